This is an optimization exercise on Yosys and OpenROAD, whose aim is small area, a short achievable clock period and few clock cycles, not a production implementation.
At most, simulation tests tie the RTL to the original design; equivalence was not proved.
Runs are listed by start time; runs that overlapped did not see each other's results, and the first one shown may already differ from the original design.
Not every run is shown, and edits may drop behaviour that the tests do not exercise.
No functional check of the RTL was part of run 2.

--- flow/run.sh ---
#!/bin/bash
# synth_recipe.tcl (not shown) runs the flow's synth.tcl, then flattens the netlist and writes it again
# the make line also repeats each setting of config.mk as NAME=value (left out here)
make -C /OpenROAD-flow-scripts/flow DESIGN_CONFIG=/design/flow/config.mk WORK_HOME=/design/flow/orfs CLKGATE_MAP_FILE= SYNTH_SCRIPT=/design/flow/synth_recipe.tcl finish
--- flow/config.mk ---
export PLATFORM = sky130hd
export DESIGN_NAME = ma_filter
export DESIGN_NICKNAME = ma_filter
export VERILOG_FILES = /design/flow/design.v
export SDC_FILE = /design/flow/constraint.sdc
export NUM_CORES = 4
export LEC_CHECK = 0
export CAP_MARGIN = 20
export CORE_MARGIN = 2
export CORE_UTILIZATION = 40
export SLEW_MARGIN = 20
--- flow/constraint.sdc ---
create_clock -name core_clock -period 8.0 [get_ports {clk}]
set_input_delay 1.6000 -clock core_clock [delete_from_list [all_inputs] [get_ports {clk}]]
set_output_delay 1.6000 -clock core_clock [all_outputs]
set_load 0.01 [all_outputs]
--- flow/design.v ---
module ma_filter (
  input  wire         clk,
  input  wire         rst,         
  input  wire         cmd_valid,
  output wire         cmd_ready,
  input  wire         cmd_push,    
  input  wire [7:0]   cmd_n,       
  input  wire [31:0]  ts_in,       
  input  wire [127:0] in_data,     
  output reg          done,
  output reg  [1:0]   err,         
  output reg  [31:0]  ts_out,
  output reg  [127:0] out,         
  output reg  [255:0] num,         
  output reg  [39:0]  den,         
  output wire [13:0]  stat         
);
  localparam [15:0] SENT = 16'h8000;
  localparam [2:0] S_IDLE = 3'd0,
                   S_ACC  = 3'd1,
                   S_PREP = 3'd2,
                   S_DIV  = 3'd3,
                   S_DONE = 3'd4;
  localparam [1:0] E_OK = 2'd0, E_BAD_WINDOW = 2'd1, E_NOT_CONFIGURED = 2'd2;
  reg [2:0] state;
  reg [3:0] n_r;
  reg [3:0] widx_r;
  reg [3:0] seen_r;
  reg       tsv_r;
  reg [127:0] ring_v  [0:14];
  reg [31:0]  ring_ts [0:14];
  reg [3:0] wslot;       
  reg [3:0] k;           
  reg [3:0] cnt;         
  reg       steady_p;    
  reg signed [21:0] acc_num [0:7];
  reg [4:0]         acc_den [0:7];
  reg [20:0] dvd  [0:7];   
  reg [6:0]  rem  [0:7];
  reg [5:0]  dvsr [0:7];
  reg [4:0]  bitn;
  integer c, s;
  assign cmd_ready = (state == S_IDLE);
  assign stat = {(n_r != 4'd0) && (seen_r == n_r), tsv_r, seen_r, widx_r, n_r};
  wire       accept  = cmd_valid && cmd_ready;
  wire       n_ok    = (cmd_n >= 8'd3) && (cmd_n <= 8'd15) && cmd_n[0];
  wire [3:0] half_n  = (n_r - 4'd1) >> 1;
  wire [3:0] seen_nx = (seen_r == n_r) ? n_r : seen_r + 4'd1;
  wire [3:0] age_slot = (wslot >= k) ? (wslot - k) : (wslot + n_r - k);
  wire [3:0] mid_slot = (wslot >= half_n) ? (wslot - half_n) : (wslot + n_r - half_n);
  wire       w2 = !steady_p || ((k != 4'd0) && (k != n_r - 4'd1));
  reg [15:0] x;
  reg [21:0] mag;
  reg [6:0]  rtry;
  always @(posedge clk) begin
    done <= 1'b0;
    if (rst) begin
      state  <= S_IDLE;
      n_r    <= 4'd0;
      widx_r <= 4'd0;
      seen_r <= 4'd0;
      tsv_r  <= 1'b0;
      err    <= E_OK;
      ts_out <= 32'd0;
      out    <= {8{SENT}};
      num    <= 256'd0;
      den    <= 40'd0;
    end else begin
      case (state)
        S_IDLE: begin
          if (accept) begin
            if (!cmd_push) begin
              done <= 1'b1;
              if (!n_ok) begin
                err <= E_BAD_WINDOW;
              end else begin
                err    <= E_OK;
                n_r    <= cmd_n[3:0];
                widx_r <= 4'd0;
                seen_r <= 4'd0;
                tsv_r  <= 1'b0;
                for (s = 0; s < 15; s = s + 1) begin
                  ring_v[s]  <= {8{SENT}};
                  ring_ts[s] <= 32'd0;
                end
                ts_out <= 32'd0;
                out    <= {8{SENT}};
                num    <= 256'd0;
                den    <= 40'd0;
              end
            end else if (n_r == 4'd0) begin
              done <= 1'b1;
              err  <= E_NOT_CONFIGURED;
            end else begin
              ring_v[widx_r]  <= in_data;
              ring_ts[widx_r] <= ts_in;
              wslot    <= widx_r;
              widx_r   <= (widx_r == n_r - 4'd1) ? 4'd0 : widx_r + 4'd1;
              seen_r   <= seen_nx;
              tsv_r    <= (seen_nx > half_n);
              cnt      <= seen_nx;
              steady_p <= (seen_nx == n_r);
              k        <= 4'd0;
              for (c = 0; c < 8; c = c + 1) begin
                acc_num[c] <= 22'sd0;
                acc_den[c] <= 5'd0;
              end
              state <= S_ACC;
            end
          end
        end
        S_ACC: begin
          for (c = 0; c < 8; c = c + 1) begin
            x = ring_v[age_slot][16*c +: 16];
            if (x != SENT) begin
              if (w2) begin
                acc_num[c] <= acc_num[c] + {{5{x[15]}}, x, 1'b0};
                acc_den[c] <= acc_den[c] + 5'd2;
              end else begin
                acc_num[c] <= acc_num[c] + {{6{x[15]}}, x};
                acc_den[c] <= acc_den[c] + 5'd1;
              end
            end
          end
          k <= k + 4'd1;
          if (k == cnt - 4'd1)
            state <= S_PREP;
        end
        S_PREP: begin
          ts_out <= ring_ts[mid_slot];
          for (c = 0; c < 8; c = c + 1) begin
            mag = acc_num[c][21] ? -acc_num[c] : acc_num[c];
            dvd[c]  <= {mag[19:0], 1'b0} + {16'd0, acc_den[c]};
            dvsr[c] <= {acc_den[c], 1'b0};
            rem[c]  <= 7'd0;
          end
          bitn  <= 5'd0;
          state <= S_DIV;
        end
        S_DIV: begin
          for (c = 0; c < 8; c = c + 1) begin
            rtry = {rem[c][5:0], dvd[c][20]};
            if (rtry >= {1'b0, dvsr[c]}) begin
              rem[c] <= rtry - {1'b0, dvsr[c]};
              dvd[c] <= {dvd[c][19:0], 1'b1};
            end else begin
              rem[c] <= rtry;
              dvd[c] <= {dvd[c][19:0], 1'b0};
            end
          end
          bitn <= bitn + 5'd1;
          if (bitn == 5'd20)
            state <= S_DONE;
        end
        S_DONE: begin
          for (c = 0; c < 8; c = c + 1) begin
            if (acc_den[c] == 5'd0)
              out[16*c +: 16] <= SENT;
            else if (acc_num[c][21])
              out[16*c +: 16] <= -dvd[c][15:0];
            else
              out[16*c +: 16] <= dvd[c][15:0];
            num[32*c +: 32] <= {{10{acc_num[c][21]}}, acc_num[c]};
            den[5*c +: 5]   <= acc_den[c];
          end
          err   <= E_OK;
          done  <= 1'b1;
          state <= S_IDLE;
        end
        default: state <= S_IDLE;
      endcase
    end
  end
endmodule
==> results.tsv, run 1 <==
metric	value	unit
Worst Skew	0.0909	ns
footprint of the multi-input gates	71500	µm²
EDFF count, synth	3050	
post-layout minimum cycle time	7.32	ns
Final Hold Violating Endpoints	0	
final WL	605000	µm
Root Buffer	clkbuf_16	
Seq/Total Area, Yosys	56.0	%
Worst Path Required	8.68	ns
GP Congestion	0.863	
Wirelength per Cell	26.9	µm
gr usage total	25.9	%
final worst slack	0.679	ns
Cell Chain, Critical Path	ha_1, fa_1, xor2_1, ha_1, a21oi_1, o21ai_0, xnor2_1, xnor2_1, a221oi_4, buf_12, mux2_2, ha_1, inv_1, fa_1, nor2b_1, o31ai_1, a21o_1, a21oi_1, nor4b_1, o31ai_1, a41oi_1, nor4_1, a211o_1	
CP max-delay cell	a221oi_4	
worst slew pin tran	1.20	ns
DPL Wire Length	365000	µm
Post-CTS Setup Bufs	0	
final setup fails	0	
number of vias per cell	5.96	
status	no timing/DRC/antenna violations	
slowest stage delay, CP	0.85	ns
Ports	646	
Syn Nets	17100	
synth warn	6	
total gr overflow	0	
Die Area	449000	µm²
worst min path class	flip-flop to flip-flop	
fin crit share	91.5	%
ys flop type	edfxtp_1	
Port Buffers	645	
Starting DRT DRC Count	14400	
simple-gate share of the synthesized area	20.7	%
Rows	244	
FILL cells	39900	
CTS Hold Bufs	0	
cells on worst reg2reg path	23	
# clock sinks	3445	
register-to-register setup slack	0.68	ns
largest net degree at the start of global routing	217	
Post-DRT Antenna Nets	0	
number of global-route vias before repair	128000	
Worst setup EP type	flip-flop	
worst-case clock buffer depth	4	
insertion delay to the later sink of the worst-skew pair	1.01	ns
crit path launch type	flip-flop	
number of CTS-inserted buffers	382	
height of the chip	670	µm
post_cts resized	0	
Initial Util	40.2	%
CTS tree	done	
Compound-Gate Fraction of Synth Area	11.3	%
placed instance count	21800	
Mapped Area	178000	µm²
Area Overhead vs Synth	14.2	%
first-pass GRT wire length	886000	µm
Post-Syn Area per Cell	10.8	µm²
ys async rst share	0	%
ratio of cells with drive above 1 in the final layout	7.24	%
xor-xnor portion of the synthesized cell area	3.22	%
drt pass-1 iters	6	
Storage cell area	99500	µm²
initial antenna violation count	93	
critical path's most frequent cell	ha_1	
number of synthesized register bits	3445	
commonest non-fill, non-tap cell in the layout	edfxtp_1	
crit path kind	flip-flop to flip-flop	
via count	134000	
floorplan core area	442000	µm²
clk slew on worst S/H paths	0.06	ns
Setup TNS Final	0	ns
Min Hold Slack	0.452	ns
most frequent cells in the layout	3050 x edfxtp_1, 2933 x and3_1, 1416 x nand2_1, 941 x nor2_1, 850 x a211oi_1	
H-tree depth	5	
Rel. slew slack	19.2	%
cells after synthesis	16400	
Slew Viols, Final	0	
Die Wd	670	µm
Final #Nets	16900	
number of distinct library cells after synthesis	98	
mux cell area share after synthesis	1.16	%
Non-Filler Instances	22500	
dpl ws	0.875	ns
max_cap viols	0	
Max Fclk	137	MHz
largest family of logic cells by synthesized area	simple AND/OR/NAND/NOR gates	
adder-cell share of the synthesized area	3.56	%
DRC	0	
crit path max fanout	45	
arrival time worst endpoint	8.00	ns
unrepaired setup endpoints after global routing	no	
hold path cells	2	
## routing by layer
| layer | track usage, % | up-vias | wire length (µm) |
|---|---|---|---|
| met5 | 0 | - | 227 |
| met4 | 7.85 | 40 | 17600 |
| met3 | 5.03 | 844 | 51200 |
| met2 | 41.0 | 5403 | 275000 |
| met1 | 36.0 | 66900 | 261000 |
| li1 | - | 61000 | - |
## logic make-up after synthesis
logic type	count (synthesis)
AND/OR/NAND/NOR	6864
flip-flops	3445
AO/OA/AOI/OAI	2935
buffers and inverters	1838
XOR/XNOR	649
adder cells (fa/ha/maj)	483
multiplexers	195
## worst max-delay path, delay by kind of cell, from the launching register on
| kind | cells | cell delay [ns] |
|---|---|---|
| compound gates | 9 | 2.64 |
| fa+ha+maj | 5 | 1.48 |
| simple gates | 3 | 0.67 |
| xor+xnor | 3 | 0.58 |
| mux | 1 | 0.54 |
| buf+inv | 2 | 0.48 |
| flops | 1 | 0.41 |
## path summary, 6_finish.rpt
check / startpoint / to
min: ts_out[25] / ts_out[25]
max: n_r[0] / acc_num[6][20]
max reg2reg: n_r[0] / acc_num[6][20]
min reg2reg: ts_out[25] / ts_out[25]
## synth_stat cells (380+ instances only)
master	number	area, µm²
xnor2_1	386	3380
a21oi_1	518	2590
and3_1	2934	18400
edfxtp_1	3050	91600
nor2_1	943	3540
nand2_1	1433	5380
o21ai_0	442	2210
nand3_1	380	1900
a211oi_1	850	6380
clkbuf_1	1348	5060
ha_1	446	5580
dfxtp_1	395	7910
## cell type report
cell class | count | share of cell area (%)
diodes | 44 | 0.0543
clock inverters | 221 | 1.04
clock buffers | 479 | 5.15
multi-input cells | 11100 | 35.3
flip-flops and latches | 3445 | 49.1
well taps | 5904 | 3.64
inverters | 246 | 0.455
repair buffers | 1047 | 5.33
## state kept, by name, indices dropped and copies added (netlist names), 2 cells and up
signal,flops
ring_v,2048
ring_ts,512
acc_num,176
num,176
dvd,168
out,128
rem,48
acc_den,40
den,40
dvsr,40
ts_out,32
bitn,5
cnt,4
k,4
n_r,4
seen_r,4
widx_r,4
wslot,4
state,3
err,2
## through the flow
stage	utilization (%)	area (µm²)
2_1_floorplan	-	178000
3_3_place_gp	43.0	190000
3_5_place_dp	43.0	190000
4_1_cts	45.9	203000
5_1_grt	45.9	203000
6_report	45.9	203000
Testbench counts, summed over its fixed seeds: cycles 76,156.
Power of run 1 is not shown: the default activity estimate is doubtful for this run.
==> inputs of run 2 (changes only) <==
==> flow/design.v (replaced) <==
module ma_filter #(
  parameter [15:0] CUT = 16'b0001_0010_0100_1000
) (
  input  wire         clk,
  input  wire         rst,         
  input  wire         cmd_valid,
  output wire         cmd_ready,
  input  wire         cmd_push,    
  input  wire [7:0]   cmd_n,       
  input  wire [31:0]  ts_in,       
  input  wire [127:0] in_data,     
  output reg          done,
  output reg  [1:0]   err,         
  output reg  [31:0]  ts_out,
  output reg  [127:0] out,         
  output wire [255:0] num,         
  output reg  [39:0]  den,         
  output reg  [13:0]  stat         
);
  localparam [1:0] E_OK = 2'd0, E_BAD_WINDOW = 2'd1, E_NOT_CONFIGURED = 2'd2;
  integer c, s;
  reg         rdy_r;
  reg         v0;
  reg         push0;
  reg         nok0;
  reg [3:0]   n0;
  reg [31:0]  ts0;
  reg [127:0] x0;
  assign cmd_ready = rdy_r;
  always @(posedge clk) begin
    rdy_r <= !rst;
    v0    <= cmd_valid && rdy_r && !rst;
    push0 <= cmd_push;
    nok0  <= (cmd_n[7:4] == 4'd0) && cmd_n[0] && (cmd_n[3:1] != 3'd0);
    n0    <= cmd_n[3:0];
    ts0   <= ts_in;
    x0    <= in_data;
  end
  reg [3:0]   n_r;
  reg [3:0]   seen_r;
  reg [3:0]   widx_r;
  reg         tsv_r;
  reg [6:0]   jsel;                
  reg [127:0] hist [0:13];         
  reg [31:0]  tsh  [0:6];          
  wire       cfg     = (n_r != 4'd0);
  wire       do_push = v0 && push0 && cfg;
  wire       do_init = v0 && !push0 && nok0;
  wire       do_zero = v0 && (!cfg || (!push0 && nok0));
  wire [3:0] half_n  = n_r >> 1;   
  wire [3:0] seen_nx = (seen_r == n_r) ? n_r : seen_r + 4'd1;
  wire       steady_nx = (seen_nx == n_r);
  wire       tsv_nx  = (seen_nx > half_n);
  wire [3:0] widx_nx = (widx_r == n_r - 4'd1) ? 4'd0 : widx_r + 4'd1;
  reg [127:0] oldv;
  reg [31:0]  tsmid;
  always @(*) begin
    oldv  = 128'd0;
    tsmid = 32'd0;
    for (s = 0; s < 7; s = s + 1) begin
      oldv  = oldv  | (hist[2*s+1] & {128{jsel[s]}});
      tsmid = tsmid | (tsh[s] & {32{jsel[s]}});
    end
  end
  reg [16:0] dlt [0:7];
  reg [1:0]  dct [0:7];
  reg [15:0] xa, xb;
  reg        ea, eb;
  always @(*) begin
    for (c = 0; c < 8; c = c + 1) begin
      xa = x0[16*c +: 16];
      xb = oldv[16*c +: 16];
      ea = !(xa[15] && (xa[14:0] == 15'd0));
      eb = !(xb[15] && (xb[14:0] == 15'd0)) && steady_nx;
      xa[15] = xa[15] && ea;
      xb = xb & {16{eb}};
      dlt[c] = {xa[15], xa} - {xb[15], xb};
      dct[c] = {1'b0, ea} - {1'b0, eb};
    end
  end
  reg         v1, p1, z1, st1;
  reg [1:0]   err1;
  reg [13:0]  stat1;
  reg [31:0]  ts1;
  reg [16:0]  d1  [0:7];
  reg [1:0]   dc1 [0:7];
  always @(posedge clk) begin
    if (do_push) begin
      hist[0] <= x0;
      for (s = 1; s < 14; s = s + 1) hist[s] <= hist[s-1];
      tsh[0] <= ts0;
      for (s = 1; s < 7; s = s + 1) tsh[s] <= tsh[s-1];
    end
    for (c = 0; c < 8; c = c + 1) begin
      d1[c]  <= dlt[c];
      dc1[c] <= dct[c];
    end
    st1 <= steady_nx;
    p1  <= do_push;
    z1  <= do_zero;
    if (do_push)
      ts1 <= tsv_nx ? tsmid : 32'd0;
    else if (do_zero)
      ts1 <= 32'd0;
    if (rst) begin
      v1     <= 1'b0;
      n_r    <= 4'd0;
      seen_r <= 4'd0;
      widx_r <= 4'd0;
      tsv_r  <= 1'b0;
      stat1  <= 14'd0;
    end else begin
      v1 <= v0;
      err1 <= (v0 && !push0 && !nok0) ? E_BAD_WINDOW :
              (v0 && push0 && !cfg)   ? E_NOT_CONFIGURED : E_OK;
      if (do_init) begin
        n_r    <= n0;
        seen_r <= 4'd0;
        widx_r <= 4'd0;
        tsv_r  <= 1'b0;
        for (s = 0; s < 7; s = s + 1) jsel[s] <= (n0 == 2*s + 3);
        stat1  <= {6'd0, 4'd0, n0};
      end else if (do_push) begin
        seen_r <= seen_nx;
        widx_r <= widx_nx;
        tsv_r  <= tsv_nx;
        stat1  <= {steady_nx, tsv_nx, seen_nx, widx_nx, n_r};
      end else begin
        stat1  <= {cfg && (seen_r == n_r), tsv_r, seen_r, widx_r, n_r};
      end
    end
  end
  reg signed [19:0] tsum [0:7];
  reg        [3:0]  tcnt [0:7];
  reg        [20:0] num2 [0:7];
  reg        [4:0]  den2 [0:7];
  reg         v2;
  reg [1:0]   err2;
  reg [13:0]  stat2;
  reg [31:0]  ts2;
  reg [20:0] dd;
  always @(posedge clk) begin
    for (c = 0; c < 8; c = c + 1) begin
      dd = {{4{d1[c][16]}}, d1[c]};
      if (z1) begin
        tsum[c] <= 20'd0;
        tcnt[c] <= 4'd0;
        num2[c] <= 21'd0;
        den2[c] <= 5'd0;
      end else if (p1) begin
        tsum[c] <= tsum[c] + dd[19:0];
        tcnt[c] <= tcnt[c] + {{2{dc1[c][1]}}, dc1[c]};
        num2[c] <= {tsum[c], 1'b0} + (st1 ? dd : {dd[19:0], 1'b0});
        den2[c] <= {tcnt[c], 1'b0} + (st1 ? {{3{dc1[c][1]}}, dc1[c]} : {{2{dc1[c][1]}}, dc1[c], 1'b0});
      end
    end
    err2  <= err1;
    stat2 <= stat1;
    ts2   <= ts1;
    if (rst) v2 <= 1'b0;
    else     v2 <= v1;
  end
  localparam integer SB = 1 + 2 + 14 + 32;    
  localparam integer LB = 21 + 5 + 5 + 15;    
  wire [SB-1:0] sb_w [0:15];
  wire [LB-1:0] ln_w [0:15][0:7];
  assign sb_w[0] = {v2, err2, stat2, ts2};
  genvar gi, gc;
  generate
    for (gc = 0; gc < 8; gc = gc + 1) begin : g_in
      wire [20:0] nm = num2[gc];
      assign ln_w[0][gc] = {nm, den2[gc], nm[19:15] ^ {5{nm[20]}}, 15'd0};
    end
    for (gi = 0; gi < 15; gi = gi + 1) begin : g_step
      wire [SB-1:0] sb_n = sb_w[gi];
      wire [LB-1:0] ln_n [0:7];
      for (gc = 0; gc < 8; gc = gc + 1) begin : g_lane
        wire [20:0] nm = ln_w[gi][gc][45:25];
        wire [4:0]  dn = ln_w[gi][gc][24:20];
        wire [4:0]  rr = ln_w[gi][gc][19:15];
        wire [14:0] qq = ln_w[gi][gc][14:0];
        wire [5:0]  r6 = {rr, nm[14-gi] ^ nm[20]};
        wire [6:0]  t  = {1'b0, r6} - {2'b0, dn};
        wire        qb = !t[6];
        wire [4:0]  rn = qb ? t[4:0] : r6[4:0];
        wire [14:0] qn = qq | ({14'd0, qb} << (14 - gi));
        assign ln_n[gc] = {nm, dn, rn, qn};
      end
      if (CUT[gi]) begin : g_reg
        reg [SB-1:0] sb_q;
        reg [LB-1:0] ln_q [0:7];
        always @(posedge clk) begin
          sb_q <= sb_n;
          if (rst) sb_q[SB-1] <= 1'b0;
          for (c = 0; c < 8; c = c + 1) ln_q[c] <= ln_n[c];
        end
        assign sb_w[gi+1] = sb_q;
        for (gc = 0; gc < 8; gc = gc + 1) begin : g_o
          assign ln_w[gi+1][gc] = ln_q[gc];
        end
      end else begin : g_wire
        assign sb_w[gi+1] = sb_n;
        for (gc = 0; gc < 8; gc = gc + 1) begin : g_o
          assign ln_w[gi+1][gc] = ln_n[gc];
        end
      end
    end
  endgenerate
  wire [SB-1:0] sb_f;
  wire [LB-1:0] ln_f [0:7];
  generate
    if (CUT[15]) begin : g_fr
      reg [SB-1:0] sb_q;
      reg [LB-1:0] ln_q [0:7];
      always @(posedge clk) begin
        sb_q <= sb_w[15];
        if (rst) sb_q[SB-1] <= 1'b0;
        for (c = 0; c < 8; c = c + 1) ln_q[c] <= ln_w[15][c];
      end
      assign sb_f = sb_q;
      for (gc = 0; gc < 8; gc = gc + 1) begin : g_o
        assign ln_f[gc] = ln_q[gc];
      end
    end else begin : g_fw
      assign sb_f = sb_w[15];
      for (gc = 0; gc < 8; gc = gc + 1) begin : g_o
        assign ln_f[gc] = ln_w[15][gc];
      end
    end
  endgenerate
  reg [20:0] num_r [0:7];
  reg [20:0] fnm;
  reg [4:0]  fdn, frr;
  reg [14:0] fq;
  reg        fs, finc;
  generate
    for (gc = 0; gc < 8; gc = gc + 1) begin : g_num
      assign num[32*gc +: 32] = {{11{num_r[gc][20]}}, num_r[gc]};
    end
  endgenerate
  always @(posedge clk) begin
    for (c = 0; c < 8; c = c + 1) begin
      fnm  = ln_f[c][45:25];
      fdn  = ln_f[c][24:20];
      frr  = ln_f[c][19:15];
      fq   = ln_f[c][14:0];
      fs   = fnm[20];
      finc = ({frr, 1'b0} + {4'd0, fs, 1'b0}) >= {1'b0, fdn};
      num_r[c]       <= fnm;
      den[5*c +: 5]  <= fdn;
      out[16*c +: 16] <= (fdn == 5'd0) ? 16'h8000 :
                         ({1'b0, fq} ^ {16{fs}}) + {15'd0, finc ^ fs};
    end
    {err, stat, ts_out} <= sb_f[SB-2:0];
    if (rst) done <= 1'b0;
    else     done <= sb_f[SB-1];
  end
endmodule
==> run 2 against run 1 <==
Still clean. Critical path depth rose by 5. Non-clock buffer count decreased by 304. Clock-buffer cell count increased by 142.
==> results.tsv, run 2 <==
metric	value	unit	change
status	no timing/DRC/antenna violations		
CTS Hold Bufs	0		unchanged
Worst Path Required	8.88	ns	+0.20 ns
commonest non-fill, non-tap cell in the layout	dfxtp_1		
Synth area leaders	edfxtp_1 34%, dfxtp_1 29%, ha_1 7.7%		
CP max-delay cell	dfxtp_1		
worst min path class	flip-flop to flip-flop		
Port Buffers	645		unchanged
Mapped Area	182000	µm²	+2.7%
DPL Wire Length	277000	µm	-24%
most frequent cells in the layout	2642 x dfxtp_1, 2057 x edfxtp_1, 1118 x ha_1, 880 x nor2_1, 678 x xnor2_1		
ys async rst share	0	%	unchanged
FILL cells	40200		+0.80%
Storage cell area	115000	µm²	+15%
DRC	0		unchanged
Starting DRT DRC Count	8496		-41%
Slew Viols, Final	0		unchanged
Final Hold Violating Endpoints	0		unchanged
final setup fails	0		unchanged
number of distinct library cells after synthesis	85		-13%
GP Congestion	0.813		-5.7%
number of vias per cell	5.02		-16%
Syn Nets	15300		-10%
insertion delay to the later sink of the worst-skew pair	1.07	ns	+0.06 ns
Final #Nets	16100		-4.7%
Synth top area share	33.9	%	-18 points
count leader, synth	dfxtp_1		
number of global-route vias before repair	102000		-20%
final worst slack	0.737	ns	+0.0577 ns
arrival time worst endpoint	8.15	ns	+0.15 ns
gr usage total	16.7	%	-9.2 points
number of CTS-inserted buffers	472		+24%
Die Wd	679	µm	+1.4%
most instantiated cells after synthesis	2645 x dfxtp_1, 2057 x edfxtp_1, 1118 x ha_1, 882 x nor2_1, 678 x xnor2_1		
crit path max fanout	11		-76%
ratio of cells with drive above 1 in the final layout	9.27	%	+2.0 points
synth warn	16		+10
worst slew pin tran	1.15	ns	-0.0575 ns
clk slew on worst S/H paths	0.06	ns	about the same
Seq/Total Area, Yosys	62.9	%	+6.9 points
largest delay contributor family on the critical path	compound AO/OA/AOI/OAI gates		
crit path launch type	flip-flop		
via count	106000		-21%
Initial Util	40.1	%	-0.12 points
Worst Skew	0.103	ns	+0.0118 ns
unrepaired setup endpoints after global routing	no		
fin crit share	90.8	%	-0.72 points
Wirelength per Cell	18.9	µm	-30%
Root Buffer	clkbuf_16		
Top reg by flops	hist		
Post-Syn Area per Cell	13.1	µm²	+21%
Rel. slew slack	23.6	%	+4.4 points
Die Area	462000	µm²	+2.7%
total gr overflow	0		unchanged
CTS tree	done		
crit path kind	flip-flop to flip-flop		
Rows	248		+1.6%
Area Overhead vs Synth	16.3	%	
slowest stage delay, CP	0.71	ns	-0.14 ns
Ports	646		unchanged
cells after synthesis	13900		-15%
first-pass GRT wire length	610000	µm	-31%
final WL	399000	µm	-34%
Max Fclk	138	MHz	+0.80%
H-tree depth	5		unchanged
footprint of the multi-input gates	63300	µm²	-11%
height of the chip	679	µm	+1.4%
ys flop type	dfxtp_1		
post-layout minimum cycle time	7.26	ns	-0.0577 ns
Largest regs	hist x1792, g_step.g_reg.ln_q x1264, tsh x224		
CP bufs+invs	2		unchanged
area leader, netlist	edfxtp_1		
floorplan core area	455000	µm²	+3.0%
register-to-register setup slack	0.74	ns	+0.06 ns
initial antenna violation count	76		-18%
number of flip-flops in the largest register	1792		-13%
number of synthesized register bits	4702		+36%
drt pass-1 iters	9		+3
Post-CTS Setup Bufs	0		unchanged
max_cap viols	0		unchanged
largest net degree at the start of global routing	211		-2.8%
dpl ws	0.730	ns	-0.145 ns
Post-DRT Antenna Nets	0		unchanged
post_cts resized	0		unchanged
# clock sinks	4702		+36%
Worst setup EP type	flip-flop		
worst-case clock buffer depth	4		unchanged
Setup TNS Final	0	ns	unchanged
EDFF count, synth	2057		-33%
[run 2: cell count changes in the layout (fill, tap and decap cells not counted), sizes merged, moves of 403 or more]
| cell | before | now |
|---|---|---|
| dfxtp | 395 | 2645 |
| and3 | 2934 | 48 |
| nand2 | 1433 | 583 |
| inv | 259 | 662 |
| edfxtp | 3050 | 2057 |
| ha | 446 | 1118 |
| a211oi | 851 | 129 |
[run 2: area by class of cell]
class,count,share of cell area (%)
inverters,623,1.12
diodes,48,0.0566
multi-input cells,8113,29.8
clock inverters,277,1.68
well taps,6000,3.54
flip-flops and latches,4702,54.0
repair buffers,743,3.51
clock buffers,621,6.22
[run 2: stage by stage]
stage / hold slack (ns) / util, % / instances / cell area, µm²
final: 0.270 / 46.6 / 21100 / 212000
after global routing: 0.266 / 46.6 / 21100 / 212000
after CTS: 0.252 / 46.6 / 21100 / 212000
after detailed placement: 0.312 / 42.9 / 20200 / 195000
after global placement: 0.310 / 42.9 / 20200 / 195000
after floorplan: 0.310 / - / 13900 / 182000
[run 2: per-layer routing]
layer	GRT usage [%]	vias up	share of wire [%]
li1	-	51900	-
met1	24.8	51000	49
met2	25.5	2585	43
met3	2.69	561	5.9
met4	4.18	26	2.4
met5	0	-	0.040
[run 2: kinds of logic (layout without fill, tap and decap cells)]
group / Yosys count / after routing / share of synthesized area, %
mux: 709 / 709 / 4.25
other cells: 0 / 48 / 0
compound gates: 2508 / 2508 / 9.31
buf+inv: 1076 / 2264 / 2.46
xor+xnor: 1019 / 1019 / 4.94
simple gates: 2599 / 2599 / 6.75
flops: 4702 / 4702 / 62.9
fa+ha+maj: 1278 / 1278 / 9.42
[run 2: worst paths after layout]
kind                                     start                           to  cells past startpoint
hold / removal    g_step[12].g_reg.ln_q[6][44]                 num_r[6][19]                      0
setup reg to reg                   num2[4][20]  g_step[3].g_reg.ln_q[4][18]                     28
hold reg to reg   g_step[12].g_reg.ln_q[6][44]                 num_r[6][19]                      0
setup / recovery                   num2[4][20]  g_step[3].g_reg.ln_q[4][18]                     28
Power of run 2 is not shown: the default activity estimate is doubtful for this run.
==> inputs of run 3 (changes only) <==
==> flow/design.v (replaced) <==
module ma_filter #(
  parameter integer NST = 10,
  parameter [15:0]  R4  = 16'b0000_0010_1010_1010,
  parameter [15:0]  CUT = 16'b0000_0010_1010_1010
) (
  input  wire         clk,
  input  wire         rst,         
  input  wire         cmd_valid,
  output wire         cmd_ready,
  input  wire         cmd_push,    
  input  wire [7:0]   cmd_n,       
  input  wire [31:0]  ts_in,       
  input  wire [127:0] in_data,     
  output reg          done,
  output reg  [1:0]   err,         
  output reg  [31:0]  ts_out,
  output reg  [127:0] out,         
  output wire [255:0] num,         
  output reg  [39:0]  den,         
  output reg  [13:0]  stat         
);
  localparam [1:0] E_OK = 2'd0, E_BAD_WINDOW = 2'd1, E_NOT_CONFIGURED = 2'd2;
  integer c, s;
  reg         rdy_r;
  reg         v0;
  reg         push0;
  reg         nok0;
  reg [3:0]   n0;
  reg [31:0]  ts0;
  reg [127:0] x0;
  reg [7:0]   xe0;                 
  assign cmd_ready = rdy_r;
  always @(posedge clk) begin
    rdy_r <= !rst;
    v0    <= cmd_valid && rdy_r && !rst;
    push0 <= cmd_push;
    nok0  <= (cmd_n[7:4] == 4'd0) && cmd_n[0] && (cmd_n[3:1] != 3'd0);
    n0    <= cmd_n[3:0];
    ts0   <= ts_in;
    x0    <= in_data;
    for (c = 0; c < 8; c = c + 1)
      xe0[c] <= !(in_data[16*c+15] && (in_data[16*c +: 15] == 15'd0));
  end
  reg [3:0]   n_r;
  reg         cfg;                 
  reg [3:0]   seen_r;
  reg [3:0]   widx_r;
  reg         tsv_r;
  reg         stp;                 
  reg [6:0]   jsel;                
  reg [127:0] hist [0:12];
  reg [15:0]  ov [0:7];
  reg [7:0]   oe;
  reg [31:0]  tsh  [0:6];          
  wire       sh      = v0 && push0;    
  wire       do_push = v0 && push0 && cfg;
  wire       do_init = v0 && !push0 && nok0;
  wire       do_zero = v0 && (!cfg || (!push0 && nok0));
  wire [3:0] half_n  = n_r >> 1;   
  wire [3:0] seen_nx = (seen_r == n_r) ? n_r : seen_r + 4'd1;
  wire       tsv_nx  = (seen_nx > half_n);
  wire       stp_nx  = ({1'b0, seen_nx} + 5'd1 >= {1'b0, n_r});
  wire [3:0] widx_nx = (widx_r == n_r - 4'd1) ? 4'd0 : widx_r + 4'd1;
  reg [127:0] nxo;
  reg [31:0]  tsmid;
  always @(*) begin
    nxo   = 128'd0;
    tsmid = 32'd0;
    for (s = 0; s < 7; s = s + 1) begin
      nxo   = nxo   | (hist[2*s] & {128{jsel[s]}});
      tsmid = tsmid | (tsh[s] & {32{jsel[s]}});
    end
  end
  reg [16:0] dlt [0:7];
  reg [1:0]  dct [0:7];
  reg [15:0] xa, xb;
  reg        eb;
  reg [15:0] xn;
  reg        en;
  integer    k;
  always @(*) begin
    for (c = 0; c < 8; c = c + 1) begin
      xa = x0[16*c +: 16];
      xa[15] = xa[15] && xe0[c];
      xb = ov[c];
      dlt[c] = {xa[15], xa} - {xb[15], xb};
      dct[c] = {1'b0, xe0[c]} - {1'b0, oe[c]};
    end
  end
  reg         v1, p1, z1, st1;
  reg [1:0]   err1;
  reg [13:0]  stat1;
  reg [31:0]  ts1;
  reg [16:0]  d1  [0:7];
  reg [1:0]   dc1 [0:7];
  always @(posedge clk) begin
    if (sh) begin
      hist[0] <= x0;
      for (s = 1; s < 13; s = s + 1) hist[s] <= hist[s-1];
      tsh[0] <= ts0;
      for (s = 1; s < 7; s = s + 1) tsh[s] <= tsh[s-1];
    end
    if (do_push) begin
      for (k = 0; k < 8; k = k + 1) begin
        xn = nxo[16*k +: 16];
        en = !(xn[15] && (xn[14:0] == 15'd0)) && stp_nx;
        xn[15] = xn[15] && en;
        ov[k] <= xn & {16{stp_nx}};
        oe[k] <= en;
      end
    end else if (do_init) begin
      for (k = 0; k < 8; k = k + 1) ov[k] <= 16'd0;
      oe <= 8'd0;
    end
    for (c = 0; c < 8; c = c + 1) begin
      d1[c]  <= dlt[c];
      dc1[c] <= dct[c];
    end
    st1 <= stp;
    p1  <= do_push;
    z1  <= do_zero;
    if (do_push)
      ts1 <= tsv_nx ? tsmid : 32'd0;
    else if (do_zero)
      ts1 <= 32'd0;
    if (rst) begin
      v1     <= 1'b0;
      n_r    <= 4'd0;
      cfg    <= 1'b0;
      seen_r <= 4'd0;
      widx_r <= 4'd0;
      tsv_r  <= 1'b0;
      stp    <= 1'b0;
      stat1  <= 14'd0;
    end else begin
      v1 <= v0;
      err1 <= (v0 && !push0 && !nok0) ? E_BAD_WINDOW :
              (v0 && push0 && !cfg)   ? E_NOT_CONFIGURED : E_OK;
      if (do_init) begin
        n_r    <= n0;
        cfg    <= 1'b1;
        seen_r <= 4'd0;
        widx_r <= 4'd0;
        tsv_r  <= 1'b0;
        stp    <= 1'b0;
        for (s = 0; s < 7; s = s + 1) jsel[s] <= (n0 == 2*s + 3);
        stat1  <= {6'd0, 4'd0, n0};
      end else if (do_push) begin
        seen_r <= seen_nx;
        widx_r <= widx_nx;
        tsv_r  <= tsv_nx;
        stp    <= stp_nx;
        stat1  <= {stp, tsv_nx, seen_nx, widx_nx, n_r};
      end else begin
        stat1  <= {cfg && (seen_r == n_r), tsv_r, seen_r, widx_r, n_r};
      end
    end
  end
  reg        [20:0] usum [0:7];
  reg        [4:0]  ucnt [0:7];
  reg        [20:0] num2 [0:7];
  reg        [4:0]  den2 [0:7];
  reg         v2;
  reg [1:0]   err2;
  reg [13:0]  stat2;
  reg [31:0]  ts2;
  reg [20:0] dd, s1x, s2x;
  reg [4:0]  ee, c1x, c2x;
  always @(posedge clk) begin
    for (c = 0; c < 8; c = c + 1) begin
      dd  = {{4{d1[c][16]}}, d1[c]};
      ee  = {{3{dc1[c][1]}}, dc1[c]};
      s1x = usum[c] + dd;
      s2x = usum[c] + {dd[19:0], 1'b0};
      c1x = ucnt[c] + ee;
      c2x = ucnt[c] + {ee[3:0], 1'b0};
      if (z1) begin
        usum[c] <= 21'd0;
        ucnt[c] <= 5'd0;
        num2[c] <= 21'd0;
        den2[c] <= 5'd0;
      end else if (p1) begin
        usum[c] <= s2x;
        ucnt[c] <= c2x;
        num2[c] <= st1 ? s1x : s2x;
        den2[c] <= st1 ? c1x : c2x;
      end
    end
    err2  <= err1;
    stat2 <= stat1;
    ts2   <= ts1;
    if (rst) v2 <= 1'b0;
    else     v2 <= v1;
  end
  localparam integer SB = 1 + 2 + 14 + 32;         
  localparam integer LB = 21 + 5 + 7 + 5 + 15;     
  function integer lowbit(input integer i);
    integer k, b;
    begin
      b = 15;
      for (k = 0; k <= i; k = k + 1) b = b - (R4[k] ? 2 : 1);
      lowbit = b;
    end
  endfunction
  wire [SB-1:0] sb_w [0:NST];
  wire [LB-1:0] ln_w [0:NST][0:7];
  assign sb_w[0] = {v2, err2, stat2, ts2};
  genvar gi, gc;
  generate
    for (gc = 0; gc < 8; gc = gc + 1) begin : g_in
      wire [20:0] nm = num2[gc];
      wire [4:0]  dn = den2[gc];
      wire [6:0]  d3 = {2'b0, dn} + {1'b0, dn, 1'b0};
      assign ln_w[0][gc] = {nm, dn, d3, nm[19:15] ^ {5{nm[20]}}, 15'd0};
    end
    for (gi = 0; gi < NST; gi = gi + 1) begin : g_step
      localparam integer B = lowbit(gi);
      wire [SB-1:0] sb_n = sb_w[gi];
      wire [LB-1:0] ln_n [0:7];
      for (gc = 0; gc < 8; gc = gc + 1) begin : g_lane
        wire [20:0] nm = ln_w[gi][gc][52:32];
        wire [4:0]  dn = ln_w[gi][gc][31:27];
        wire [6:0]  d3 = ln_w[gi][gc][26:20];
        wire [4:0]  rr = ln_w[gi][gc][19:15];
        wire [14:0] qq = ln_w[gi][gc][14:0];
        wire [4:0]  rn;
        wire [14:0] qn;
        if (!R4[gi]) begin : g_r2
          wire [5:0] r6 = {rr, nm[B] ^ nm[20]};
          wire [6:0] t  = {1'b0, r6} - {2'b0, dn};
          wire       qb = !t[6];
          assign rn = qb ? t[4:0] : r6[4:0];
          assign qn = qq | ({14'd0, qb} << B);
        end else begin : g_r4
          wire [6:0] r7 = {rr, nm[B+1] ^ nm[20], nm[B] ^ nm[20]};
          wire [7:0] u1 = {1'b0, r7} - {3'b0, dn};
          wire [7:0] u2 = {1'b0, r7} - {2'b0, dn, 1'b0};
          wire [7:0] u3 = {1'b0, r7} - {1'b0, d3};
          wire c1 = !u1[7], c2 = !u2[7], c3 = !u3[7];
          assign rn = c3 ? u3[4:0] : c2 ? u2[4:0] : c1 ? u1[4:0] : r7[4:0];
          assign qn = qq | ({13'd0, c2, c3 | (c1 & !c2)} << B);
        end
        assign ln_n[gc] = {nm, dn, d3, rn, qn};
      end
      if (CUT[gi]) begin : g_reg
        reg [SB-1:0] sb_q;
        reg [LB-1:0] ln_q [0:7];
        always @(posedge clk) begin
          sb_q <= sb_n;
          if (rst) sb_q[SB-1] <= 1'b0;
          for (c = 0; c < 8; c = c + 1) ln_q[c] <= ln_n[c];
        end
        assign sb_w[gi+1] = sb_q;
        for (gc = 0; gc < 8; gc = gc + 1) begin : g_o
          assign ln_w[gi+1][gc] = ln_q[gc];
        end
      end else begin : g_wire
        assign sb_w[gi+1] = sb_n;
        for (gc = 0; gc < 8; gc = gc + 1) begin : g_o
          assign ln_w[gi+1][gc] = ln_n[gc];
        end
      end
    end
  endgenerate
  reg [20:0] num_r [0:7];
  reg [20:0] fnm;
  reg [4:0]  fdn, frr, fthr;
  reg [14:0] fq;
  reg [13:0] fhi, fadj;
  reg [1:0]  flo;
  reg        fs, finc, fcb;
  generate
    for (gc = 0; gc < 8; gc = gc + 1) begin : g_num
      assign num[32*gc +: 32] = {{11{num_r[gc][20]}}, num_r[gc]};
    end
  endgenerate
  always @(posedge clk) begin
    for (c = 0; c < 8; c = c + 1) begin
      fnm  = ln_w[NST][c][52:32];
      fdn  = ln_w[NST][c][31:27];
      frr  = ln_w[NST][c][19:15];
      fq   = ln_w[NST][c][14:0];
      fs   = fnm[20];
      fthr = {1'b0, fdn[4:1]} + {4'd0, fdn[0]} - {4'd0, fs};
      finc = (frr >= fthr);
      fhi  = {1'b0, fq[14:2]};
      fadj = (fhi ^ {14{fs}}) + 14'd1;             
      flo  = fq[1:0];
      fcb  = fs ? (!finc && flo == 2'd0) : (finc && flo == 2'd3);
      num_r[c]       <= fnm;
      den[5*c +: 5]  <= fdn;
      out[16*c +: 16] <= (fdn == 5'd0) ? 16'h8000 :
                         {(fcb ? fadj : fhi ^ {14{fs}}),
                          (fs ? ~(flo - {1'b0, !finc}) : flo + {1'b0, finc})};
    end
    {err, stat, ts_out} <= sb_w[NST][SB-2:0];
    if (rst) done <= 1'b0;
    else     done <= sb_w[NST][SB-1];
  end
endmodule
--- a/flow/config.mk
+++ b/flow/config.mk
@@ -9,3 +9,4 @@
 export CORE_MARGIN = 2
 export CORE_UTILIZATION = 40
+export SETUP_SLACK_MARGIN = 4.5
 export SLEW_MARGIN = 20
==> run 3 against run 2 <==
Largest cell class unchanged. Global-route usage grew 1.9 points. Synthesized cell count up 20%. Sequential share of layout area fell by 4.9 points. Still clean on timing, DRC and antenna. Critical endpoint is now g_step[7].g_reg.ln_q[4][19]. Worst hold slack got worse by 0.0095 ns. Via count increased by 24%. Register-to-register slack improved by 3.5 ns. Synthesized area up 14%. Clock skew down 0.010 ns. Clock-buffer cell count up 107. Maximum frequency rose by 91%. Non-clock buffer count grew 1068. Cell count is 23% higher.
==> results.tsv, run 3 <==
metric	value	unit	change
Post-DRT Antenna Nets	0		unchanged
number of CTS-inserted buffers	558		+18%
Final #Nets	20400		+27%
CTS tree	done		
crit path launch type	flip-flop		
Starting DRT DRC Count	9777		+15%
Worst Path Required	8.91	ns	+0.03 ns
Port Buffers	645		unchanged
most frequent cells in the layout	3085 x dfxtp_1, 2065 x edfxtp_1, 1258 x ha_1, 1067 x inv_1, 920 x nor2_1		
Synth top area share	31.0	%	-2.9 points
largest net degree at the start of global routing	177		-16%
DRC	0		unchanged
max_cap viols	0		unchanged
drt pass-1 iters	7		-2
total gr overflow	0		unchanged
status	no timing/DRC/antenna violations		
synth warn	18		+2
gr usage total	18.7	%	+1.9 points
cells after synthesis	16700		+20%
floorplan core area	520000	µm²	+14%
ys flop type	dfxtp_1		
arrival time worst endpoint	4.70	ns	-3.45 ns
Top reg by flops	g_step.g_reg.ln_q		
Worst setup EP type	flip-flop		
Rows	265		+6.9%
Synth area leaders	dfxtp_1 31%, edfxtp_1 30%, ha_1 8.7%		
unrepaired setup endpoints after global routing	yes		
final WL	518000	µm	+30%
Max Fclk	264	MHz	+91%
critical path's most frequent cell	a21o_1		
number of distinct library cells after synthesis	94		+11%
number of flip-flops in the largest register	1792		unchanged
Seq/Total Area, Yosys	60.7	%	-2.2 points
EDFF count, synth	2065		+0.39%
worst slew pin tran	1.14	ns	-0.00469 ns
Worst Skew	0.0922	ns	-0.0104 ns
Final Hold Violating Endpoints	0		unchanged
Slew Viols, Final	0		unchanged
count leader, synth	dfxtp_1		
crit path kind	flip-flop to flip-flop		
worst min path class	flip-flop to flip-flop		
Cell Chain, Critical Path	xnor2_4, ha_2, inv_2, fa_2, a21o_1, a21oi_2, nor2b_2, nand2b_4, mux2i_4, ha_4, a21o_1, a21o_1, a2111oi_4, buf_6, mux2_4, o21ai_2, o21ai_1		
final setup fails	0		unchanged
GP Congestion	0.867		+6.5%
initial antenna violation count	69		-9.2%
via count	132000		+24%
height of the chip	726	µm	+6.9%
ratio of cells with drive above 1 in the final layout	18.7	%	+9.4 points
Die Area	528000	µm²	+14%
# clock sinks	5297		+13%
number of global-route vias before repair	130000		+27%
number of vias per cell	5.08		+1.2%
worst-case clock buffer depth	4		unchanged
crit path max fanout	5		-6
Ports	646		unchanged
first-pass GRT wire length	774000	µm	+27%
Wirelength per Cell	20.0	µm	+5.5%
Largest regs	g_step.g_reg.ln_q x1792, hist x1664, g_step.g_reg.sb_q x245		
Initial Util	40.1	%	+0.042 points
slowest stage delay, CP	0.39	ns	-0.32 ns
insertion delay to the later sink of the worst-skew pair	1.10	ns	+0.03 ns
number of synthesized register bits	5297		+13%
Post-Syn Area per Cell	12.5	µm²	-4.8%
Mapped Area	209000	µm²	+14%
area leader, netlist	dfxtp_1		
CP max-delay cell	fa_2		
Area Overhead vs Synth	24.0	%	
post-layout minimum cycle time	3.79	ns	-3.47 ns
fin crit share	47.4	%	-43 points
Syn Nets	18500		+21%
DPL Wire Length	345000	µm	+25%
Rel. slew slack	23.7	%	+0.11 points
commonest non-fill, non-tap cell in the layout	dfxtp_1		
Root Buffer	clkbuf_16		
most instantiated cells after synthesis	3232 x dfxtp_1, 2065 x edfxtp_1, 1459 x ha_1, 1167 x inv_1, 949 x nor2_1		
clk slew on worst S/H paths	0.06	ns	about the same
H-tree depth	6		+1
Die Wd	726	µm	+6.9%
ys async rst share	0	%	unchanged
Setup TNS Final	0	ns	unchanged
[run 3: logic make-up after synthesis]
logic type | synth area share, %
muxes | 2.56
AOI/OAI and AO/OA | 11.2
and+or+nand+nor | 6.87
adders and majority gates | 10.8
xor gates and xnor gates | 4.66
buffers and inverters | 3.23
DFF | 60.7
[run 3: critical path, delay by kind of cell (launching register included)]
family / cells / cell delay (ns)
flip-flops: 1 / 0.36
AND/OR/NAND/NOR: 2 / 0.26
adder cells (fa/ha/maj): 3 / 0.81
AO/OA/AOI/OAI: 7 / 1.28
XOR/XNOR: 1 / 0.16
buffers and inverters: 2 / 0.23
multiplexers: 2 / 0.54
[run 3: worst paths after layout]
path | cells after the start | endpoint | slack (ns) | start
setup / recovery | 17 | g_step[7].g_reg.ln_q[4][19] | 4.21 | g_step[5].g_reg.ln_q[4][52]
hold / removal | 0 | g_step[5].g_reg.ln_q[2][36] | 0.26 | g_step[3].g_reg.ln_q[2][36]
setup reg to reg | 17 | g_step[7].g_reg.ln_q[4][19] | 4.21 | g_step[5].g_reg.ln_q[4][52]
hold reg to reg | 0 | g_step[5].g_reg.ln_q[2][36] | 0.26 | g_step[3].g_reg.ln_q[2][36]
[run 3: per-layer routing]
| metal | vias up | global-route usage (%) | wire [µm] |
|---|---|---|---|
| li1 | 63600 | - | - |
| met1 | 64100 | 26.5 | 239000 |
| met2 | 3435 | 29.4 | 232000 |
| met3 | 877 | 2.56 | 28600 |
| met4 | 26 | 6.49 | 18600 |
| met5 | - | 0 | 153 |
[run 3: cell type report]
| type | count | area (µm²) |
|---|---|---|
| clock inverters | 280 | 3360 |
| fillers | 44700 | 261000 |
| multi-input cells | 9716 | 83400 |
| inverters | 1172 | 4460 |
| repair buffers | 1811 | 16200 |
| clock buffers | 728 | 15500 |
| flip-flops and latches | 5297 | 127000 |
| diodes | 27 | 67.6 |
| well taps | 6942 | 8690 |
[run 3: through the flow]
stage          util [%]  hold WS (ns)  instances  area [µm²]  worst slack, ns
2_1_floorplan         -         0.310      16700      209000            -6.95
3_3_place_gp       42.8         0.309      23800      223000             3.08
3_5_place_dp       42.8         0.312      23800      223000             3.18
4_1_cts            48.8         0.254      25600      254000             4.25
5_1_grt            49.7         0.267      26000      259000             4.05
6_report           49.7         0.261      26000      259000             4.21
[run 3: what timing repair did]
action                     4_1_cts  5_1_grt
gates cloned                    21        9
resized for setup             2131      565
setup buffers                  765      294
hold buffers                     0        0
setup endpoints to repair     1753     1275
pin swaps                      552      450
Testbench counts for the RTL of run 3, summed over its fixed seeds: cycles 2,520.
Power of run 3 is not shown: the default activity estimate is doubtful for this run.
==> inputs of run 4 (changes only) <==
--- a/flow/design.v
+++ b/flow/design.v
@@ -23,23 +23,16 @@
   integer c, s;
   reg         rdy_r;
-  reg         v0;
-  reg         push0;
-  reg         nok0;
-  reg [3:0]   n0;
-  reg [31:0]  ts0;
-  reg [127:0] x0;
-  reg [7:0]   xe0;                 
   assign cmd_ready = rdy_r;
-  always @(posedge clk) begin
-    rdy_r <= !rst;
-    v0    <= cmd_valid && rdy_r && !rst;
-    push0 <= cmd_push;
-    nok0  <= (cmd_n[7:4] == 4'd0) && cmd_n[0] && (cmd_n[3:1] != 3'd0);
-    n0    <= cmd_n[3:0];
-    ts0   <= ts_in;
-    x0    <= in_data;
+  always @(posedge clk) rdy_r <= !rst;
+  wire         v0    = cmd_valid && rdy_r && !rst;
+  wire         push0 = cmd_push;
+  wire         nok0  = (cmd_n[7:4] == 4'd0) && cmd_n[0] && (cmd_n[3:1] != 3'd0);
+  wire [3:0]   n0    = cmd_n[3:0];
+  wire [31:0]  ts0   = ts_in;
+  wire [127:0] x0    = in_data;
+  reg  [7:0]   xe0;                 
+  always @(*)
     for (c = 0; c < 8; c = c + 1)
-      xe0[c] <= !(in_data[16*c+15] && (in_data[16*c +: 15] == 15'd0));
-  end
+      xe0[c] = !(in_data[16*c+15] && (in_data[16*c +: 15] == 15'd0));
   reg [3:0]   n_r;
   reg         cfg;                 
@@ -194,5 +187,5 @@
   end
   localparam integer SB = 1 + 2 + 14 + 32;         
-  localparam integer LB = 21 + 5 + 7 + 5 + 15;     
+  localparam integer LB = 21 + 5 + 5 + 15;         
   function integer lowbit(input integer i);
     integer k, b;
@@ -205,4 +198,5 @@
   wire [SB-1:0] sb_w [0:NST];
   wire [LB-1:0] ln_w [0:NST][0:7];
+  wire [3:0]    thr_w [0:7];        
   assign sb_w[0] = {v2, err2, stat2, ts2};
   genvar gi, gc;
@@ -211,6 +205,6 @@
       wire [20:0] nm = num2[gc];
       wire [4:0]  dn = den2[gc];
-      wire [6:0]  d3 = {2'b0, dn} + {1'b0, dn, 1'b0};
-      assign ln_w[0][gc] = {nm, dn, d3, nm[19:15] ^ {5{nm[20]}}, 15'd0};
+      wire [19:0] ap = nm[19:0] ^ {20{nm[20]}};
+      assign ln_w[0][gc] = {nm[20], ap, dn, ap[19:15], 15'd0};
     end
     for (gi = 0; gi < NST; gi = gi + 1) begin : g_step
@@ -219,7 +213,6 @@
       wire [LB-1:0] ln_n [0:7];
       for (gc = 0; gc < 8; gc = gc + 1) begin : g_lane
-        wire [20:0] nm = ln_w[gi][gc][52:32];
-        wire [4:0]  dn = ln_w[gi][gc][31:27];
-        wire [6:0]  d3 = ln_w[gi][gc][26:20];
+        wire [20:0] nm = ln_w[gi][gc][45:25];    
+        wire [4:0]  dn = ln_w[gi][gc][24:20];
         wire [4:0]  rr = ln_w[gi][gc][19:15];
         wire [14:0] qq = ln_w[gi][gc][14:0];
@@ -227,5 +220,5 @@
         wire [14:0] qn;
         if (!R4[gi]) begin : g_r2
-          wire [5:0] r6 = {rr, nm[B] ^ nm[20]};
+          wire [5:0] r6 = {rr, nm[B]};
           wire [6:0] t  = {1'b0, r6} - {2'b0, dn};
           wire       qb = !t[6];
@@ -233,5 +226,6 @@
           assign qn = qq | ({14'd0, qb} << B);
         end else begin : g_r4
-          wire [6:0] r7 = {rr, nm[B+1] ^ nm[20], nm[B] ^ nm[20]};
+          wire [6:0] d3 = {2'b0, dn} + {1'b0, dn, 1'b0};
+          wire [6:0] r7 = {rr, nm[B+1], nm[B]};
           wire [7:0] u1 = {1'b0, r7} - {3'b0, dn};
           wire [7:0] u2 = {1'b0, r7} - {2'b0, dn, 1'b0};
@@ -241,5 +235,5 @@
           assign qn = qq | ({13'd0, c2, c3 | (c1 & !c2)} << B);
         end
-        assign ln_n[gc] = {nm, dn, d3, rn, qn};
+        assign ln_n[gc] = {nm, dn, rn, qn};
       end
       if (CUT[gi]) begin : g_reg
@@ -263,4 +257,18 @@
     end
   endgenerate
+  generate
+    for (gc = 0; gc < 8; gc = gc + 1) begin : g_thr
+      wire [20:0] nm = ln_w[NST-1][gc][45:25];
+      wire [4:0]  dn = ln_w[NST-1][gc][24:20];
+      wire [3:0]  th = dn[4:1] + {3'd0, dn[0]} - {3'd0, nm[20]};
+      if (CUT[NST-1]) begin : g_r
+        reg [3:0] th_q;
+        always @(posedge clk) th_q <= th;
+        assign thr_w[gc] = th_q;
+      end else begin : g_w
+        assign thr_w[gc] = th;
+      end
+    end
+  endgenerate
   reg [20:0] num_r [0:7];
   reg [20:0] fnm;
@@ -277,10 +285,10 @@
   always @(posedge clk) begin
     for (c = 0; c < 8; c = c + 1) begin
-      fnm  = ln_w[NST][c][52:32];
-      fdn  = ln_w[NST][c][31:27];
+      fnm  = ln_w[NST][c][45:25];
+      fdn  = ln_w[NST][c][24:20];
       frr  = ln_w[NST][c][19:15];
       fq   = ln_w[NST][c][14:0];
       fs   = fnm[20];
-      fthr = {1'b0, fdn[4:1]} + {4'd0, fdn[0]} - {4'd0, fs};
+      fthr = {1'b0, thr_w[c]};
       finc = (frr >= fthr);
       fhi  = {1'b0, fq[14:2]};
@@ -288,5 +296,5 @@
       flo  = fq[1:0];
       fcb  = fs ? (!finc && flo == 2'd0) : (finc && flo == 2'd3);
-      num_r[c]       <= fnm;
+      num_r[c]       <= {fs, fnm[19:0] ^ {20{fs}}};
       den[5*c +: 5]  <= fdn;
       out[16*c +: 16] <= (fdn == 5'd0) ? 16'h8000 :
--- a/flow/config.mk
+++ b/flow/config.mk
@@ -8,5 +8,7 @@
 export CAP_MARGIN = 20
 export CORE_MARGIN = 2
-export CORE_UTILIZATION = 40
-export SETUP_SLACK_MARGIN = 4.5
+export CORE_UTILIZATION = 65
+export CTS_CLUSTER_DIAMETER = 60
+export CTS_CLUSTER_SIZE = 34
+export SETUP_SLACK_MARGIN = 4.3
 export SLEW_MARGIN = 20
==> run 4 against run 3 <==
Cell area decreased by 6.5%. Flip-flop and latch count fell by 335. Worst setup slack got worse by 0.24 ns. Critical endpoint is now g_step[1].g_reg.ln_q[5][17].
==> results.tsv, run 4 <==
metric	value	unit	change
Non-Filler Instances	22700		-13%
Mapped Area	207000	µm²	-0.66%
largest net degree at the start of global routing	187		+5.6%
number of global-route vias before repair	124000		-4.2%
Die Wd	569	µm	-22%
Ports	646		unchanged
area leader, netlist	edfxtp_1		
CTS Hold Bufs	0		unchanged
crit path kind	flip-flop to flip-flop		
final worst slack	3.96	ns	-0.245 ns
Initial Util	65.3	%	+25 points
Global Route met1 Usage	41.7	%	+15 points
Worst Path Required	8.82	ns	-0.09 ns
Worst setup EP type	flip-flop		
dpl ws	2.51	ns	-0.668 ns
met2 usage in global routing	43.2	%	+14 points
commonest non-fill, non-tap cell in the layout	dfxtp_1		
GP Congestion	0.899		+3.7%
fin crit share	50.5	%	+3.1 points
Starting DRT DRC Count	12700		+30%
Rows	207		-22%
Wirelength per Cell	20.9	µm	+4.6%
Syn Nets	19000		+2.4%
floorplan core area	318000	µm²	-39%
post-layout minimum cycle time	4.04	ns	+0.245 ns
total gr overflow	0		unchanged
cells after synthesis	17100		+2.1%
placed instance count	21400		-10%
Setup TNS Final	0	ns	unchanged
crit path max fanout	7		+2
Final #Nets	20200		-1.0%
ys flop type	dfxtp_1		
count leader, synth	dfxtp_1		
GRT busiest layer	met2		
CTS tree	done		
Root Buffer	clkbuf_16		
Port Buffers	645		unchanged
Post-DRT Antenna Nets	0		unchanged
Worst Skew	0.0863	ns	-0.00594 ns
Rel. slew slack	23.5	%	-0.24 points
number of distinct library cells after synthesis	100		+6.4%
worst-case clock buffer depth	4		unchanged
worst min path class	flip-flop to flip-flop		
Largest regs	hist x1664, g_step.g_reg.ln_q x1600, g_step.g_reg.sb_q x245		
Max Fclk	248	MHz	-6.1%
Post-Syn Area per Cell	12.2	µm²	-2.7%
most instantiated cells after synthesis	2897 x dfxtp_1, 2065 x edfxtp_1, 1554 x ha_1, 1378 x inv_1, 1057 x nor2_1		
number of CTS-inserted buffers	307		-45%
ys async rst share	0	%	unchanged
number of synthesized register bits	4962		-6.3%
insertion delay to the later sink of the worst-skew pair	0.98	ns	-0.12 ns
ratio of cells with drive above 1 in the final layout	14.0	%	-4.7 points
crit path launch type	flip-flop		
met3 Use GR	4.55	%	+2.0 points
unrepaired setup endpoints after global routing	yes		
most frequent cells in the layout	2746 x dfxtp_1, 2065 x edfxtp_1, 1421 x ha_1, 1272 x inv_1, 1015 x nor2_1		
first-pass GRT wire length	711000	µm	-8.1%
Top reg by flops	hist		
Synth area leaders	edfxtp_1 30%, dfxtp_1 28%, ha_1 9.4%		
Die Area	324000	µm²	-39%
DPL Wire Length	314000	µm	-8.9%
# clock sinks	4962		-6.3%
arrival time worst endpoint	4.85	ns	+0.15 ns
worst slew pin tran	1.14	ns	+0.00382 ns
clk slew on worst S/H paths	0.11	ns	+0.05 ns
number of vias per cell	5.82		+15%
H-tree depth	5		-1
drt pass-1 iters	8		+1
Synth top area share	29.9	%	-1.1 points
final WL	474000	µm	-8.6%
final setup fails	0		unchanged
gr usage total	28.0	%	+9.3 points
Area Overhead vs Synth	16.7	%	
initial antenna violation count	58		-16%
Final Hold Violating Endpoints	0		unchanged
number of flip-flops in the largest register	1664		-7.1%
Slew Viols, Final	0		unchanged
via count	132000		+0.12%
max_cap viols	0		unchanged
Seq/Total Area, Yosys	57.9	%	-2.8 points
height of the chip	569	µm	-22%
DRC	0		unchanged
status	no timing/DRC/antenna violations		
synth warn	18		unchanged
EDFF count, synth	2065		unchanged
run 4: cell count changes after synthesis, moves of 81 or more:
| cell | previous run | this run |
|---|---|---|
| dfxtp_1 | 3232 | 2897 |
| xor2_1 | 404 | 700 |
| inv_1 | 1167 | 1378 |
| nand2_1 | 696 | 545 |
| nor2_1 | 949 | 1057 |
| xnor2_1 | 707 | 604 |
| a21o_1 | 567 | 471 |
| ha_1 | 1459 | 1554 |
| a21oi_1 | 735 | 824 |
| nand3_1 | 214 | 295 |
run 4: worst paths after layout:
| check | start | end | slack [ns] | cells after the start |
|---|---|---|---|---|
| worst min-delay path | g_step[7].g_reg.ln_q[3][11] | g_step[9].g_reg.ln_q[3][11] | 0.30 | 0 |
| worst max register to register | num2[5][20] | g_step[1].g_reg.ln_q[5][17] | 3.96 | 17 |
| worst min register to register | g_step[7].g_reg.ln_q[3][11] | g_step[9].g_reg.ln_q[3][11] | 0.30 | 0 |
| worst max-delay path | num2[5][20] | g_step[1].g_reg.ln_q[5][17] | 3.96 | 17 |
run 4: through the flow:
stage	hold WS (ns)	instance area (µm²)	utilization [%]
global placement	0.310	218000	68.5
CTS	0.297	236000	74.2
floorplan	0.310	207000	-
global route	0.295	242000	76.1
finish	0.295	242000	76.1
detailed placement	0.312	218000	68.5
run 4: cell type report:
class                   count  area [µm²]
flip-flops and latches   4962      120000
multi-input cells       10200       85500
fillers                 20300       75900
repair buffers           1411       13400
clock buffers             328        8090
inverters                1381        5320
well taps                4180        5230
clock inverters           240        3970
diodes                     13        32.5
run 4: worst max-delay path: stages (launching register included):
cell,delay [ns]
dfxtp_4,0.37
buf_12,0.15
xor2_1,0.33
ha_1,0.35
o21ai_1,0.11
nand2b_1,0.11
a211o_4,0.41
nor2_4,0.15
a21oi_4,0.05
buf_6,0.12
ha_4,0.22
a21o_1,0.19
a21o_1,0.21
a2111oi_4,0.39
buf_4,0.22
mux2_4,0.30
mux2i_1,0.14
o21ai_1,0.08
run 4: what timing repair did:
item,in CTS,in global routing
gates cloned,18,2
setup endpoints to repair,1813,1222
hold endpoints to repair,0,0
gates resized for setup,761,873
setup buffers,333,344
pin swaps,240,510
run 4: kinds of logic (layout without fill, tap and decap cells):
| group | count (synthesis) | in the layout | synth area share, % |
|---|---|---|---|
| xor+xnor | 1305 | 1305 | 5.52 |
| other cells | 0 | 13 | 0 |
| mux | 577 | 577 | 2.90 |
| buf+inv | 1916 | 3360 | 3.64 |
| simple gates | 3089 | 3095 | 7.18 |
| flops | 4962 | 4962 | 57.9 |
| fa+ha+maj | 1796 | 1796 | 11.6 |
| compound gates | 3408 | 3410 | 11.3 |
run 4: layer usage:
metal / part of all wire (%) / vias to the layer above / routed length [µm]
met5: 0.029 / - / 138
li1: - / 63300 / -
met4: 2.3 / 24 / 10700
met3: 8.2 / 648 / 39000
met2: 45 / 4484 / 213000
met1: 45 / 63700 / 211000
Testbench counts for the RTL of run 4, summed over its fixed seeds: cycles 2,512.
Power of run 4 is not shown: the default activity estimate is doubtful for this run.
==> inputs of run 5 (changes only) <==
--- a/flow/design.v
+++ b/flow/design.v
@@ -1,6 +1,6 @@
 module ma_filter #(
-  parameter integer NST = 10,
-  parameter [15:0]  R4  = 16'b0000_0010_1010_1010,
-  parameter [15:0]  CUT = 16'b0000_0010_1010_1010
+  parameter integer NST = 9,
+  parameter [15:0]  R4  = 16'b0000_0001_0101_0101,
+  parameter [15:0]  CUT = 16'b0000_0001_0101_0101
 ) (
   input  wire         clk,
@@ -199,4 +199,5 @@
   wire [LB-1:0] ln_w [0:NST][0:7];
   wire [3:0]    thr_w [0:7];        
+  wire [5:0]    dthr_w [0:7];       
   assign sb_w[0] = {v2, err2, stat2, ts2};
   genvar gi, gc;
@@ -262,10 +263,17 @@
       wire [4:0]  dn = ln_w[NST-1][gc][24:20];
       wire [3:0]  th = dn[4:1] + {3'd0, dn[0]} - {3'd0, nm[20]};
+      wire [5:0]  dt = {1'b0, dn} + {2'b0, th};
       if (CUT[NST-1]) begin : g_r
         reg [3:0] th_q;
-        always @(posedge clk) th_q <= th;
+        reg [5:0] dt_q;
+        always @(posedge clk) begin
+          th_q <= th;
+          dt_q <= dt;
+        end
         assign thr_w[gc] = th_q;
+        assign dthr_w[gc] = dt_q;
       end else begin : g_w
         assign thr_w[gc] = th;
+        assign dthr_w[gc] = dt;
       end
     end
@@ -273,5 +281,5 @@
   reg [20:0] num_r [0:7];
   reg [20:0] fnm;
-  reg [4:0]  fdn, frr, fthr;
+  reg [4:0]  fdn, frr;
   reg [14:0] fq;
   reg [13:0] fhi, fadj;
@@ -283,4 +291,6 @@
     end
   endgenerate
+  reg [5:0]  fr6;
+  reg        fqb;
   always @(posedge clk) begin
     for (c = 0; c < 8; c = c + 1) begin
@@ -290,9 +300,10 @@
       fq   = ln_w[NST][c][14:0];
       fs   = fnm[20];
-      fthr = {1'b0, thr_w[c]};
-      finc = (frr >= fthr);
+      fr6  = {frr, fnm[0]};
+      fqb  = (fr6 >= {1'b0, fdn});
+      finc = fqb ? (fr6 >= dthr_w[c]) : (fr6 >= {2'b0, thr_w[c]});
       fhi  = {1'b0, fq[14:2]};
       fadj = (fhi ^ {14{fs}}) + 14'd1;             
-      flo  = fq[1:0];
+      flo  = {fq[1], fqb};
       fcb  = fs ? (!finc && flo == 2'd0) : (finc && flo == 2'd3);
       num_r[c]       <= {fs, fnm[19:0] ^ {20{fs}}};
==> run 5 against run 4 <==
Synthesized area grew 0.58%. Critical path depth grew 2. Clock skew shrank 0.020 ns. Register-to-register slack gained 0.26 ns. Non-clock buffer count shrank 219. Sequential share of layout area grew 0.47 points. First-iteration DRC count shrank 2.0%. Critical path type unchanged. Critical endpoint is now g_step[4].g_reg.ln_q[3][16]. Highest routed layer unchanged.
==> results.tsv, run 5 <==
metric	value	unit	change
Syn Nets	19200		+1.2%
ys async rst share	0	%	unchanged
max_cap viols	0		unchanged
Initial Util	65.5	%	+0.22 points
Final Hold Violating Endpoints	0		unchanged
crit path max fanout	6		-1
Die Area	325000	µm²	+0.58%
Rows	207		unchanged
worst-case clock buffer depth	4		unchanged
Slew Viols, Final	0		unchanged
number of distinct library cells after synthesis	103		+3.0%
Port Buffers	645		unchanged
number of vias per cell	5.79		-0.56%
crit path kind	flip-flop to flip-flop		
Root Buffer	clkbuf_16		
Starting DRT DRC Count	12500		-2.0%
arrival time worst endpoint	4.61	ns	-0.24 ns
Ports	646		unchanged
CTS Hold Bufs	0		unchanged
Synth top area share	29.7	%	-0.17 points
Largest regs	hist x1664, g_step.g_reg.ln_q x1560, g_step.g_reg.sb_q x245		
via count	131000		-0.75%
most instantiated cells after synthesis	2905 x dfxtp_1, 2065 x edfxtp_1, 1618 x ha_1, 1329 x inv_1, 1095 x nor2_1		
Cell Chain, Critical Path	inv_2, ha_4, fa_2, nor2b_1, o21ai_1, nand2b_1, a211o_4, mux2_4, buf_6, xnor2_4, ha_4, a21oi_4, nor2b_1, o21a_1, o21ai_1, nand2b_1, a21oi_4, buf_12, mux2i_1		
Top reg by flops	hist		
Area Overhead vs Synth	15.0	%	
fin crit share	47.3	%	-3.2 points
slowest stage delay, CP	0.39	ns	-0.02 ns
number of CTS-inserted buffers	309		+0.65%
area leader, netlist	edfxtp_1		
Post-DRT Antenna Nets	0		unchanged
clk slew on worst S/H paths	0.11	ns	about the same
first-pass GRT wire length	706000	µm	-0.72%
final WL	471000	µm	-0.59%
fin area	240000	µm²	-0.83%
insertion delay to the later sink of the worst-skew pair	0.96	ns	-0.02 ns
number of flip-flops in the largest register	1664		unchanged
worst min path class	flip-flop to flip-flop		
Mapped Area	209000	µm²	+0.58%
Die Wd	570	µm	+0.29%
ratio of cells with drive above 1 in the final layout	11.8	%	-2.3 points
CTS tree	done		
drt pass-1 iters	8		unchanged
commonest non-fill, non-tap cell in the layout	dfxtp_1		
synth warn	18		unchanged
final setup fails	0		unchanged
largest net degree at the start of global routing	194		+3.7%
number of global-route vias before repair	123000		-0.66%
count leader, synth	dfxtp_1		
unrepaired setup endpoints after global routing	yes		
Worst Skew	0.0663	ns	-0.0200 ns
Wirelength per Cell	20.8	µm	-0.39%
Seq/Total Area, Yosys	57.6	%	-0.26 points
floorplan core area	319000	µm²	+0.24%
Post-Syn Area per Cell	12.1	µm²	-0.27%
CP max-delay cell	a211o_4		
total gr overflow	0		unchanged
# clock sinks	4970		+0.16%
height of the chip	570	µm	+0.29%
gr usage total	27.7	%	-0.30 points
crit path launch type	flip-flop		
worst slew pin tran	1.18	ns	+0.0350 ns
DPL Wire Length	321000	µm	+2.2%
Placed Area	219000	µm²	+0.61%
initial antenna violation count	62		+6.9%
Worst setup EP type	flip-flop		
post-layout minimum cycle time	3.78	ns	-0.256 ns
Rel. slew slack	20.8	%	-2.7 points
Max Fclk	264	MHz	+6.8%
Setup TNS Final	0	ns	unchanged
number of synthesized register bits	4970		+0.16%
H-tree depth	5		unchanged
DRC	0		unchanged
Final #Nets	20200		+0.20%
Synth area leaders	edfxtp_1 30%, dfxtp_1 28%, ha_1 9.7%		
Worst Path Required	8.83	ns	about the same
GP Congestion	0.933		+3.8%
ys flop type	dfxtp_1		
cells after synthesis	17200		+0.85%
EDFF count, synth	2065		unchanged
status	no timing/DRC/antenna violations		
most frequent cells in the layout	2769 x dfxtp_1, 2065 x edfxtp_1, 1510 x ha_1, 1198 x inv_1, 1048 x nor2_1		
==> run 5: changes by cell type in the layout (fill, tap and decap cells not counted), sizes merged, moves of 64 or more <==
cell	previous run	this run
xnor2	604	669
xor2	701	636
a21oi	826	952
o211ai	102	34
buf	754	542
ha	1554	1618
==> run 5: kinds of logic after synthesis <==
group | count (synthesis) | synth area share (%)
buf+inv | 1842 | 3.49
simple gates | 3227 | 7.48
mux | 523 | 2.59
xor+xnor | 1305 | 5.48
compound gates | 3461 | 11.3
flops | 4970 | 57.6
fa+ha+maj | 1870 | 12.1
==> run 5: final cells by class <==
cell class	count	area, µm²
antenna	14	35.0
clock buffer	338	8110
clock inverter	234	4080
fill	21000	78700
inverter	1336	5210
multi-input combinational	10400	85500
sequential	4970	120000
tap	4180	5230
timing repair buffer	1192	11300
==> run 5: worst max-delay path: cells and delay by family (launching register included) <==
kind	cells	cell delay, ns
AOI/OAI and AO/OA	6	1.26
adders and majority gates	3	0.60
muxes	2	0.57
buffers and inverters	3	0.39
and+or+nand+nor	4	0.36
DFF	1	0.34
xor gates and xnor gates	1	0.14
==> run 5: metal layers <==
metal	up-vias	part of all wire (%)	track usage (%)	routed length [µm]
met5	-	0.053	0	251
met4	40	2.5	6.71	11700
met1	63000	44	40.5	208000
li1	63400	-	-	-
met3	657	8.2	5.02	38600
met2	4156	45	42.9	212000
==> run 5: per-stage QoR <==
| stage | std cells | worst slack, ns | utilization, % | hold WS (ns) |
|---|---|---|---|---|
| finish | 22700 | 4.22 | 75.3 | 0.287 |
| global route | 22600 | 4.01 | 75.3 | 0.291 |
| CTS | 22300 | 4.29 | 73.5 | 0.282 |
| detailed placement | 21600 | 2.30 | 68.7 | 0.312 |
| global placement | 21600 | 2.36 | 68.7 | 0.310 |
| floorplan | 17200 | -8.37 | - | 0.310 |
==> run 5: path summary, 6_finish.rpt <==
| check | start | to | slack [ns] | depth (start not counted) |
|---|---|---|---|---|
| setup / recovery | g_step[2].g_reg.ln_q[3][34] | g_step[4].g_reg.ln_q[3][16] | 4.22 | 19 |
| hold / removal | g_step[2].g_reg.ln_q[6][36] | g_step[4].g_reg.ln_q[6][36] | 0.29 | 0 |
| setup reg to reg | g_step[2].g_reg.ln_q[3][34] | g_step[4].g_reg.ln_q[3][16] | 4.22 | 19 |
| hold reg to reg | g_step[2].g_reg.ln_q[6][36] | g_step[4].g_reg.ln_q[6][36] | 0.29 | 0 |
==> run 5: timing repair <==
item / 4_1_cts / 5_1_grt
cloned: 7 / 2
pin swaps: 110 / 396
endpoints found under the setup margin: 1578 / 1558
gates resized for setup: 503 / 835
setup buffers: 160 / 299
Testbench counts for the RTL of run 5, summed over its fixed seeds: cycles 2,512.
Power of run 5 is not shown: the default activity estimate is doubtful for this run.
==> inputs of run 6 (changes only) <==
--- a/flow/design.v
+++ b/flow/design.v
@@ -39,5 +39,4 @@
   reg [3:0]   seen_r;
   reg [3:0]   widx_r;
-  reg         tsv_r;
   reg         stp;                 
   reg [6:0]   jsel;                
@@ -68,5 +67,4 @@
   reg [1:0]  dct [0:7];
   reg [15:0] xa, xb;
-  reg        eb;
   reg [15:0] xn;
   reg        en;
@@ -83,5 +81,5 @@
   reg         v1, p1, z1, st1;
   reg [1:0]   err1;
-  reg [13:0]  stat1;
+  reg [11:0]  stat1;               
   reg [31:0]  ts1;
   reg [16:0]  d1  [0:7];
@@ -123,7 +121,6 @@
       seen_r <= 4'd0;
       widx_r <= 4'd0;
-      tsv_r  <= 1'b0;
       stp    <= 1'b0;
-      stat1  <= 14'd0;
+      stat1  <= 12'd0;
     end else begin
       v1 <= v0;
@@ -135,16 +132,14 @@
         seen_r <= 4'd0;
         widx_r <= 4'd0;
-        tsv_r  <= 1'b0;
         stp    <= 1'b0;
         for (s = 0; s < 7; s = s + 1) jsel[s] <= (n0 == 2*s + 3);
-        stat1  <= {6'd0, 4'd0, n0};
+        stat1  <= {4'd0, 4'd0, n0};
       end else if (do_push) begin
         seen_r <= seen_nx;
         widx_r <= widx_nx;
-        tsv_r  <= tsv_nx;
         stp    <= stp_nx;
-        stat1  <= {stp, tsv_nx, seen_nx, widx_nx, n_r};
+        stat1  <= {seen_nx, widx_nx, n_r};
       end else begin
-        stat1  <= {cfg && (seen_r == n_r), tsv_r, seen_r, widx_r, n_r};
+        stat1  <= {seen_r, widx_r, n_r};
       end
     end
@@ -156,5 +151,5 @@
   reg         v2;
   reg [1:0]   err2;
-  reg [13:0]  stat2;
+  reg [11:0]  stat2;
   reg [31:0]  ts2;
   reg [20:0] dd, s1x, s2x;
@@ -186,5 +181,5 @@
     else     v2 <= v1;
   end
-  localparam integer SB = 1 + 2 + 14 + 32;         
+  localparam integer SB = 1 + 2 + 12 + 32;         
   localparam integer LB = 21 + 5 + 5 + 15;         
   function integer lowbit(input integer i);
@@ -292,4 +287,5 @@
   endgenerate
   reg [5:0]  fr6;
+  reg [11:0] fst;
   reg        fqb;
   always @(posedge clk) begin
@@ -313,5 +309,9 @@
                           (fs ? ~(flo - {1'b0, !finc}) : flo + {1'b0, finc})};
     end
-    {err, stat, ts_out} <= sb_w[NST][SB-2:0];
+    fst    = sb_w[NST][SB-4:32];
+    err    <= sb_w[NST][SB-2:SB-3];
+    ts_out <= sb_w[NST][31:0];
+    stat   <= {(fst[3:0] != 4'd0) && (fst[11:8] == fst[3:0]),
+               fst[11:8] > {1'b0, fst[3:1]}, fst};
     if (rst) done <= 1'b0;
     else     done <= sb_w[NST][SB-1];
--- a/flow/config.mk
+++ b/flow/config.mk
@@ -10,5 +10,5 @@
 export CORE_UTILIZATION = 65
 export CTS_CLUSTER_DIAMETER = 60
-export CTS_CLUSTER_SIZE = 34
-export SETUP_SLACK_MARGIN = 4.3
+export CTS_CLUSTER_SIZE = 30
+export SETUP_SLACK_MARGIN = 4.4
 export SLEW_MARGIN = 20
==> run 6 against run 5 <==
Flip-flop and latch count down 15. Still clean on timing, DRC and antenna. Critical endpoint is now g_step[6].g_reg.ln_q[1][19]. Global-route usage down 0.25 points. Worst hold slack better by 0.020 ns. Critical path type unchanged. Clock skew down 0.0060 ns. Core utilization up 0.18 points. Synthesized cell count down 0.60%.
==> results.tsv, run 6 <==
metric	value	unit	change
status	no timing/DRC/antenna violations		
Worst Path Required	8.81	ns	-0.02 ns
Largest regs	hist x1664, g_step.g_reg.ln_q x1560, g_step.g_reg.sb_q x235		
Worst Skew	0.0604	ns	-0.00595 ns
unrepaired setup endpoints after global routing	yes		
count leader, synth	dfxtp_1		
# clock sinks	4955		-0.30%
post-layout minimum cycle time	3.83	ns	+0.0461 ns
Synth area leaders	edfxtp_1 30%, dfxtp_1 28%, ha_1 9.8%		
ys flop type	dfxtp_1		
Root Buffer	clkbuf_16		
fin area	240000	µm²	about the same
initial antenna violation count	52		-16%
EDFF count, synth	2065		unchanged
worst min path class	flip-flop to flip-flop		
ys async rst share	0	%	unchanged
Final #Nets	20200		-0.10%
Hold Startpoint	g_step[0].g_reg.ln_q[3][38]		
drt pass-1 iters	8		unchanged
number of global-route vias before repair	123000		-0.20%
fin crit share	47.9	%	+0.58 points
Final Hold Violating Endpoints	0		unchanged
max_cap viols	0		unchanged
synth warn	18		unchanged
CTS tree	done		
crit path to	g_step[6].g_reg.ln_q[1][19]		
worst r2r src	g_step[4].g_reg.ln_q[1][31]		
number of flip-flops in the largest register	1664		unchanged
cells after synthesis	17100		-0.60%
insertion delay to the later sink of the worst-skew pair	0.96	ns	about the same
arrival time worst endpoint	4.64	ns	+0.03 ns
Seq/Total Area, Yosys	57.8	%	+0.20 points
crit path launch	g_step[4].g_reg.ln_q[1][31]		
number of vias per cell	5.76		-0.51%
Setup TNS Final	0	ns	unchanged
gr usage total	27.4	%	-0.25 points
cells on worst reg2reg path	19		unchanged
Initial Util	65.2	%	-0.23 points
Rel. slew slack	27.6	%	+6.8 points
most instantiated cells after synthesis	2890 x dfxtp_1, 2065 x edfxtp_1, 1622 x ha_1, 1328 x inv_1, 1218 x nor2_1		
worst reg2reg path endpoint	g_step[6].g_reg.ln_q[1][19]		
Rows	207		unchanged
first-pass GRT wire length	700000	µm	-0.94%
crit path max fanout	5		-1
number of CTS-inserted buffers	307		-0.65%
ratio of cells with drive above 1 in the final layout	12.7	%	+0.89 points
Syn Nets	19100		-0.52%
Synth top area share	29.9	%	+0.18 points
total gr overflow	0		unchanged
worst-case clock buffer depth	4		unchanged
Die Area	324000	µm²	-0.59%
clk slew on worst S/H paths	0.10	ns	about the same
height of the chip	569	µm	-0.29%
Port Buffers	645		unchanged
Mapped Area	207000	µm²	-0.59%
most frequent cells in the layout	2749 x dfxtp_1, 2065 x edfxtp_1, 1493 x ha_1, 1205 x inv_1, 1144 x nor2_1		
Post-Syn Area per Cell	12.1	µm²	about the same
Area Overhead vs Synth	15.7	%	
final WL	466000	µm	-1.1%
floorplan core area	318000	µm²	-0.24%
commonest non-fill, non-tap cell in the layout	dfxtp_1		
via count	130000		-0.62%
Worst setup EP type	flip-flop		
register-to-register setup slack	4.17	ns	-0.05 ns
number of distinct library cells after synthesis	104		+0.97%
area leader, netlist	edfxtp_1		
Starting DRT DRC Count	11800		-5.0%
FILL cells	20700		-1.3%
Ports	646		unchanged
DPL Wire Length	311000	µm	-3.2%
number of synthesized register bits	4955		-0.30%
largest net degree at the start of global routing	172		-11%
final setup fails	0		unchanged
Max Fclk	261	MHz	-1.2%
Slew Viols, Final	0		unchanged
crit path launch type	flip-flop		
Post-DRT Antenna Nets	0		unchanged
worst slew pin tran	1.08	ns	-0.0976 ns
Top reg by flops	hist		
Placed Area	218000	µm²	-0.60%
Wirelength per Cell	20.6	µm	-0.97%
GP Congestion	0.895		-4.1%
H-tree depth	5		unchanged
DRC	0		unchanged
Die Wd	569	µm	-0.29%
crit path kind	flip-flop to flip-flop		
fin util	75.5	%	+0.18 points
-- run 6: kinds of logic (layout without fill, tap and decap cells) --
group                    count (synthesis)  in the layout  synth area share (%)
flip-flops                            4955           4955                  57.8
other                                    0             15                     0
XOR/XNOR                              1328           1328                  5.61
AO/OA/AOI/OAI                         3477           3480                  11.4
buffers and inverters                 1854           3184                  3.54
multiplexers                           466            466                  2.34
AND/OR/NAND/NOR                       3129           3133                  7.14
adder cells (fa/ha/maj)               1886           1886                  12.2
-- run 6: through the flow --
stage	instances	hold slack [ns]	setup WS [ns]
2_1_floorplan	17100	0.310	-11.43
3_3_place_gp	21500	0.310	1.87
3_5_place_dp	21500	0.312	1.73
4_1_cts	22300	0.301	4.23
5_1_grt	22600	0.303	4.04
6_report	22600	0.307	4.17
-- run 6: worst min-delay path by stage --
stage / endpoint / depth (start not counted) / slack, ns
CTS: g_step[2].g_reg.ln_q[0][38] / 0 / 0.30
global route: g_step[2].g_reg.ln_q[3][38] / 0 / 0.30
global placement: ts_out[3] / 0 / 0.31
floorplan: err[0] / 0 / 0.31
detailed placement: g_step[0].g_reg.sb_q[34] / 0 / 0.31
finish: g_step[2].g_reg.ln_q[3][38] / 0 / 0.31
-- run 6: worst max-delay path: stages, from the launching register on --
cell and delay (ns):
dfxtp_4 0.39, inv_4 0.04, ha_4 0.15, fa_2 0.35, nor2b_1 0.12, o21ai_1 0.09
a21boi_1 0.20, nand2b_4 0.20, mux2i_4 0.29, buf_6 0.14, buf_12 0.09, ha_4 0.20
inv_4 0.06, o21ai_4 0.05, a21o_1 0.22, a2111oi_4 0.34, buf_4 0.20, mux2_4 0.30
mux2i_1 0.16, a21oi_1 0.11
-- run 6: final cells by class --
cell class	count	area, µm²	share of cell area [%]
flip-flops and latches	4955	120000	50.1
diodes	15	37.5	0.0156
well taps	4180	5230	2.18
multi-input cells	10300	85200	35.5
clock buffers	353	8220	3.43
clock inverters	213	3410	1.42
inverters	1337	5150	2.15
repair buffers	1280	12400	5.17
repair inverters	1	8.76	0.00365
-- run 6: metal layers --
layer / part of all wire, % / wire, µm / up-vias / track usage [%]
met5: 0.029 / 135 / - / 0
met4: 2.5 / 11800 / 20 / 6.85
met3: 7.9 / 36700 / 599 / 4.67
met2: 45 / 210000 / 4087 / 42.4
met1: 44 / 207000 / 62600 / 40.3
li1: - / - / 63000 / -
-- run 6: timing repair --
action	in CTS	in global routing
setup buffers	234	298
hold endpoints to repair	0	0
pin swaps	170	454
gates cloned	14	9
hold buffers	0	0
setup endpoints to repair	2317	1647
gates resized for setup	629	950
Testbench counts for the RTL of run 6, summed over its fixed seeds: cycles 2,512.
Power of run 6 is not shown: the default activity estimate is doubtful for this run.
==> inputs of run 7 (changes only) <==
--- a/flow/config.mk
+++ b/flow/config.mk
@@ -8,5 +8,5 @@
 export CAP_MARGIN = 20
 export CORE_MARGIN = 2
-export CORE_UTILIZATION = 65
+export CORE_UTILIZATION = 70
 export CTS_CLUSTER_DIAMETER = 60
 export CTS_CLUSTER_SIZE = 30
==> run 7 against run 6 <==
Worst setup slack improved by 0.037 ns. Maximum frequency up 0.99%. Non-clock buffer count increased by 1. Sequential share of layout area is 0.31 points higher. Worst hold slack worse by 0.014 ns. Flip-flop and latch count is the same. Core utilization grew 5.5 points. Highest routed layer unchanged. Critical path depth down 1. Critical path type unchanged.
==> results.tsv, run 7 <==
metric	value	unit	change
Wirelength per Cell	21.1	µm	+2.3%
Final Hold Violating Endpoints	0		unchanged
crit path max fanout	5		unchanged
worst min path class	flip-flop to flip-flop		
status	no timing/DRC/antenna violations		
drt pass-1 iters	8		unchanged
Slew Viols, Final	0		unchanged
gr usage total	29.4	%	+2.0 points
Rel. slew slack	25.1	%	-2.5 points
Synth area leaders	edfxtp_1 30%, dfxtp_1 28%, ha_1 9.8%		
# clock sinks	4955		unchanged
Post-Syn Area per Cell	12.1	µm²	unchanged
H-tree depth	5		unchanged
worst slew pin tran	1.12	ns	+0.0412 ns
Starting DRT DRC Count	13400		+13%
DPL Wire Length	309000	µm	-0.70%
crit path to	g_step[6].g_reg.ln_q[1][19]		
final setup fails	0		unchanged
post-layout minimum cycle time	3.79	ns	-0.0374 ns
slowest stage delay, CP	0.36	ns	-0.03 ns
worst reg2reg path endpoint	g_step[6].g_reg.ln_q[1][19]		
number of distinct library cells after synthesis	104		unchanged
register-to-register setup slack	4.21	ns	+0.04 ns
DRC	0		unchanged
Top reg by flops	hist		
EDFF count, synth	2065		unchanged
cells after synthesis	17100		unchanged
Die Area	301000	µm²	-7.1%
most instantiated cells after synthesis	2890 x dfxtp_1, 2065 x edfxtp_1, 1622 x ha_1, 1328 x inv_1, 1218 x nor2_1		
FILL cells	16900		-18%
placed instance count	21200		-1.2%
GP Congestion	0.910		+1.7%
height of the chip	548	µm	-3.6%
final WL	470000	µm	+0.94%
largest net degree at the start of global routing	198		+15%
number of CTS-inserted buffers	290		-5.5%
synth warn	18		unchanged
max_cap viols	0		unchanged
area leader, netlist	edfxtp_1		
floorplan core area	294000	µm²	-7.4%
Ports	646		unchanged
most frequent cells in the layout	2760 x dfxtp_1, 2065 x edfxtp_1, 1487 x ha_1, 1212 x inv_1, 1154 x nor2_1		
ys flop type	dfxtp_1		
Area Overhead vs Synth	15.0	%	
fin crit share	47.4	%	-0.47 points
Non-Filler Instances	22300		-1.4%
total gr overflow	0		unchanged
ys async rst share	0	%	unchanged
Worst setup EP type	flip-flop		
Max Fclk	264	MHz	+0.99%
first-pass GRT wire length	697000	µm	-0.35%
ratio of cells with drive above 1 in the final layout	12.2	%	-0.45 points
number of flip-flops in the largest register	1664		unchanged
number of synthesized register bits	4955		unchanged
Die Wd	548	µm	-3.6%
Largest regs	hist x1664, g_step.g_reg.ln_q x1560, g_step.g_reg.sb_q x235		
Hold Startpoint	g_step[2].g_reg.ln_q[0][25]		
number of global-route vias before repair	125000		+1.1%
Mapped Area	207000	µm²	unchanged
number of vias per cell	5.93		+2.9%
unrepaired setup endpoints after global routing	yes		
Post-DRT Antenna Nets	0		unchanged
crit path launch type	flip-flop		
worst r2r src	g_step[4].g_reg.ln_q[1][31]		
Cell Chain, Critical Path	inv_2, ha_4, fa_2, nor2b_2, o21ai_2, a21boi_2, nand2b_4, mux2i_4, buf_6, ha_4, inv_4, o21ai_4, a21o_1, a2111oi_4, buf_4, mux2_4, mux2i_1, a21oi_1		
via count	132000		+1.5%
final worst slack	4.21	ns	+0.0374 ns
CP max-delay cell	a2111oi_4		
dpl ws	1.93	ns	+0.200 ns
Initial Util	70.5	%	+5.2 points
Rows	199		-3.9%
CTS tree	done		
commonest non-fill, non-tap cell in the layout	dfxtp_1		
insertion delay to the later sink of the worst-skew pair	0.96	ns	about the same
count leader, synth	dfxtp_1		
CTS Hold Bufs	0		unchanged
initial antenna violation count	54		+3.8%
critical path's most frequent cell	ha_4		
Worst Skew	0.0682	ns	+0.00779 ns
Worst Path Required	8.83	ns	+0.02 ns
crit path launch	g_step[4].g_reg.ln_q[1][31]		
cells on worst reg2reg path	18		-1
Root Buffer	clkbuf_16		
Seq/Total Area, Yosys	57.8	%	unchanged
Setup TNS Final	0	ns	unchanged
Synth top area share	29.9	%	unchanged
worst-case clock buffer depth	4		unchanged
Port Buffers	645		unchanged
Final #Nets	20200		-0.084%
arrival time worst endpoint	4.62	ns	-0.02 ns
Syn Nets	19100		unchanged
crit path kind	flip-flop to flip-flop		
clk slew on worst S/H paths	0.10	ns	about the same
Min Hold Slack	0.293	ns	-0.0139 ns
-- run 7: cell count changes in the layout (fill, tap and decap cells not counted), moves of 8 or more --
cell            previous run  this run
dlymetal6s2s_1            14         5
inv_6                     18        26
clkinv_16                 15        26
inv_4                     35        47
ha_4                     125       134
inv_2                     90        78
a21oi_1                  801       824
nor2_1                  1144      1154
buf_4                    482       501
dfxtp_1                 2749      2760
a21oi_2                  132       108
inv_12                    53        17
clkbuf_16                329       304
clkbuf_8                  11         3
-- run 7: worst min-delay path by stage --
stage                     slack [ns]  cells past startpoint                           to
after detailed placement        0.31                      0     g_step[4].g_reg.sb_q[23]
after CTS                       0.28                      0  g_step[4].g_reg.ln_q[0][25]
after global routing            0.29                      0  g_step[4].g_reg.ln_q[0][25]
after global placement          0.31                      0  g_step[8].g_reg.ln_q[4][34]
after floorplan                 0.31                      0                       err[0]
final                           0.29                      0  g_step[4].g_reg.ln_q[0][25]
-- run 7: what timing repair did --
item / in CTS / in global routing
endpoints found under the setup margin: 2411 / 1397
setup buffers: 237 / 301
cloned: 10 / 9
pin swaps: 179 / 472
gates resized for setup: 631 / 881
-- run 7: critical path, delay by kind of cell, from the launching register on --
family / cells / cell delay [ns]
fa+ha+maj: 3 / 0.71
buf+inv: 4 / 0.49
simple gates: 2 / 0.32
mux: 3 / 0.82
flops: 1 / 0.35
compound gates: 6 / 0.99
-- run 7: cells by family after synthesis --
kind of cell / Yosys count / share of synthesized area, %
buffers and inverters: 1854 / 3.54
adders and majority gates: 1886 / 12.2
AOI/OAI and AO/OA: 3477 / 11.4
and+or+nand+nor: 3129 / 7.14
DFF: 4955 / 57.8
xor gates and xnor gates: 1328 / 5.61
muxes: 466 / 2.34
-- run 7: metrics by stage --
stage | util [%] | cell area (µm²)
3_5_place_dp | 73.8 | 217000
6_report | 81.0 | 238000
5_1_grt | 81.0 | 238000
2_1_floorplan | - | 207000
4_1_cts | 78.9 | 232000
3_3_place_gp | 73.8 | 217000
-- run 7: area by class of cell --
cell class              instances  area [µm²]  share of cell area (%)
clock buffers                 324        7610                    3.19
diodes                          9        22.5                 0.00945
repair buffers               1281       12100                    5.09
well taps                    3919        4900                    2.06
inverters                    1337        5150                    2.16
flip-flops and latches       4955      120000                    50.4
multi-input cells           10300       85100                    35.7
clock inverters               200        3240                    1.36
-- run 7: metal layers --
layer | GRT usage [%] | routed length, µm
met5 | 0 | 99
met4 | 7.82 | 13700
met3 | 4.46 | 38700
met2 | 46.0 | 215000
met1 | 43.1 | 202000
Power of run 7 is not shown: the default activity estimate is doubtful for this run.

## separate check: timing with driven ports
In the flow no input, the clock included, has a driving cell. The finished layouts below were timed again as built, in two steps.
Step 1: set_driving_cell puts a clkbuf_16 on clk and a buf_2 on each other input, an assumption about the parent block.
Step 2 moves the port delays by t, midway between the first and last clock arrival at a register: inputs arrive t later, outputs are due t later. That takes back most of the time a late clock gives input paths.
a / b / c = ideal ports / drivers / drivers and shift; a / b = the first two.
run | t, ns | setup slack, ns | worst setup path at the end | worst register clock-pin slew, ns
run 1 | 1.089 | 0.679 / 0.679 / 0.679 | register to register | 0.07 / 0.07
run 2 | 1.111 | 0.737 / 0.737 / 0.737 | register to register | 0.07 / 0.07
run 3 | 1.168 | 4.207 / 4.207 / 4.207 | register to register | 0.07 / 0.07
run 4 | 1.047 | 3.962 / 3.962 / 3.331 | input to register | 0.12 / 0.12
run 5 | 1.054 | 4.218 / 4.218 / 3.326 | input to register | 0.11 / 0.11
run 6 | 1.044 | 4.172 / 4.172 / 3.301 | input to register | 0.11 / 0.11
run 7 | 1.044 | 4.209 / 4.209 / 3.403 | input to register | 0.11 / 0.11
After both steps every run listed still meets setup and hold. The setup slack of run 5, which loses most, moves by 0.000 ns with the drivers and by -0.892 ns with both steps.
